This design comes from an exercise in tuning for a short achievable clock period, few clock cycles and low power on the open sky130 flow, not from production work.
Function was checked by simulation only, so behaviour that the tests miss may differ from the original.
Runs are listed by start time; runs that overlapped did not see each other's results, and the first one shown may already differ from the original design.
Not every run is shown, and edits may drop behaviour that the tests do not exercise.

File: design/flow/run.sh
#!/bin/bash
# synth_recipe.tcl (not shown) runs the flow's synth.tcl, then flattens the netlist and writes it again
# the make line also repeats each setting of config.mk as NAME=value (left out here)
make -C /OpenROAD-flow-scripts/flow DESIGN_CONFIG=/design/flow/config.mk WORK_HOME=/design/flow/orfs CLKGATE_MAP_FILE= SYNTH_SCRIPT=/design/flow/synth_recipe.tcl finish
File: design/flow/config.mk
export PLATFORM = sky130hd
export DESIGN_NAME = procsi_core
export DESIGN_NICKNAME = procsi_core
export VERILOG_FILES = /design/flow/design.v
export SDC_FILE = /design/flow/constraint.sdc
export NUM_CORES = 4
export LEC_CHECK = 0
export CAP_MARGIN = 20
export CORE_MARGIN = 2
export CORE_UTILIZATION = 40
export PLACE_DENSITY = 0.6
export SLEW_MARGIN = 20
File: design/flow/design.v
module procsi_core (
    input  wire        clk,
    input  wire        rst,         
    output reg         mem_req,
    output reg         mem_we,
    output reg  [7:0]  mem_addr,
    output reg  [15:0] mem_wdata,
    input  wire [15:0] mem_rdata,
    output wire        halted,
    output wire        faulted,
    input  wire [3:0]  dbg_sel,
    output reg  [15:0] dbg_data
);
    localparam [1:0] RUN_READY   = 2'd0;
    localparam [1:0] RUN_HALTED  = 2'd1;
    localparam [1:0] RUN_FAULTED = 2'd2;
    localparam [2:0] F_INVALID_OPCODE = 3'd1;
    localparam [2:0] F_INVALID_MODE   = 3'd2;
    localparam [2:0] F_ILLEGAL_MODE   = 3'd3;
    localparam [2:0] F_MEM_RANGE      = 3'd4;
    localparam [2:0] F_STACK_OVER     = 3'd6;
    localparam [2:0] F_STACK_UNDER    = 3'd7;
    localparam [5:0] OP_LOAD  = 6'd0,  OP_STORE = 6'd1,  OP_ADD  = 6'd2,
                     OP_SUB   = 6'd3,  OP_AND   = 6'd4,  OP_OR   = 6'd5,
                     OP_SHL   = 6'd6,  OP_SHR   = 6'd7,  OP_JMP  = 6'd8,
                     OP_JEQ   = 6'd9,  OP_CALL  = 6'd10, OP_RET  = 6'd11,
                     OP_PUSH  = 6'd12, OP_POP   = 6'd13, OP_MOV  = 6'd14,
                     OP_HALT  = 6'd15;
    localparam [3:0] S_FETCH = 4'd0,    
                     S_DEC   = 4'd1,    
                     S_W1    = 4'd2,    
                     S_W2    = 4'd3,    
                     S_RWV   = 4'd4,    
                     S_RWD   = 4'd5,    
                     S_RWP   = 4'd6,    
                     S_VAL   = 4'd7,    
                     S_DVAL  = 4'd8,    
                     S_POPV  = 4'd9,    
                     S_MX    = 4'd10,   
                     S_WR    = 4'd11,   
                     S_CALL  = 4'd12,   
                     S_RET   = 4'd13,   
                     S_STOP  = 4'd14;
    reg [15:0] x [0:7];
    reg [15:0] pc, sr;
    reg [7:0]  sp;
    reg [1:0]  run;
    reg        halt_reason;
    reg [2:0]  fault_code;
    reg [3:0]  st;
    reg [15:0] ir;
    reg [15:0] sv;
    reg [7:0]  da;
    reg [2:0]  cnt;
    reg        xp;            
    assign halted  = (run == RUN_HALTED);
    assign faulted = (run == RUN_FAULTED);
    function legal(input [5:0] op, input [2:0] m);
        reg [7:0] lm;
        begin
            case (op)
                OP_LOAD:  lm = 8'h0E;
                OP_STORE: lm = 8'hF0;
                OP_ADD, OP_SUB, OP_AND, OP_OR,
                OP_SHL, OP_SHR, OP_MOV:
                          lm = 8'hFF;
                OP_JMP, OP_JEQ, OP_CALL, OP_PUSH:
                          lm = 8'h0F;
                OP_RET:   lm = 8'h01;
                OP_POP:   lm = 8'hA1;
                default:  lm = 8'h00;
            endcase
            legal = lm[m];
        end
    endfunction
    wire [5:0] f_op   = mem_rdata[5:0];
    wire [3:0] f_mode = mem_rdata[9:6];
    wire [2:0] f_rs   = mem_rdata[12:10];
    wire [2:0] f_rd   = mem_rdata[15:13];
    wire f_hd   = (f_op <= OP_SHR) || f_op == OP_POP || f_op == OP_MOV;
    wire f_hs   = (f_op <= OP_CALL) || f_op == OP_PUSH || f_op == OP_MOV;
    wire f_ddir = f_hd && f_mode[2:1] == 2'b10;
    wire f_dind = f_hd && f_mode[2:1] == 2'b11;
    wire f_simm = f_hs && (f_mode[2:0] == 3'd1 || f_mode[2:0] == 3'd4 || f_mode[2:0] == 3'd6);
    wire f_sdir = f_hs && f_mode[2:0] == 3'd2;
    wire f_sind = f_hs && f_mode[2:0] == 3'd3;
    wire [1:0] f_nw = {1'b0, f_ddir} + {1'b0, f_simm | f_sdir};
    wire f_alu2 = f_op >= OP_ADD && f_op <= OP_SHR;
    wire [5:0] i_op   = ir[5:0];
    wire [2:0] i_mode = ir[8:6];
    wire [2:0] i_rs   = ir[12:10];
    wire [2:0] i_rd   = ir[15:13];
    wire i_hd   = (i_op <= OP_SHR) || i_op == OP_POP || i_op == OP_MOV;
    wire i_hs   = (i_op <= OP_CALL) || i_op == OP_PUSH || i_op == OP_MOV;
    wire i_ddir = i_hd && i_mode[2:1] == 2'b10;
    wire i_dind = i_hd && i_mode[2:1] == 2'b11;
    wire i_simm = i_hs && (i_mode == 3'd1 || i_mode == 3'd4 || i_mode == 3'd6);
    wire i_sdir = i_hs && i_mode == 3'd2;
    wire i_sreg = i_mode == 3'd0 || i_mode == 3'd5 || i_mode == 3'd7;
    wire [1:0] i_nw = {1'b0, i_ddir} + {1'b0, i_simm | i_sdir};
    wire i_alu2 = i_op >= OP_ADD && i_op <= OP_SHR;
    wire i_mov  = i_op == OP_MOV;
    wire i_sets_sr = i_alu2 || i_mov;
    wire [8:0] i_npc = {1'b0, pc[7:0]} + {7'd0, i_nw} + 9'd1;
    wire [15:0] alu_a = (st == S_MX) ? mem_wdata : x[i_rd];
    wire [15:0] alu_b = i_sreg ? x[i_rs] : sv;
    reg  [15:0] res;
    always @(*) begin
        case (i_op)
            OP_ADD:  res = alu_a + alu_b;
            OP_SUB:  res = alu_a - alu_b;
            OP_AND:  res = alu_a & alu_b;
            OP_OR:   res = alu_a | alu_b;
            OP_SHL:  res = (alu_b[15:4] == 12'd0) ? (alu_a << alu_b[3:0]) : 16'd0;
            OP_SHR:  res = (alu_b[15:4] == 12'd0) ? (alu_a >> alu_b[3:0]) : 16'd0;
            default: res = alu_b;                        
        endcase
    end
    wire wb_now = (st == S_DEC) && xp;
    wire [15:0] v_rs = (wb_now && i_rd == f_rs) ? res : x[f_rs];
    wire [15:0] v_rd = (wb_now && i_rd == f_rd) ? res : x[f_rd];
    wire [15:0] sr_fw = (wb_now && i_sets_sr) ? res : sr;
    always @(*) begin
        case (dbg_sel)
            4'd0, 4'd1, 4'd2, 4'd3,
            4'd4, 4'd5, 4'd6, 4'd7: dbg_data = x[dbg_sel[2:0]];
            4'd8:  dbg_data = pc;
            4'd9:  dbg_data = {8'd0, sp};
            4'd10: dbg_data = sr;
            4'd11: dbg_data = {13'd0, fault_code};
            4'd12: dbg_data = faulted ? pc : 16'd0;
            4'd13: dbg_data = faulted ? ir : 16'd0;
            4'd14: dbg_data = {13'd0, halted & halt_reason, run};
            default: dbg_data = 16'd0;
        endcase
    end
    reg [15:0] pc_n, sr_n, ir_n, sv_n, wd_n;
    reg [7:0]  sp_n, da_n, addr_n;
    reg [1:0]  run_n;
    reg        halt_reason_n, xp_n, req_n, we_n;
    reg [2:0]  fault_code_n, cnt_n;
    reg [3:0]  st_n;
    reg        x_we;
    reg [2:0]  x_wa;
    reg [15:0] x_wd;
    reg [16:0] t1;
    task automatic fault(input [2:0] code);
        begin
            run_n        = RUN_FAULTED;
            fault_code_n = code;
            st_n         = S_STOP;
            req_n        = 1'b0;
            we_n         = 1'b0;
        end
    endtask
    task automatic stop_halt(input reason);
        begin
            run_n         = RUN_HALTED;
            halt_reason_n = reason;
            st_n          = S_STOP;
            req_n         = 1'b0;
            we_n          = 1'b0;
        end
    endtask
    task automatic go_dec(input [8:0] np);
        begin
            pc_n   = {7'd0, np};
            req_n  = 1'b1;
            addr_n = mem_addr + 8'd1;
            st_n   = S_DEC;
        end
    endtask
    task automatic wr(input [7:0] a, input [15:0] d);
        begin
            req_n  = 1'b1;
            we_n   = 1'b1;
            addr_n = a;
            wd_n   = d;
        end
    endtask
    task automatic jump(input [15:0] t);
        begin
            if (t[15:8] != 8'd0)
                fault(F_MEM_RANGE);
            else begin
                pc_n   = t;
                req_n  = 1'b1;
                addr_n = t[7:0];
                st_n   = S_FETCH;
            end
        end
    endtask
    task automatic action(input [5:0] aop, input [15:0] v, input [8:0] np);
        begin
            case (aop)
                OP_JMP: jump(v);
                OP_JEQ: begin
                    if (sr_fw != 16'd0) go_dec(np);
                    else                jump(v);
                end
                OP_CALL: begin
                    if (sp < 8'd5)
                        fault(F_STACK_OVER);
                    else if (v[15:8] != 8'd0)
                        fault(F_MEM_RANGE);
                    else begin
                        wr(sp, {7'd0, np} - 16'd1);
                        sp_n  = sp - 8'd1;
                        sv_n  = v;
                        cnt_n = 3'd0;
                        st_n  = S_CALL;
                    end
                end
                OP_PUSH: begin
                    if (sp == 8'd0)
                        fault(F_STACK_OVER);
                    else begin
                        wr(sp, v);
                        sp_n = sp - 8'd1;
                        pc_n = {7'd0, np};
                        st_n = S_WR;
                    end
                end
                default: begin      
                    sv_n = v;
                    xp_n = 1'b1;
                    go_dec(np);
                end
            endcase
        end
    endtask
    always @(*) begin
        pc_n          = pc;
        sr_n          = sr;
        sp_n          = sp;
        run_n         = run;
        halt_reason_n = halt_reason;
        fault_code_n  = fault_code;
        st_n          = st;
        ir_n          = ir;
        sv_n          = sv;
        da_n          = da;
        cnt_n         = cnt;
        xp_n          = 1'b0;
        req_n         = 1'b0;
        we_n          = 1'b0;
        addr_n        = mem_addr;
        wd_n          = mem_wdata;
        x_we          = 1'b0;
        x_wa          = i_rd;
        x_wd          = res;
        t1            = 17'd0;
        if (wb_now) begin
            x_we = 1'b1;
            if (i_sets_sr) sr_n = res;
        end
        case (st)
            S_FETCH: begin
                req_n  = 1'b1;
                addr_n = mem_addr + 8'd1;
                st_n   = S_DEC;
            end
            S_DEC: begin
                ir_n = mem_rdata;
                if (pc[8])
                    stop_halt(1'b1);
                else if (f_op == OP_HALT)
                    stop_halt(1'b0);
                else if (f_op > OP_HALT)
                    fault(F_INVALID_OPCODE);
                else if (f_mode[3])
                    fault(F_INVALID_MODE);
                else if (!legal(f_op, f_mode[2:0]))
                    fault(F_ILLEGAL_MODE);
                else if ({1'b0, pc[7:0]} + {7'd0, f_nw} > 9'd255)
                    fault(F_MEM_RANGE);
                else if (f_dind && v_rd[15:8] != 8'd0)
                    fault(F_MEM_RANGE);
                else if (f_sind && v_rs[15:8] != 8'd0)
                    fault(F_MEM_RANGE);
                else if (f_ddir) begin
                    st_n = S_W1;
                    if (!f_mode[0]) begin             
                        req_n  = 1'b1;
                        addr_n = mem_addr + 8'd1;
                    end else if (f_op == OP_POP) begin
                        req_n  = 1'b1;
                        addr_n = sp + 8'd1;
                    end
                end else if (f_dind) begin
                    da_n = v_rd[7:0];
                    if (!f_mode[0]) begin             
                        st_n = S_W1;
                        if (f_alu2) begin
                            req_n  = 1'b1;
                            addr_n = v_rd[7:0];
                        end
                    end else if (f_op == OP_POP) begin
                        if (sp == 8'd255)
                            fault(F_STACK_UNDER);
                        else begin
                            req_n  = 1'b1;
                            addr_n = sp + 8'd1;
                            sp_n   = sp + 8'd1;
                            st_n   = S_RWP;
                        end
                    end else if (f_alu2) begin
                        req_n  = 1'b1;
                        addr_n = v_rd[7:0];
                        st_n   = S_RWD;
                    end else begin                    
                        wr(v_rd[7:0], v_rs);
                        if (f_op == OP_MOV) sr_n = v_rs;
                        pc_n = pc + 16'd1;
                        st_n = S_WR;
                    end
                end else if (f_simm || f_sdir) begin
                    st_n = S_W1;
                    if (f_simm) begin
                        req_n  = 1'b1;
                        addr_n = mem_addr + 8'd1;
                    end
                end else if (f_sind) begin
                    req_n  = 1'b1;
                    addr_n = v_rs[7:0];
                    st_n   = S_RWV;
                end else if (f_op == OP_RET) begin
                    if (sp >= 8'd251)
                        fault(F_STACK_UNDER);
                    else begin
                        req_n  = 1'b1;
                        addr_n = sp + 8'd1;
                        sp_n   = sp + 8'd1;
                        cnt_n  = 3'd0;
                        st_n   = S_RET;
                    end
                end else if (f_op == OP_POP) begin
                    if (sp == 8'd255)
                        fault(F_STACK_UNDER);
                    else begin
                        req_n  = 1'b1;
                        addr_n = sp + 8'd1;
                        sp_n   = sp + 8'd1;
                        st_n   = S_RWP;
                    end
                end else
                    action(f_op, v_rs, {1'b0, pc[7:0]} + 9'd1);
            end
            S_W1: begin
                if (i_ddir) begin
                    if (mem_rdata[15:8] != 8'd0)
                        fault(F_MEM_RANGE);
                    else begin
                        da_n = mem_rdata[7:0];
                        if (!i_mode[0]) begin         
                            st_n = S_W2;
                            if (i_alu2) begin
                                req_n  = 1'b1;
                                addr_n = mem_rdata[7:0];
                            end
                        end else if (i_op == OP_POP) begin
                            if (sp == 8'd255)
                                fault(F_STACK_UNDER);
                            else begin
                                sp_n = sp + 8'd1;
                                st_n = S_POPV;
                            end
                        end else if (i_alu2) begin
                            req_n  = 1'b1;
                            addr_n = mem_rdata[7:0];
                            st_n   = S_RWD;
                        end else begin                
                            wr(mem_rdata[7:0], x[i_rs]);
                            if (i_mov) sr_n = x[i_rs];
                            pc_n = {7'd0, i_npc};
                            st_n = S_WR;
                        end
                    end
                end else if (i_dind) begin            
                    if (i_alu2) begin
                        sv_n = mem_rdata;
                        st_n = S_DVAL;
                    end else begin
                        wr(da, mem_rdata);
                        if (i_mov) sr_n = mem_rdata;
                        pc_n = {7'd0, i_npc};
                        st_n = S_WR;
                    end
                end else if (i_simm)
                    action(i_op, mem_rdata, i_npc);
                else begin                            
                    if (mem_rdata[15:8] != 8'd0)
                        fault(F_MEM_RANGE);
                    else begin
                        req_n  = 1'b1;
                        addr_n = mem_rdata[7:0];
                        st_n   = S_RWV;
                    end
                end
            end
            S_W2: begin                               
                if (i_alu2) begin
                    sv_n = mem_rdata;
                    st_n = S_DVAL;
                end else begin
                    wr(da, mem_rdata);
                    if (i_mov) sr_n = mem_rdata;
                    pc_n = {7'd0, i_npc};
                    st_n = S_WR;
                end
            end
            S_RWV: begin
                req_n  = 1'b1;
                addr_n = i_npc[7:0];
                st_n   = S_VAL;
            end
            S_RWD: st_n = S_DVAL;
            S_RWP: begin
                if (i_mode == 3'd0) begin
                    req_n  = 1'b1;
                    addr_n = i_npc[7:0];
                end
                st_n = S_POPV;
            end
            S_VAL: action(i_op, mem_rdata, i_npc);
            S_DVAL: begin
                wd_n = mem_rdata;
                st_n = S_MX;
            end
            S_MX: begin
                wr(da, res);
                sr_n = res;
                pc_n = {7'd0, i_npc};
                st_n = S_WR;
            end
            S_POPV: begin
                if (i_mode == 3'd0) begin
                    x_we = 1'b1;
                    x_wa = i_rd;
                    x_wd = mem_rdata;
                    go_dec(i_npc);
                end else begin
                    wr(da, mem_rdata);
                    pc_n = {7'd0, i_npc};
                    st_n = S_WR;
                end
            end
            S_WR: begin
                req_n  = 1'b1;
                addr_n = pc[7:0];
                st_n   = S_FETCH;
            end
            S_CALL: begin
                if (cnt != 3'd4) begin
                    wr(sp, x[{1'b1, cnt[1:0]}]);
                    sp_n  = sp - 8'd1;
                    cnt_n = cnt + 3'd1;
                end else begin
                    pc_n   = sv;
                    req_n  = 1'b1;
                    addr_n = sv[7:0];
                    st_n   = S_FETCH;
                end
            end
            S_RET: begin
                cnt_n = cnt + 3'd1;
                if (cnt <= 3'd3) begin
                    req_n  = 1'b1;
                    addr_n = sp + 8'd1;
                    sp_n   = sp + 8'd1;
                end
                if (cnt >= 3'd1 && cnt <= 3'd4) begin
                    x_we = 1'b1;
                    x_wa = 3'd0 - cnt;      
                    x_wd = mem_rdata;
                end
                if (cnt == 3'd5) begin
                    t1   = {1'b0, mem_rdata} + 17'd1;
                    pc_n = t1[15:0];
                    if (t1 >= 17'd256)
                        stop_halt(1'b1);
                    else begin
                        req_n  = 1'b1;
                        addr_n = t1[7:0];
                        st_n   = S_FETCH;
                    end
                end
            end
            default: st_n = S_STOP;
        endcase
    end
    integer i;
    always @(posedge clk) begin
        if (rst) begin
            for (i = 0; i < 8; i = i + 1)
                x[i] <= 16'd0;
            pc          <= 16'd0;
            sp          <= 8'd255;
            sr          <= 16'd0;
            run         <= RUN_READY;
            halt_reason <= 1'b0;
            fault_code  <= 3'd0;
            st          <= S_FETCH;
            ir          <= 16'd0;
            sv          <= 16'd0;
            da          <= 8'd0;
            cnt         <= 3'd0;
            xp          <= 1'b0;
            mem_req     <= 1'b1;
            mem_we      <= 1'b0;
            mem_addr    <= 8'd0;
            mem_wdata   <= 16'd0;
        end else begin
            if (x_we)
                x[x_wa] <= x_wd;
            pc          <= pc_n;
            sp          <= sp_n;
            sr          <= sr_n;
            run         <= run_n;
            halt_reason <= halt_reason_n;
            fault_code  <= fault_code_n;
            st          <= st_n;
            ir          <= ir_n;
            sv          <= sv_n;
            da          <= da_n;
            cnt         <= cnt_n;
            xp          <= xp_n;
            mem_req     <= req_n;
            mem_we      <= we_n;
            mem_addr    <= addr_n;
            mem_wdata   <= wd_n;
        end
    end
endmodule
File: design/flow/constraint.sdc
create_clock -name core_clock -period 10.0 [get_ports {clk}]
set_input_delay 2.0000 -clock core_clock [delete_from_list [all_inputs] [get_ports {clk}]]
set_output_delay 2.0000 -clock core_clock [all_outputs]
set_load 0.01 [all_outputs]
==> summary.txt, run 1 <==
Flow run
  • Max-Cap Viols: 0

CTS
  • Worst-path clk slew: 0.06 ns
  • PostCTS Resize Cnt: 0
  • CTS sink cnt: 256
  • Setup Buffers After CTS: 0
  • CTS tree: built
  • CTS Buffer Depth: 3
  • Cts hold-fix bufs: 0
  • Root Driver: clkbuf_16
  • CTS buffer count: 35
  • H-tree depth: 2
  • Clock latency (worst-skew pair): 0.60 ns

Drt
  • Initial DRC Count: 7156
  • Via density: 7.68
  • DRC errors left: 0
  • Post-DR wirelength/cell: a little under 40 um
  • Routed WL: 187000 um
  • DR pass1 iterations: 11
  • Overall via count from detail_route: roughly 37k
  • ANT nets after route: 0

Synthesis
  • Top cell type by total area after synthesis: edfxtp_1
  • Cell variety after synth: 119
  • Post-synthesis sequential area ratio: 21.2%
  • Mapped cell area: between 30000 and 40000 sq um
  • Flop and latch count out of synthesis: 256
  • Post-Syn Nets: 3955
  • Avg Inst Size Synth: just under 8 sq um
  • Post-synthesis async set-or-reset flop share: 0%
  • Top cell type's share of synthesized area: around 13%
  • Ys Warns: 1
  • Ys flop type: edfxtp_1
  • Post-synth EDFFs: around 130
  • Synth area leaders: edfxtp_1, dfxtp_1, mux4_2
  • Syn Inst Count: roughly 4k

Finish
  • Commonest non-fill, non-tap cell in the layout: nor2_1
  • Layout Nets: 3909
  • Multi-input logic area: about 22000 sq um
  • Fillers: 7605
  • Register area: 6410 sq um
  • Fin area: 33400 sq um
  • Finished Layout Cells: 4855
  • Fraction of layout cells with a size suffix above 1: 14.8%
  • Most frequent cells in the layout: nor2_1, nand2_1, a21oi_1, o21ai_0, mux2i_1
  • P&R area growth vs syn: 10.7%

Setup path
  • Slowest-stage cell, CP: a21oi_2
  • Critical Path Max Stage Delay: 0.88 ns
  • Largest fanout on the critical path: 25
  • Crit path top cell by count: buf_4
  • Critical path class: reg -> reg
  • CP Data Arrival Time: 9.05 ns
  • Crit path required time: ~10 ns
  • Critical path capture point type: register
  • Setup crit start kind: register

STA
  • Unrepaired setup endpoints after global routing: no
  • Fin. Hold Viols: 0
  • Setup TNS: 0 ns
  • Final clock skew: 0.0319 ns
  • Share of the clock period used by the worst path: between 80% and 90%
  • # setup viols final: 0
  • Slew @ Worst Pin: 1.30 ns
  • Hold Slack: 0.458 ns
  • Period minus WS final: 8.62 ns
  • F_max: approximately 120 MHz
  • Final slew viol count: 0
  • Slew margin rel.: 12.5%

Outcome
  • Outcome: finished clean

Global route
  • First-pass GRT wire length: 261000 um
  • Total global routing overflow: 0
  • Number of global-route vias before repair: about 34k
  • Initial antenna violation count: 17
  • Largest net degree at the start of global routing: 61
  • GRT Overall Usage: 46.4%

Placement
  • RD Place Congestion: about 1.2
  • DP HPWL: roughly 140000 um
  • Placed inst area: 32200 sq um
  • Placed Instances: 4774
  • I/O Buffers: 65

Die
  • Core box area: between 70000 and 80000 sq um
  • # rows: 100
  • Starting Density: 40.5%
  • Die height: between 200 and 300 um
  • IO Count: 66
  • DIE WIDTH: around 280 um
  • Die ar.: 77700 sq um

Min path
  • Worst min-delay path class: reg -> reg
-- sequential cells by signal, indices dropped and copies added (netlist names), 2 cells and up, named ones only --
signal / count
pc: 16
mem_addr: 8
sp: 8
mem_wdata: 16
x: 128
ir: 16
cnt: 3
sr: 16
sv: 16
fault_code: 3
run: 2
st: 4
da: 8
-- cells by family after synthesis --
logic type               after synthesis  synth area share, %
AND/OR/NAND/NOR                     1358                 20.4
AO/OA/AOI/OAI                       1326                 29.8
flip-flops                           256                 21.2
buffers and inverters                407                 5.62
XOR/XNOR                              88                 2.55
multiplexers                         410                 18.5
adder cells (fa/ha/maj)               44                 1.90
-- metrics by stage --
step                      worst slack (ns)  util, %
after global placement                1.98     43.2
after CTS                             1.73     44.7
after global routing                  1.10     44.8
final                                 1.38     44.8
after floorplan                       3.59        -
after detailed placement              1.78     43.2
-- final cells by class --
cell class	instances	area share (%)
inverter	62	0.704
antenna	16	0.120
tap	969	3.63
clock buffer	42	2.82
multi-input combinational	3226	66.6
timing repair buffer	262	6.29
sequential	256	19.2
clock inverter	22	0.606
-- critical path, delay by kind of cell (launching register included) --
kind | cells | cell delay (ns)
AOI/OAI and AO/OA | 10 | 3.53
and+or+nand+nor | 9 | 1.87
buffers and inverters | 3 | 1.19
muxes | 2 | 0.66
DFF | 1 | 0.60
adders and majority gates | 1 | 0.34
xor gates and xnor gates | 1 | 0.19
-- synthesized netlist by cell type, drive strengths merged (17+ instances only) --
| cell type | number |
|---|---|
| nand4 | 23 |
| edfxtp | 128 |
| a22oi | 67 |
| o211ai | 38 |
| o22ai | 67 |
| nand3 | 87 |
| or3 | 22 |
| buf | 88 |
| a22o | 47 |
| nor4 | 39 |
| a31oi | 52 |
| o2111ai | 19 |
| o221ai | 62 |
| mux2i | 204 |
| a221oi | 65 |
| dfxtp | 128 |
| inv | 60 |
| ha | 41 |
| mux4 | 108 |
| and2 | 28 |
| o31a | 20 |
| a211oi | 49 |
| clkbuf | 257 |
| nor2b | 30 |
| a21oi | 314 |
| a2111oi | 17 |
| nand2 | 425 |
| nor2 | 496 |
| xnor2 | 59 |
| o31ai | 39 |
| and3 | 29 |
| xor2 | 29 |
| nor3 | 92 |
| nand2b | 26 |
| mux2 | 98 |
| o21ai | 297 |
-- metal layers --
layer | share of wire [%] | up-vias | routed length, um | global-route usage, %
met3 | 16 | 1006 | 30200 | 21.0
met5 | 0.11 | - | 200 | 0
met2 | 39 | 3659 | 73600 | 65.4
met1 | 36 | 17818 | 67300 | 56.8
li1 | - | 14806 | - | -
met4 | 8.6 | 12 | 16100 | 29.9
-- final timing paths --
path / startpoint / end / slack, ns / cells past startpoint
setup / recovery: register / mem_wdata[1]$_SDFFE_PP0P_ / 1.38 / 26
hold / removal: ir[9]$_SDFFE_PP0P_ / ir[9]$_SDFFE_PP0P_ / 0.46 / 2
setup reg to reg: register / mem_wdata[1]$_SDFFE_PP0P_ / 1.38 / 26
hold reg to reg: ir[9]$_SDFFE_PP0P_ / ir[9]$_SDFFE_PP0P_ / 0.46 / 2
Testbench counts, summed over its fixed seeds: cycles 150,220.
Power of run 1 is not shown: the default activity estimate is doubtful for this run.
==> inputs of run 2 (changes only) <==
==> design/flow/design.v (replaced) <==
module procsi_core (
    input  wire        clk,
    input  wire        rst,         
    output reg         mem_req,
    output reg         mem_we,
    output reg  [7:0]  mem_addr,
    output reg  [15:0] mem_wdata,
    input  wire [15:0] mem_rdata,
    output wire        halted,
    output wire        faulted,
    input  wire [3:0]  dbg_sel,
    output reg  [15:0] dbg_data
);
    localparam [1:0] RUN_READY   = 2'd0;
    localparam [1:0] RUN_HALTED  = 2'd1;
    localparam [1:0] RUN_FAULTED = 2'd2;
    localparam [2:0] F_INVALID_OPCODE = 3'd1;
    localparam [2:0] F_INVALID_MODE   = 3'd2;
    localparam [2:0] F_ILLEGAL_MODE   = 3'd3;
    localparam [2:0] F_MEM_RANGE      = 3'd4;
    localparam [2:0] F_STACK_OVER     = 3'd6;
    localparam [2:0] F_STACK_UNDER    = 3'd7;
    localparam [5:0] OP_LOAD  = 6'd0,  OP_STORE = 6'd1,  OP_ADD  = 6'd2,
                     OP_SUB   = 6'd3,  OP_AND   = 6'd4,  OP_OR   = 6'd5,
                     OP_SHL   = 6'd6,  OP_SHR   = 6'd7,  OP_JMP  = 6'd8,
                     OP_JEQ   = 6'd9,  OP_CALL  = 6'd10, OP_RET  = 6'd11,
                     OP_PUSH  = 6'd12, OP_POP   = 6'd13, OP_MOV  = 6'd14,
                     OP_HALT  = 6'd15;
    localparam [3:0] S_FETCH = 4'd0,    
                     S_LOAD  = 4'd1,    
                     S_E     = 4'd2,    
                     S_W2    = 4'd3,    
                     S_RWV   = 4'd4,    
                     S_RWD   = 4'd5,    
                     S_RWP   = 4'd6,    
                     S_VAL   = 4'd7,    
                     S_DVAL  = 4'd8,    
                     S_POPV  = 4'd9,    
                     S_MX    = 4'd10,   
                     S_WR    = 4'd11,   
                     S_CALL  = 4'd12,   
                     S_RET   = 4'd13,   
                     S_STOP  = 4'd14;
    reg [15:0] x [0:7];
    reg [15:0] pc, sr;
    reg [7:0]  sp;
    reg [1:0]  run;
    reg        halt_reason;
    reg [2:0]  fault_code;
    reg [3:0]  st;
    reg [15:0] ir;
    reg [15:0] sv;
    reg [7:0]  da;
    reg [2:0]  cnt;
    reg        xp;            
    assign halted  = (run == RUN_HALTED);
    assign faulted = (run == RUN_FAULTED);
    function legal(input [5:0] op, input [2:0] m);
        reg [7:0] lm;
        begin
            case (op)
                OP_LOAD:  lm = 8'h0E;
                OP_STORE: lm = 8'hF0;
                OP_ADD, OP_SUB, OP_AND, OP_OR,
                OP_SHL, OP_SHR, OP_MOV:
                          lm = 8'hFF;
                OP_JMP, OP_JEQ, OP_CALL, OP_PUSH:
                          lm = 8'h0F;
                OP_RET:   lm = 8'h01;
                OP_POP:   lm = 8'hA1;
                default:  lm = 8'h00;
            endcase
            legal = lm[m];
        end
    endfunction
    wire [5:0] i_op   = ir[5:0];
    wire [3:0] i_m4   = ir[9:6];
    wire [2:0] i_mode = ir[8:6];
    wire [2:0] i_rs   = ir[12:10];
    wire [2:0] i_rd   = ir[15:13];
    wire i_hd   = (i_op <= OP_SHR) || i_op == OP_POP || i_op == OP_MOV;
    wire i_hs   = (i_op <= OP_CALL) || i_op == OP_PUSH || i_op == OP_MOV;
    wire i_ddir = i_hd && i_mode[2:1] == 2'b10;
    wire i_dind = i_hd && i_mode[2:1] == 2'b11;
    wire i_simm = i_hs && (i_mode == 3'd1 || i_mode == 3'd4 || i_mode == 3'd6);
    wire i_sdir = i_hs && i_mode == 3'd2;
    wire i_sind = i_hs && i_mode == 3'd3;
    wire i_sreg = i_mode == 3'd0 || i_mode == 3'd5 || i_mode == 3'd7;
    wire [1:0] i_nw = {1'b0, i_ddir} + {1'b0, i_simm | i_sdir};
    wire i_alu2 = i_op >= OP_ADD && i_op <= OP_SHR;
    wire i_mov  = i_op == OP_MOV;
    wire i_pop  = i_op == OP_POP;
    wire i_sets_sr = i_alu2 || i_mov;
    wire [8:0] i_npc = {1'b0, pc[7:0]} + {7'd0, i_nw} + 9'd1;
    wire [2:0]  rb = (st == S_CALL) ? {1'b1, cnt[1:0]} : i_rs;
    wire [15:0] xa = x[i_rd];
    wire [15:0] xb = x[rb];
    wire [15:0] alu_a = (st == S_MX) ? mem_wdata : xa;
    wire [15:0] alu_b = i_sreg ? xb : sv;
    reg  [15:0] res;
    always @(*) begin
        case (i_op)
            OP_ADD:  res = alu_a + alu_b;
            OP_SUB:  res = alu_a - alu_b;
            OP_AND:  res = alu_a & alu_b;
            OP_OR:   res = alu_a | alu_b;
            OP_SHL:  res = (alu_b[15:4] == 12'd0) ? (alu_a << alu_b[3:0]) : 16'd0;
            OP_SHR:  res = (alu_b[15:4] == 12'd0) ? (alu_a >> alu_b[3:0]) : 16'd0;
            default: res = alu_b;                        
        endcase
    end
    always @(*) begin
        case (dbg_sel)
            4'd0, 4'd1, 4'd2, 4'd3,
            4'd4, 4'd5, 4'd6, 4'd7: dbg_data = x[dbg_sel[2:0]];
            4'd8:  dbg_data = pc;
            4'd9:  dbg_data = {8'd0, sp};
            4'd10: dbg_data = sr;
            4'd11: dbg_data = {13'd0, fault_code};
            4'd12: dbg_data = faulted ? pc : 16'd0;
            4'd13: dbg_data = faulted ? ir : 16'd0;
            4'd14: dbg_data = {13'd0, halted & halt_reason, run};
            default: dbg_data = 16'd0;
        endcase
    end
    reg [15:0] pc_n, sr_n, ir_n, sv_n, wd_n;
    reg [7:0]  sp_n, da_n, addr_n;
    reg [1:0]  run_n;
    reg        halt_reason_n, xp_n, req_n, we_n;
    reg [2:0]  fault_code_n, cnt_n;
    reg [3:0]  st_n;
    reg        x_we;
    reg [2:0]  x_wa;
    reg [15:0] x_wd;
    reg [16:0] t1;
    task automatic fault(input [2:0] code);
        begin
            run_n        = RUN_FAULTED;
            fault_code_n = code;
            st_n         = S_STOP;
            req_n        = 1'b0;
            we_n         = 1'b0;
        end
    endtask
    task automatic stop_halt(input reason);
        begin
            run_n         = RUN_HALTED;
            halt_reason_n = reason;
            st_n          = S_STOP;
            req_n         = 1'b0;
            we_n          = 1'b0;
        end
    endtask
    task automatic go_load(input [8:0] np);
        begin
            pc_n   = {7'd0, np};
            req_n  = 1'b1;
            addr_n = mem_addr + 8'd1;
            st_n   = S_LOAD;
        end
    endtask
    task automatic take_next;
        begin
            ir_n   = mem_rdata;
            pc_n   = {7'd0, pc[7:0]} + 16'd1;
            req_n  = 1'b1;
            addr_n = mem_addr + 8'd1;
            st_n   = S_E;
        end
    endtask
    task automatic wr(input [7:0] a, input [15:0] d);
        begin
            req_n  = 1'b1;
            we_n   = 1'b1;
            addr_n = a;
            wd_n   = d;
        end
    endtask
    task automatic rd(input [7:0] a);
        begin
            req_n  = 1'b1;
            addr_n = a;
        end
    endtask
    task automatic jump(input [15:0] t);
        begin
            if (t[15:8] != 8'd0)
                fault(F_MEM_RANGE);
            else begin
                pc_n   = t;
                rd(t[7:0]);
                st_n   = S_FETCH;
            end
        end
    endtask
    task automatic flow_op(input [15:0] v, input [8:0] np);
        begin
            case (i_op)
                OP_JMP, OP_JEQ: jump(v);
                OP_CALL: begin
                    if (sp < 8'd5)
                        fault(F_STACK_OVER);
                    else if (v[15:8] != 8'd0)
                        fault(F_MEM_RANGE);
                    else begin
                        wr(sp, {7'd0, np} - 16'd1);
                        sp_n  = sp - 8'd1;
                        sv_n  = v;
                        cnt_n = 3'd0;
                        st_n  = S_CALL;
                    end
                end
                default: begin        
                    if (sp == 8'd0)
                        fault(F_STACK_OVER);
                    else begin
                        wr(sp, v);
                        sp_n = sp - 8'd1;
                        pc_n = {7'd0, np};
                        st_n = S_WR;
                    end
                end
            endcase
        end
    endtask
    task automatic mem_action(input [15:0] v, input [8:0] np);
        begin
            if (i_hd) begin           
                sv_n = v;
                xp_n = 1'b1;
                go_load(np);
            end else if (i_op == OP_JEQ && sr != 16'd0)
                go_load(np);
            else
                flow_op(v, np);
        end
    endtask
    always @(*) begin
        pc_n          = pc;
        sr_n          = sr;
        sp_n          = sp;
        run_n         = run;
        halt_reason_n = halt_reason;
        fault_code_n  = fault_code;
        st_n          = st;
        ir_n          = ir;
        sv_n          = sv;
        da_n          = da;
        cnt_n         = cnt;
        xp_n          = 1'b0;
        req_n         = 1'b0;
        we_n          = 1'b0;
        addr_n        = mem_addr;
        wd_n          = mem_wdata;
        x_we          = 1'b0;
        x_wa          = i_rd;
        x_wd          = res;
        t1            = 17'd0;
        case (st)
            S_FETCH: begin
                rd(mem_addr + 8'd1);
                st_n = S_LOAD;
            end
            S_LOAD: begin
                if (xp) begin         
                    x_we = 1'b1;
                    if (i_sets_sr) sr_n = res;
                end
                ir_n = mem_rdata;
                rd(mem_addr + 8'd1);
                st_n = S_E;
            end
            S_E: begin
                if (pc[8])
                    stop_halt(1'b1);
                else if (i_op == OP_HALT)
                    stop_halt(1'b0);
                else if (i_op > OP_HALT)
                    fault(F_INVALID_OPCODE);
                else if (i_m4[3])
                    fault(F_INVALID_MODE);
                else if (!legal(i_op, i_mode))
                    fault(F_ILLEGAL_MODE);
                else if ({1'b0, pc[7:0]} + {7'd0, i_nw} > 9'd255)
                    fault(F_MEM_RANGE);
                else if (i_dind && xa[15:8] != 8'd0)
                    fault(F_MEM_RANGE);
                else if (i_sind && xb[15:8] != 8'd0)
                    fault(F_MEM_RANGE);
                else if (i_ddir) begin        
                    if (mem_rdata[15:8] != 8'd0)
                        fault(F_MEM_RANGE);
                    else begin
                        da_n = mem_rdata[7:0];
                        if (!i_mode[0]) begin         
                            if (i_alu2) rd(mem_rdata[7:0]);
                            st_n = S_W2;
                        end else if (i_pop) begin
                            if (sp == 8'd255)
                                fault(F_STACK_UNDER);
                            else begin
                                rd(sp + 8'd1);
                                sp_n = sp + 8'd1;
                                st_n = S_RWP;
                            end
                        end else if (i_alu2) begin
                            rd(mem_rdata[7:0]);
                            st_n = S_RWD;
                        end else begin                
                            wr(mem_rdata[7:0], xb);
                            if (i_mov) sr_n = xb;
                            pc_n = {7'd0, i_npc};
                            st_n = S_WR;
                        end
                    end
                end else if (i_dind) begin    
                    da_n = xa[7:0];
                    if (!i_mode[0]) begin             
                        if (i_alu2) begin
                            sv_n = mem_rdata;
                            rd(xa[7:0]);
                            st_n = S_RWD;
                        end else begin
                            wr(xa[7:0], mem_rdata);
                            if (i_mov) sr_n = mem_rdata;
                            pc_n = {7'd0, i_npc};
                            st_n = S_WR;
                        end
                    end else if (i_pop) begin
                        if (sp == 8'd255)
                            fault(F_STACK_UNDER);
                        else begin
                            rd(sp + 8'd1);
                            sp_n = sp + 8'd1;
                            st_n = S_RWP;
                        end
                    end else if (i_alu2) begin
                        rd(xa[7:0]);
                        st_n = S_RWD;
                    end else begin                    
                        wr(xa[7:0], xb);
                        if (i_mov) sr_n = xb;
                        pc_n = {7'd0, i_npc};
                        st_n = S_WR;
                    end
                end else if (i_simm)                  
                    mem_action(mem_rdata, i_npc);
                else if (i_sdir) begin                
                    if (mem_rdata[15:8] != 8'd0)
                        fault(F_MEM_RANGE);
                    else begin
                        rd(mem_rdata[7:0]);
                        st_n = S_RWV;
                    end
                end else if (i_sind) begin            
                    rd(xb[7:0]);
                    st_n = S_RWV;
                end else if (i_op == OP_RET) begin
                    if (sp >= 8'd251)
                        fault(F_STACK_UNDER);
                    else begin
                        rd(sp + 8'd1);
                        sp_n  = sp + 8'd1;
                        cnt_n = 3'd0;
                        st_n  = S_RET;
                    end
                end else if (i_pop) begin             
                    if (sp == 8'd255)
                        fault(F_STACK_UNDER);
                    else begin
                        rd(sp + 8'd1);
                        sp_n = sp + 8'd1;
                        st_n = S_RWP;
                    end
                end else if (i_hd) begin              
                    x_we = 1'b1;
                    if (i_sets_sr) sr_n = res;
                    take_next;
                end else if (i_op == OP_JEQ && sr != 16'd0)
                    take_next;
                else
                    flow_op(xb, i_npc);
            end
            S_W2: begin                               
                if (i_alu2) begin
                    sv_n = mem_rdata;
                    st_n = S_DVAL;
                end else begin
                    wr(da, mem_rdata);
                    if (i_mov) sr_n = mem_rdata;
                    pc_n = {7'd0, i_npc};
                    st_n = S_WR;
                end
            end
            S_RWV: begin
                rd(i_npc[7:0]);
                st_n = S_VAL;
            end
            S_RWD: st_n = S_DVAL;
            S_RWP: begin
                if (i_mode == 3'd0) rd(i_npc[7:0]);
                st_n = S_POPV;
            end
            S_VAL: mem_action(mem_rdata, i_npc);
            S_DVAL: begin
                wd_n = mem_rdata;
                st_n = S_MX;
            end
            S_MX: begin
                wr(da, res);
                sr_n = res;
                pc_n = {7'd0, i_npc};
                st_n = S_WR;
            end
            S_POPV: begin
                if (i_mode == 3'd0) begin
                    x_we = 1'b1;
                    x_wd = mem_rdata;
                    go_load(i_npc);
                end else begin
                    wr(da, mem_rdata);
                    pc_n = {7'd0, i_npc};
                    st_n = S_WR;
                end
            end
            S_WR: begin
                rd(pc[7:0]);
                st_n = S_FETCH;
            end
            S_CALL: begin
                if (cnt != 3'd4) begin
                    wr(sp, xb);
                    sp_n  = sp - 8'd1;
                    cnt_n = cnt + 3'd1;
                end else begin
                    pc_n = sv;
                    rd(sv[7:0]);
                    st_n = S_FETCH;
                end
            end
            S_RET: begin
                cnt_n = cnt + 3'd1;
                if (cnt <= 3'd3) begin
                    rd(sp + 8'd1);
                    sp_n = sp + 8'd1;
                end
                if (cnt >= 3'd1 && cnt <= 3'd4) begin
                    x_we = 1'b1;
                    x_wa = 3'd0 - cnt;      
                    x_wd = mem_rdata;
                end
                if (cnt == 3'd5) begin
                    t1   = {1'b0, mem_rdata} + 17'd1;
                    pc_n = t1[15:0];
                    if (t1 >= 17'd256)
                        stop_halt(1'b1);
                    else begin
                        rd(t1[7:0]);
                        st_n = S_FETCH;
                    end
                end
            end
            default: st_n = S_STOP;
        endcase
    end
    integer i;
    always @(posedge clk) begin
        if (rst) begin
            for (i = 0; i < 8; i = i + 1)
                x[i] <= 16'd0;
            pc          <= 16'd0;
            sp          <= 8'd255;
            sr          <= 16'd0;
            run         <= RUN_READY;
            halt_reason <= 1'b0;
            fault_code  <= 3'd0;
            st          <= S_FETCH;
            ir          <= 16'd0;
            sv          <= 16'd0;
            da          <= 8'd0;
            cnt         <= 3'd0;
            xp          <= 1'b0;
            mem_req     <= 1'b1;
            mem_we      <= 1'b0;
            mem_addr    <= 8'd0;
            mem_wdata   <= 16'd0;
        end else begin
            if (x_we)
                x[x_wa] <= x_wd;
            pc          <= pc_n;
            sp          <= sp_n;
            sr          <= sr_n;
            run         <= run_n;
            halt_reason <= halt_reason_n;
            fault_code  <= fault_code_n;
            st          <= st_n;
            ir          <= ir_n;
            sv          <= sv_n;
            da          <= da_n;
            cnt         <= cnt_n;
            xp          <= xp_n;
            mem_req     <= req_n;
            mem_we      <= we_n;
            mem_addr    <= addr_n;
            mem_wdata   <= wd_n;
        end
    end
endmodule
==> run 2 against run 1 <==
Effect of this change:
- critical endpoint is now x[0][13]$_SDFFCE_PN0P_
- setup slack better by 0.12 ns
- register-to-register slack better by 0.12 ns
- core utilization down 0.10 points
- synthesized cell count up 1.7%
==> summary.txt, run 2 <==
Outcome
  • Outcome: finished clean

STA
  • Final slew viol count: 0 (unchanged)
  • Setup ws final: 1.50 ns (+0.123 ns)
  • Slew @ Worst Pin: 1.24 ns (-0.0622 ns)
  • Share of the clock period used by the worst path: 85.0% (-1.2 points)
  • Final clock skew: 0.0226 ns (-0.00931 ns)
  • # setup viols final: 0 (unchanged)
  • Setup TNS: 0 ns (unchanged)
  • Unrepaired setup endpoints after global routing: no
  • Period minus WS final: 8.50 ns (-0.123 ns)
  • Fin. Hold Viols: 0 (unchanged)
  • Slew margin rel.: 16.6% (+4.1 points)
  • F_max: 118 MHz (+1.4%)

Global route
  • First-pass GRT wire length: 262000 um (+0.26%)
  • GRT Overall Usage: 49.0% (+2.6 points)
  • Total global routing overflow: 0 (unchanged)
  • Number of global-route vias before repair: 33.1k (-2.7%)
  • Initial antenna violation count: 22 (+5)
  • Largest net degree at the start of global routing: 56 (-8.2%)

Finish
  • Fin area: 32100 sq um (-4.0%)
  • Most frequent cells in the layout: nor2_1, nand2_1, a21oi_1, o21ai_0, buf_4
  • Fraction of layout cells with a size suffix above 1: 11.7% (-3.0 points)
  • Layout Nets: 3920 (+0.28%)
  • Commonest non-fill, non-tap cell in the layout: nor2_1
  • P&R area growth vs syn: 10.5%
  • Largest Register: x
  • Max reg flops: 128 (unchanged)
  • Fillers: 7465 (-1.8%)
  • Finished Layout Cells: 4843 (-0.25%)

Min path
  • HP Start: da[6]$_SDFFE_PP0P_
  • Worst min-delay path class: reg -> reg
  • Hold Path Depth: 2 (unchanged)
  • Hold EP: da[6]$_SDFFE_PP0P_

Die
  • Starting Density: 40.5% (about the same)
  • Die ar.: 74800 sq um (-3.8%)
  • Core box area: 71700 sq um (-3.8%)
  • # rows: 98 (-2.0%)
  • DIE WIDTH: 273 um (-1.9%)
  • IO Count: 66 (unchanged)
  • Die height: 273 um (-1.9%)

Placement
  • Placed inst area: 30800 sq um (-4.4%)
  • RD Place Congestion: 1.10 (-6.9%)
  • Pre-CTS setup slack: 1.92 ns (+0.137 ns)
  • I/O Buffers: 65 (unchanged)
  • Placed Instances: 4765 (-0.19%)
  • DP HPWL: 134000 um (-2.1%)

Synthesis
  • Top cell type's share of synthesized area: 13.2% (+0.52 points)
  • Flop and latch count out of synthesis: 255 (-0.39%)
  • Synth area leaders: edfxtp_1, dfxtp_1, a21oi_1
  • Ys Warns: 1 (unchanged)
  • Post-synthesis sequential area ratio: 22.0% (+0.79 points)
  • Mapped cell area: 29000 sq um (-3.9%)
  • Post-synth EDFFs: 128 (unchanged)
  • Most frequent cells after synthesis: nor2_1, nand2_1, a21oi_1
  • Avg Inst Size Synth: 7.34 sq um (-5.5%)
  • Ys flop type: edfxtp_1
  • Top cell type by total area after synthesis: edfxtp_1
  • Post-Syn Nets: 4020 (+1.6%)
  • Cell variety after synth: 119 (unchanged)
  • Post-synthesis async set-or-reset flop share: 0% (unchanged)
  • Most frequent cell after synthesis: nor2_1
  • Syn Inst Count: 3956 (+1.7%)

Setup path
  • R2R depth: 20 (-23%)
  • CP Data Arrival Time: 8.79 ns (-0.26 ns)
  • Largest fanout on the critical path: 49 (+96%)
  • Critical path capture point type: register
  • Crit path required time: 10.29 ns (-0.14 ns)
  • Critical path class: reg -> reg
  • RR Startpoint: st[0]$_SDFFE_PP0P_
  • Crit. Startpoint: st[0]$_SDFFE_PP0P_
  • Setup crit start kind: register
  • R2r setup slk: 1.50 ns (+0.12 ns)
  • FF-to-FF End: x[0][13]$_SDFFCE_PN0P_

Drt
  • Post-DR wirelength/cell: 38.9 um (+0.81%)
  • ANT nets after route: 0 (unchanged)
  • Via density: 7.55 (-1.7%)
  • DRC errors left: 0 (unchanged)
  • Routed WL: 188000 um (+0.56%)
  • DR pass1 iterations: 11 (unchanged)
  • Overall via count from detail_route: 36.6k (-2.0%)
  • Initial DRC Count: 6825 (-4.6%)

CTS
  • Setup Buffers After CTS: 0 (unchanged)
  • CTS sink cnt: 255 (-0.39%)
  • CTS buffer count: 36 (+2.9%)
  • H-tree depth: 2 (unchanged)
  • Root Driver: clkbuf_16
  • CTS Buffer Depth: 3 (unchanged)
  • Clock latency (worst-skew pair): 0.59 ns (about the same)
  • PostCTS Resize Cnt: 0 (unchanged)
  • Worst-path clk slew: 0.07 ns (about the same)
  • CTS tree: built
  • Cts hold-fix bufs: 0 (unchanged)

Flow run
  • Max-Cap Viols: 0 (unchanged)
==> run 2: cell types whose count changed after synthesis, sizes merged, moves of 38 or more <==
cell    previous run  this run
o21ai            297       367
mux2              98        24
a22o              47         5
mux4             108        70
o211ai            38        88
a21oi            314       397
mux2i            204       151
==> run 2: final cells by class <==
| class | instances | area, sq um | area share, % |
|---|---|---|---|
| Timing Repair Buffer | 252 | 2040 | 6.37 |
| Tap cell | 950 | 1190 | 3.70 |
| Sequential cell | 255 | 6390 | 19.9 |
| Multi-Input combinational cell | 3238 | 21000 | 65.3 |
| Antenna cell | 11 | 27.5 | 0.0858 |
| Clock inverter | 25 | 293 | 0.913 |
| Clock buffer | 39 | 912 | 2.84 |
| Inverter | 73 | 274 | 0.854 |
==> run 2: critical path, cell delays in order (launching register included) <==
cell and delay (ns):
dfxtp_1 0.49, nand4bb_4 0.89, a2bb2oi_4 0.96, o21ai_0 0.26, o32a_1 0.51, inv_2 0.52
nand2_1 0.21, nor4b_2 0.56, a21oi_1 0.15, xor2_1 0.17, ha_1 0.23, nor2_1 0.17
nand2_1 0.11, o311ai_0 0.54, a311oi_1 0.29, xnor2_1 0.20, a221o_1 0.38, a31oi_1 0.55
nor2_1 0.09, a21oi_1 0.72, nor2_1 0.10
==> run 2: metal layers <==
metal / GRT usage [%] / wire [um] / vias up / share of wire, %
met5: 0 / 214 / - / 0.11
met4: 40.4 / 19900 / 28 / 11
met3: 18.5 / 27200 / 969 / 14
met2: 69.7 / 75600 / 3369 / 40
met1: 58.4 / 65500 / 17329 / 35
li1: - / - / 14878 / -
==> run 2: how the worst max path moves through the flow <==
stage | end | slack, ns
after floorplan | x[2][0]$_SDFFCE_PN0P_ | 3.80
after global placement | x[3][13]$_SDFFCE_PN0P_ | 1.99
after detailed placement | x[3][13]$_SDFFCE_PN0P_ | 1.92
after CTS | x[3][13]$_SDFFCE_PN0P_ | 1.86
after global routing | x[5][13]$_SDFFCE_PN0P_ | 1.24
final | x[0][13]$_SDFFCE_PN0P_ | 1.50
==> run 2: metrics by stage <==
| stage | hold slack, ns | util [%] |
|---|---|---|
| floorplan | 0.437 | - |
| global placement | 0.482 | 42.9 |
| detailed placement | 0.493 | 42.9 |
| CTS | 0.507 | 44.6 |
| global route | 0.543 | 44.7 |
| finish | 0.503 | 44.7 |
==> run 2: logic make-up (layout without fill, tap and decap cells) <==
group / after synthesis / after routing / synth area share, %
AOI/OAI and AO/OA: 1509 / 1509 / 34.3
xor gates and xnor gates: 75 / 75 / 2.26
adders and majority gates: 42 / 42 / 1.86
buffers and inverters: 463 / 389 / 6.54
DFF: 255 / 255 / 22.0
muxes: 245 / 245 / 11.6
other: 0 / 11 / 0
and+or+nand+nor: 1367 / 1367 / 21.4
Testbench counts for the RTL of run 2, summed over its fixed seeds: cycles 162,220.
Power of run 2 is not shown: the default activity estimate is doubtful for this run.
==> inputs of run 3 (changes only) <==
--- a/design/flow/design.v
+++ b/design/flow/design.v
@@ -36,7 +36,6 @@
                      S_VAL   = 4'd7,    
                      S_DVAL  = 4'd8,    
                      S_POPV  = 4'd9,    
-                     S_MX    = 4'd10,   
                      S_WR    = 4'd11,   
                      S_CALL  = 4'd12,   
                      S_RET   = 4'd13,   
@@ -91,21 +90,33 @@
     wire i_mov  = i_op == OP_MOV;
     wire i_pop  = i_op == OP_POP;
     wire i_sets_sr = i_alu2 || i_mov;
+    wire wrange = (i_nw != 2'd0 && pc[7:0] == 8'hFF) || (i_nw == 2'd2 && pc[7:0] == 8'hFE);
     wire [8:0] i_npc = {1'b0, pc[7:0]} + {7'd0, i_nw} + 9'd1;
-    wire [2:0]  rb = (st == S_CALL) ? {1'b1, cnt[1:0]} : i_rs;
     wire [15:0] xa = x[i_rd];
-    wire [15:0] xb = x[rb];
-    wire [15:0] alu_a = (st == S_MX) ? mem_wdata : xa;
-    wire [15:0] alu_b = i_sreg ? xb : sv;
+    wire [15:0] xb = x[i_rs];
+    wire        alu_on = (st == S_DVAL) || (st == S_E) || (st == S_LOAD);
+    wire [15:0] alu_a = ((st == S_DVAL) ? mem_rdata : xa) & {16{alu_on}};
+    wire [15:0] alu_b = (i_sreg ? xb : sv) & {16{alu_on}};
     reg  [15:0] res;
+    wire        is_sub = (i_op == OP_SUB);
+    wire [15:0] addsub = alu_a + (alu_b ^ {16{is_sub}}) + {15'd0, is_sub};
+    wire        is_shr = i_op[0];
+    reg  [15:0] sh_in, sh_out;
+    wire [15:0] sh_l = sh_in << alu_b[3:0];
+    integer k;
+    always @(*)
+        for (k = 0; k < 16; k = k + 1)
+            sh_in[k] = is_shr ? alu_a[15-k] : alu_a[k];
+    integer j;
+    always @(*)
+        for (j = 0; j < 16; j = j + 1)
+            sh_out[j] = is_shr ? sh_l[15-j] : sh_l[j];
     always @(*) begin
         case (i_op)
-            OP_ADD:  res = alu_a + alu_b;
-            OP_SUB:  res = alu_a - alu_b;
+            OP_ADD, OP_SUB: res = addsub;
             OP_AND:  res = alu_a & alu_b;
             OP_OR:   res = alu_a | alu_b;
-            OP_SHL:  res = (alu_b[15:4] == 12'd0) ? (alu_a << alu_b[3:0]) : 16'd0;
-            OP_SHR:  res = (alu_b[15:4] == 12'd0) ? (alu_a >> alu_b[3:0]) : 16'd0;
+            OP_SHL, OP_SHR: res = (alu_b[15:4] == 12'd0) ? sh_out : 16'd0;
             default: res = alu_b;                        
         endcase
     end
@@ -129,9 +140,13 @@
     reg        halt_reason_n, xp_n, req_n, we_n;
     reg [2:0]  fault_code_n, cnt_n;
     reg [3:0]  st_n;
-    reg        x_we;
-    reg [2:0]  x_wa;
-    reg [15:0] x_wd;
+    wire rr_op  = (i_alu2 || i_mov) && ir[9:6] == 4'd0;      
+    wire wr_pop = (st == S_POPV) && i_mode == 3'd0;
+    wire wr_ret = (st == S_RET) && cnt != 3'd0 && cnt != 3'd5;
+    wire x_we   = (st == S_E && rr_op && !pc[8]) || (st == S_LOAD && xp) ||
+                  wr_pop || wr_ret;
+    wire [2:0]  x_wa = wr_ret ? 3'd0 - cnt : i_rd;         
+    wire [15:0] x_wd = (wr_pop || wr_ret) ? mem_rdata : res;
     reg [16:0] t1;
     task automatic fault(input [2:0] code);
         begin
@@ -204,9 +219,10 @@
                         fault(F_MEM_RANGE);
                     else begin
                         wr(sp, {7'd0, np} - 16'd1);
+                        cnt_n = 3'd0;
                         sp_n  = sp - 8'd1;
                         sv_n  = v;
-                        cnt_n = 3'd0;
+                        ir_n[12:10] = 3'd4;     
                         st_n  = S_CALL;
                     end
                 end
@@ -252,9 +268,6 @@
         we_n          = 1'b0;
         addr_n        = mem_addr;
         wd_n          = mem_wdata;
-        x_we          = 1'b0;
-        x_wa          = i_rd;
-        x_wd          = res;
         t1            = 17'd0;
         case (st)
             S_FETCH: begin
@@ -263,7 +276,6 @@
             end
             S_LOAD: begin
                 if (xp) begin         
-                    x_we = 1'b1;
                     if (i_sets_sr) sr_n = res;
                 end
                 ir_n = mem_rdata;
@@ -281,7 +293,7 @@
                     fault(F_INVALID_MODE);
                 else if (!legal(i_op, i_mode))
                     fault(F_ILLEGAL_MODE);
-                else if ({1'b0, pc[7:0]} + {7'd0, i_nw} > 9'd255)
+                else if (wrange)
                     fault(F_MEM_RANGE);
                 else if (i_dind && xa[15:8] != 8'd0)
                     fault(F_MEM_RANGE);
@@ -373,7 +385,6 @@
                         st_n = S_RWP;
                     end
                 end else if (i_hd) begin              
-                    x_we = 1'b1;
                     if (i_sets_sr) sr_n = res;
                     take_next;
                 end else if (i_op == OP_JEQ && sr != 16'd0)
@@ -402,11 +413,7 @@
                 st_n = S_POPV;
             end
             S_VAL: mem_action(mem_rdata, i_npc);
-            S_DVAL: begin
-                wd_n = mem_rdata;
-                st_n = S_MX;
-            end
-            S_MX: begin
+            S_DVAL: begin                             
                 wr(da, res);
                 sr_n = res;
                 pc_n = {7'd0, i_npc};
@@ -414,8 +421,6 @@
             end
             S_POPV: begin
                 if (i_mode == 3'd0) begin
-                    x_we = 1'b1;
-                    x_wd = mem_rdata;
                     go_load(i_npc);
                 end else begin
                     wr(da, mem_rdata);
@@ -428,10 +433,11 @@
                 st_n = S_FETCH;
             end
             S_CALL: begin
-                if (cnt != 3'd4) begin
+                if (!cnt[0]) begin
                     wr(sp, xb);
                     sp_n  = sp - 8'd1;
-                    cnt_n = cnt + 3'd1;
+                    ir_n[12:10] = i_rs + 3'd1;
+                    if (i_rs == 3'd7) cnt_n = 3'd1;
                 end else begin
                     pc_n = sv;
                     rd(sv[7:0]);
@@ -444,11 +450,6 @@
                     rd(sp + 8'd1);
                     sp_n = sp + 8'd1;
                 end
-                if (cnt >= 3'd1 && cnt <= 3'd4) begin
-                    x_we = 1'b1;
-                    x_wa = 3'd0 - cnt;      
-                    x_wd = mem_rdata;
-                end
                 if (cnt == 3'd5) begin
                     t1   = {1'b0, mem_rdata} + 17'd1;
                     pc_n = t1[15:0];
--- a/design/flow/config.mk
+++ b/design/flow/config.mk
@@ -7,6 +7,7 @@
 export LEC_CHECK = 0
 export CAP_MARGIN = 20
 export CORE_MARGIN = 2
-export CORE_UTILIZATION = 40
-export PLACE_DENSITY = 0.6
+export CORE_UTILIZATION = 65
+export PLACE_DENSITY = 0.8
+export SETUP_SLACK_MARGIN = 5
 export SLEW_MARGIN = 20
==> run 3 against run 2 <==
Effect of this change:
- the run now fails in global routing
- synthesized cell count fell by 4.5%
- area after synthesis fell by 2.7%
==> summary.txt, run 3 <==
Outcome
  • Outcome: did not finish
  • Failing step: global routing
  • Err: [ERROR GRT-0116] Global routing finished with congestion. Check the congestion regions in the DRC Viewer.

Synthesis
  • Cell variety after synth: 113 (-5.0%)
  • Post-synthesis async set-or-reset flop share: 0% (unchanged)
  • Avg Inst Size Synth: 7.48 sq um (+1.9%)
  • Ys flop type: dfxtp_1
  • Adder-cell share of the synthesized area: 2.19% (+0.33 points)
  • Post-synthesis sequential area ratio: 22.8% (+0.82 points)
  • Ys Warns: 1 (unchanged)
  • Largest family of logic cells by synthesized area: compound AO/OA/AOI/OAI gates
  • Top cell type by total area after synthesis: edfxtp_1
  • Most frequent cell after synthesis: nor2_1
  • Synthesized-area fraction occupied by xor and xnor cells: 2.70% (+0.43 points)
  • Post-synthesis compound-gate area fraction: 33.3% (-1.0 points)
  • Syn Inst Count: 3777 (-4.5%)
  • Post-synth EDFFs: 128 (unchanged)
  • Flop and latch count out of synthesis: 258 (+1.2%)
  • Post-Syn Nets: 3840 (-4.5%)
  • Top cell type's share of synthesized area: 13.6% (+0.37 points)
  • Post-synthesis mux area share: 11.5% (-0.14 points)
  • Most frequent cells after synthesis: nor2_1, nand2_1, a21oi_1
  • Synth area leaders: edfxtp_1, dfxtp_1, nor2_1
  • Mapped cell area: 28300 sq um (-2.7%)
  • Simple-gate share of the synthesized area: 21.6% (+0.22 points)

Placement
  • RD Place Congestion: 1.23 (+12%)
  • I/O Buffers: 65 (unchanged)
  • DP HPWL: 105000 um (-22%)
  • Placed Instances: 4223 (-11%)

Die
  • DIE WIDTH: 212 um (-22%)
  • # rows: 76 (-22%)
  • Starting Density: 65.7% (+25 points)
  • IO Count: 66 (unchanged)
  • Die height: 212 um (-22%)

Global route
  • GRT Overall Usage: 76.3%
  • Largest net degree at the start of global routing: 86
  • Number of global-route vias before repair: 37.8k
  • First-pass GRT wire length: roughly 260000 um
  • Total global routing overflow: 37

CTS
  • H-tree depth: 1 (-1)
  • CTS sink cnt: 258 (+1.2%)
  • Root Driver: clkbuf_16
  • CTS buffer count: 30 (-17%)
  • CTS Buffer Depth: 3 (unchanged)
  • Cts hold-fix bufs: 0 (unchanged)
## run 3: cell count changes after synthesis, sizes merged, moves of 29 or more
cell    previous run  this run
a211oi            57       123
a21oi            397       314
clkbuf           290       261
mux2i            151       121
nand2            423       330
nor2             493       539
nor3              89       129
o21ai            367       275
## run 3: worst min-delay path by stage
stage / start / end / cells past startpoint
CTS: da[3]$_SDFFE_PP0P_ / da[3]$_SDFFE_PP0P_ / 2
detailed placement: da[3]$_SDFFE_PP0P_ / da[3]$_SDFFE_PP0P_ / 2
global placement: da[3]$_SDFFE_PP0P_ / da[3]$_SDFFE_PP0P_ / 2
floorplan: pc[10]$_SDFFE_PP0P_ / pc[10]$_SDFFE_PP0P_ / 1
## run 3: through the flow
| step | util, % | setup WS, ns | cell area [sq um] |
|---|---|---|---|
| 3_3_place_gp | 68.6 | 2.91 | 29500 |
| 3_5_place_dp | 68.6 | 2.79 | 29500 |
| 2_1_floorplan | - | 4.85 | 28400 |
| 4_1_cts | 74.1 | 4.50 | 31800 |
## run 3: logic make-up after synthesis
kind of cell,after synthesis
compound gates,1388
simple gates,1348
buf+inv,411
flops,258
mux,235
xor+xnor,87
fa+ha+maj,50
## run 3: repair_timing
action,4_1_cts
gates cloned,8
gates resized for setup,243
setup endpoints to repair,231
setup buffers,50
pin swaps,27
## run 3: metal layers
layer / overflow / global-route usage, %
met1: 1 / 79.4
met2: 15 / 89.8
met3: 4 / 66.0
met4: 17 / 68.0
met5: 0 / 24.1
Testbench counts for the RTL of run 3, summed over its fixed seeds: cycles 158,997.
==> inputs of run 4 (changes only) <==
--- a/design/flow/design.v
+++ b/design/flow/design.v
@@ -36,6 +36,7 @@
                      S_VAL   = 4'd7,    
                      S_DVAL  = 4'd8,    
                      S_POPV  = 4'd9,    
+                     S_MX    = 4'd10,   
                      S_WR    = 4'd11,   
                      S_CALL  = 4'd12,   
                      S_RET   = 4'd13,   
@@ -46,7 +47,8 @@
     reg [1:0]  run;
     reg        halt_reason;
     reg [2:0]  fault_code;
-    reg [3:0]  st;
+    reg [14:0] so;            
+    integer    si;
     reg [15:0] ir;
     reg [15:0] sv;
     reg [7:0]  da;
@@ -94,8 +96,8 @@
     wire [8:0] i_npc = {1'b0, pc[7:0]} + {7'd0, i_nw} + 9'd1;
     wire [15:0] xa = x[i_rd];
     wire [15:0] xb = x[i_rs];
-    wire        alu_on = (st == S_DVAL) || (st == S_E) || (st == S_LOAD);
-    wire [15:0] alu_a = ((st == S_DVAL) ? mem_rdata : xa) & {16{alu_on}};
+    wire        alu_on = so[S_MX] || so[S_E] || so[S_LOAD];
+    wire [15:0] alu_a = (so[S_MX] ? mem_wdata : xa) & {16{alu_on}};
     wire [15:0] alu_b = (i_sreg ? xb : sv) & {16{alu_on}};
     reg  [15:0] res;
     wire        is_sub = (i_op == OP_SUB);
@@ -141,9 +143,9 @@
     reg [2:0]  fault_code_n, cnt_n;
     reg [3:0]  st_n;
     wire rr_op  = (i_alu2 || i_mov) && ir[9:6] == 4'd0;      
-    wire wr_pop = (st == S_POPV) && i_mode == 3'd0;
-    wire wr_ret = (st == S_RET) && cnt != 3'd0 && cnt != 3'd5;
-    wire x_we   = (st == S_E && rr_op && !pc[8]) || (st == S_LOAD && xp) ||
+    wire wr_pop = so[S_POPV] && i_mode == 3'd0;
+    wire wr_ret = so[S_RET] && cnt != 3'd0 && cnt != 3'd5;
+    wire x_we   = (so[S_E] && rr_op && !pc[8]) || (so[S_LOAD] && xp) ||
                   wr_pop || wr_ret;
     wire [2:0]  x_wa = wr_ret ? 3'd0 - cnt : i_rd;         
     wire [15:0] x_wd = (wr_pop || wr_ret) ? mem_rdata : res;
@@ -258,7 +260,9 @@
         run_n         = run;
         halt_reason_n = halt_reason;
         fault_code_n  = fault_code;
-        st_n          = st;
+        st_n          = S_STOP;
+        for (si = 0; si < 15; si = si + 1)       
+            if (so[si]) st_n = si[3:0];
         ir_n          = ir;
         sv_n          = sv;
         da_n          = da;
@@ -269,12 +273,12 @@
         addr_n        = mem_addr;
         wd_n          = mem_wdata;
         t1            = 17'd0;
-        case (st)
-            S_FETCH: begin
+        case (1'b1)
+            so[S_FETCH]: begin
                 rd(mem_addr + 8'd1);
                 st_n = S_LOAD;
             end
-            S_LOAD: begin
+            so[S_LOAD]: begin
                 if (xp) begin         
                     if (i_sets_sr) sr_n = res;
                 end
@@ -282,7 +286,7 @@
                 rd(mem_addr + 8'd1);
                 st_n = S_E;
             end
-            S_E: begin
+            so[S_E]: begin
                 if (pc[8])
                     stop_halt(1'b1);
                 else if (i_op == OP_HALT)
@@ -392,7 +396,7 @@
                 else
                     flow_op(xb, i_npc);
             end
-            S_W2: begin                               
+            so[S_W2]: begin                               
                 if (i_alu2) begin
                     sv_n = mem_rdata;
                     st_n = S_DVAL;
@@ -403,23 +407,27 @@
                     st_n = S_WR;
                 end
             end
-            S_RWV: begin
+            so[S_RWV]: begin
                 rd(i_npc[7:0]);
                 st_n = S_VAL;
             end
-            S_RWD: st_n = S_DVAL;
-            S_RWP: begin
+            so[S_RWD]: st_n = S_DVAL;
+            so[S_RWP]: begin
                 if (i_mode == 3'd0) rd(i_npc[7:0]);
                 st_n = S_POPV;
             end
-            S_VAL: mem_action(mem_rdata, i_npc);
-            S_DVAL: begin                             
+            so[S_VAL]: mem_action(mem_rdata, i_npc);
+            so[S_DVAL]: begin
+                wd_n = mem_rdata;
+                st_n = S_MX;
+            end
+            so[S_MX]: begin
                 wr(da, res);
                 sr_n = res;
                 pc_n = {7'd0, i_npc};
                 st_n = S_WR;
             end
-            S_POPV: begin
+            so[S_POPV]: begin
                 if (i_mode == 3'd0) begin
                     go_load(i_npc);
                 end else begin
@@ -428,11 +436,11 @@
                     st_n = S_WR;
                 end
             end
-            S_WR: begin
+            so[S_WR]: begin
                 rd(pc[7:0]);
                 st_n = S_FETCH;
             end
-            S_CALL: begin
+            so[S_CALL]: begin
                 if (!cnt[0]) begin
                     wr(sp, xb);
                     sp_n  = sp - 8'd1;
@@ -444,7 +452,7 @@
                     st_n = S_FETCH;
                 end
             end
-            S_RET: begin
+            so[S_RET]: begin
                 cnt_n = cnt + 3'd1;
                 if (cnt <= 3'd3) begin
                     rd(sp + 8'd1);
@@ -461,7 +469,7 @@
                     end
                 end
             end
-            default: st_n = S_STOP;
+            default: ;
         endcase
     end
     integer i;
@@ -475,7 +483,7 @@
             run         <= RUN_READY;
             halt_reason <= 1'b0;
             fault_code  <= 3'd0;
-            st          <= S_FETCH;
+            so          <= 15'd1 << S_FETCH;
             ir          <= 16'd0;
             sv          <= 16'd0;
             da          <= 8'd0;
@@ -494,7 +502,7 @@
             run         <= run_n;
             halt_reason <= halt_reason_n;
             fault_code  <= fault_code_n;
-            st          <= st_n;
+            so          <= 15'd1 << st_n;
             ir          <= ir_n;
             sv          <= sv_n;
             da          <= da_n;
==> design/flow/config.mk (replaced) <==
export PLATFORM = sky130hd
export DESIGN_NAME = procsi_core
export DESIGN_NICKNAME = procsi_core
export VERILOG_FILES = /design/flow/design.v
export SDC_FILE = /design/flow/constraint.sdc
export NUM_CORES = 4
export LEC_CHECK = 0
export CAP_MARGIN = 25
export CORE_MARGIN = 2
export CORE_UTILIZATION = 50
export PLACE_DENSITY = 0.7
export SETUP_SLACK_MARGIN = 5
export SLEW_MARGIN = 25
==> run 4 against run 3 <==
Effect of this change:
- the run now finishes clean
- area after synthesis down 0.17%
- synthesized cell count down 0.71%
==> summary.txt, run 4 <==
Outcome
  • Outcome: finished clean

Synthesis
  • Ys flop type: dfxtp_1
  • Top cell type by total area after synthesis: edfxtp_1
  • Syn Inst Count: 3750 (-0.71%)
  • Post-synth EDFFs: 128 (unchanged)
  • Post-synthesis sequential area ratio: 23.6% (+0.82 points)
  • Synth area leaders: edfxtp_1, dfxtp_1, nor2_1
  • Post-Syn Nets: 3812 (-0.73%)
  • Post-synthesis async set-or-reset flop share: 0% (unchanged)
  • Mapped cell area: 28200 sq um (-0.17%)
  • Avg Inst Size Synth: 7.52 sq um (+0.55%)
  • Cell variety after synth: 109 (-3.5%)
  • Flop and latch count out of synthesis: 269 (+4.3%)
  • Most frequent cells after synthesis: nor2_1, nand2_1, a21oi_1
  • Most frequent cell after synthesis: nor2_1
  • Top cell type's share of synthesized area: 13.6% (+0.023 points)
  • Ys Warns: 1 (unchanged)

Min path
  • Worst min-delay path class: reg -> reg
  • HP Start: halt_reason$_SDFFE_PP0P_
  • Hold Path Depth: 1
  • Hold EP: halt_reason$_SDFFE_PP0P_

STA
  • Slew @ Worst Pin: 1.34 ns
  • Setup ws final: 4.43 ns
  • Final clock skew: roughly 0.053 ns
  • Final slew viol count: 0
  • # setup viols final: 0
  • F_max: 179 MHz
  • Fin. Hold Viols: 0
  • Slew margin rel.: 10.8%
  • Period minus WS final: ~5.6 ns
  • Share of the clock period used by the worst path: between 50% and 60%
  • Setup TNS: 0 ns
  • Unrepaired setup endpoints after global routing: yes

CTS
  • H-tree depth: 2 (+1)
  • CTS sink cnt: 269 (+4.3%)
  • Worst-path clk slew: 0.06 ns
  • CTS tree: built
  • Root Driver: clkbuf_16
  • CTS buffer count: 35 (+17%)
  • Cts hold-fix bufs: 0 (unchanged)
  • CTS Buffer Depth: 3 (unchanged)
  • Clock latency (worst-skew pair): 0.64 ns

Die
  • DIE WIDTH: 242 um (+14%)
  • Die ar.: 58300 sq um
  • Die height: 242 um (+14%)
  • # rows: 87 (+14%)
  • IO Count: 66 (unchanged)
  • Core box area: ~56000 sq um
  • Starting Density: 50.3% (-15 points)

Finish
  • Fillers: 4992
  • Layout Nets: 3943
  • Final design utilization: just over 60%
  • Largest Register: x
  • Fin area: 34600 sq um
  • P&R area growth vs syn: 22.5%
  • Commonest non-fill, non-tap cell in the layout: nor2_1
  • Fraction of layout cells with a size suffix above 1: 21.0%
  • Most frequent cells in the layout: nor2_1, nand2_1, a21oi_1, buf_4, o21ai_0
  • Max reg flops: between 100 and 150

Setup path
  • FF-to-FF End: x[4][15]$_SDFFCE_PN0P_
  • R2r setup slk: 4.49 ns
  • RR Startpoint: ir[0]$_SDFFE_PP0P_
  • Largest fanout on the critical path: 6
  • R2R depth: 9
  • CP Data Arrival Time: between 3 and 4 ns
  • Critical path capture point type: output pin
  • Crit path required time: 8.00 ns
  • Setup crit start kind: input port
  • Critical path class: in -> out

Drt
  • ANT nets after route: 0
  • M1 WL: 57800 um
  • Routed WL: 186000 um
  • WL met2: 70600 um
  • Post-DR wirelength/cell: 39.8 um
  • Via density: 8.02
  • DR pass1 iterations: 13
  • Overall via count from detail_route: around 38k
  • Uppermost routed layer: met5
  • DRC errors left: 0
  • Initial DRC Count: 7701
  • Met3 WL: 33100 um

Global route
  • First-pass GRT wire length: 255000 um
  • Initial antenna violation count: 21
  • Largest net degree at the start of global routing: 77
  • GRT Overall Usage: 60.8%
  • Total global routing overflow: 0
  • Number of global-route vias before repair: 32.9k

Flow run
  • Max-Cap Viols: 0

Placement
  • Placed inst area: 29800 sq um (+1.1%)
  • Pre-CTS setup slack: 2.95 ns (+0.162 ns)
  • I/O Buffers: 65 (unchanged)
  • RD Place Congestion: 1.15 (-6.7%)
  • DP HPWL: 123000 um (+17%)
run 4: cell count changes after synthesis, moves of 11 or more:
cell,previous run,this run
a211oi_1,118,67
a21oi_1,312,359
a22oi_1,62,82
buf_2,39,17
dfxtp_1,130,141
mux2_2,50,37
mux2i_1,117,146
mux4_2,60,71
nand2_1,329,379
nand3_1,111,84
nor3_1,126,96
o211ai_1,71,45
run 4: routing by layer:
layer / vias to the layer above / track usage (%)
met1: 17353 / 67.0
met2: 4178 / 81.3
li1: 14533 / -
met4: 20 / 58.1
met5: - / 2.29
met3: 1513 / 34.0
run 4: cells by family (layout without fill, tap and decap cells):
kind of cell             count (synthesis)  count (layout)  synth area share (%)
adder cells (fa/ha/maj)                 51              51                  2.22
other                                    0              24                     0
AO/OA/AOI/OAI                         1333            1334                  31.3
AND/OR/NAND/NOR                       1345            1345                  21.2
flip-flops                             269             269                  23.6
buffers and inverters                  392             547                  5.66
XOR/XNOR                                95              95                  2.95
multiplexers                           265             265                  13.0
run 4: stage by stage:
step,hold WS (ns),std cells
6_report,0.495,4686
5_1_grt,0.515,4664
4_1_cts,0.493,4557
3_5_place_dp,0.476,4403
3_3_place_gp,0.477,4401
2_1_floorplan,0.440,3750
run 4: cell type report:
cell class | count | area (sq um) | share of cell area (%)
diodes | 24 | 60.1 | 0.174
clock buffers | 41 | 920 | 2.66
clock inverters | 21 | 226 | 0.655
inverters | 63 | 251 | 0.728
multi-input cells | 3090 | 21200 | 61.5
flip-flops and latches | 269 | 6690 | 19.4
well taps | 756 | 946 | 2.74
repair buffers | 421 | 4220 | 12.2
repair inverters | 1 | 5.00 | 0.0145
run 4: worst max path at each step:
stage | from | slack (ns) | endpoint | depth (start not counted)
6_report | dbg_sel[0] | 4.43 | dbg_data[14] | 7
5_1_grt | dbg_sel[0] | 4.43 | dbg_data[14] | 7
4_1_cts | dbg_sel[2] | 4.54 | dbg_data[1] | 7
3_5_place_dp | mem_rdata[11] | 2.95 | pc[13]$_SDFFE_PP0P_ | 13
3_3_place_gp | dbg_sel[0] | 3.04 | dbg_data[14] | 6
2_1_floorplan | dbg_sel[0] | 4.77 | dbg_data[3] | 6
run 4: worst max-delay path, cell delays in order:
cell,delay [ns]
buf_16,0.12
buf_16,0.14
buf_8,0.11
mux4_2,0.52
mux2i_4,0.34
o221ai_2,0.14
buf_2,0.17
run 4: timing repair:
item | in CTS | in global routing
endpoints found under the hold margin | 0 | 0
resized for setup | 276 | 171
setup buffers | 78 | 89
pin swaps | 32 | 57
endpoints found under the setup margin | 378 | 321
cloned | 14 | 4
Testbench counts for the RTL of run 4, summed over its fixed seeds: cycles 162,220.
Power of run 4 is not shown: the default activity estimate is doubtful for this run.
==> inputs of run 5 (changes only) <==
==> design/flow/config.mk (replaced) <==
export PLATFORM = sky130hd
export DESIGN_NAME = procsi_core
export DESIGN_NICKNAME = procsi_core
export VERILOG_FILES = /design/flow/design.v
export SDC_FILE = /design/flow/constraint.sdc
export NUM_CORES = 4
export LEC_CHECK = 0
export CAP_MARGIN = 20
export CORE_MARGIN = 2
export CORE_UTILIZATION = 55
export CTS_BUF_LIST = sky130_fd_sc_hd__clkbuf_8
export PLACE_DENSITY = 0.72
export SETUP_SLACK_MARGIN = 4.6
export SLEW_MARGIN = 20
==> run 5 against run 4 <==
Effect of this change:
- the flow now stops in global routing
- area after synthesis unchanged
- synthesized cell count unchanged
==> summary.txt, run 5 <==
Synthesis
  • Mapped cell area: 28200 sq um (unchanged)
  • Most frequent cell after synthesis: nor2_1
  • Flop and latch count out of synthesis: 269 (unchanged)
  • Top cell type's share of synthesized area: 13.6% (unchanged)
  • Ys Warns: 1 (unchanged)
  • Most frequent cells after synthesis: nor2_1, nand2_1, a21oi_1
  • Post-Syn Nets: 3812 (unchanged)
  • Post-synthesis async set-or-reset flop share: 0% (unchanged)
  • Syn Inst Count: 3750 (unchanged)
  • Synth area leaders: edfxtp_1, dfxtp_1, nor2_1
  • Post-synthesis sequential area ratio: 23.6% (unchanged)
  • Top cell type by total area after synthesis: edfxtp_1
  • Cell variety after synth: 109 (unchanged)
  • Ys flop type: dfxtp_1
  • Avg Inst Size Synth: 7.52 sq um (unchanged)
  • Post-synth EDFFs: 128 (unchanged)

Global route
  • Total global routing overflow: 29
  • Largest net degree at the start of global routing: 77
  • Number of global-route vias before repair: 37.7k
  • First-pass GRT wire length: between 200000 and 300000 um
  • GRT Overall Usage: a little under three quarters

CTS
  • CTS sink cnt: 269 (unchanged)
  • Cts hold-fix bufs: 0 (unchanged)
  • CTS buffer count: 51 (+46%)
  • H-tree depth: 2 (unchanged)
  • CTS Buffer Depth: 3 (unchanged)
  • Root Driver: clkbuf_8

Outcome
  • Err: [ERROR GRT-0116] Global routing finished with congestion. Check the congestion regions in the DRC Viewer.
  • Failing step: global routing
  • Outcome: did not finish

Placement
  • RD Place Congestion: 1.21 (+5.6%)
  • I/O Buffers: 65 (unchanged)
  • DP HPWL: 120000 um (-2.2%)

Die
  • Starting Density: 56.0% (+5.7 points)
  • # rows: 82 (-5.7%)
  • IO Count: 66 (unchanged)
  • DIE WIDTH: 230 um (-4.6%)
  • Die height: 230 um (-4.6%)
## run 5: per-layer routing
metal / track usage, % / overflow
met5: 17.6 / 0
met3: 55.1 / 0
met4: 66.7 / 20
met1: 73.3 / 0
met2: 87.4 / 9
## run 5: how the worst max path moves through the flow
stage	startpoint	end	slack [ns]	cells past startpoint
floorplan	dbg_sel[0]	dbg_data[5]	4.59	6
global placement	mem_rdata[14]	pc[13]$_SDFFE_PP0P_	3.21	12
detailed placement	dbg_sel[3]	dbg_data[9]	3.15	6
CTS	dbg_sel[0]	dbg_data[14]	4.43	7
## run 5: cell families after synthesis
group,synth area share [%]
flip-flops,23.6
AO/OA/AOI/OAI,31.3
multiplexers,13.0
AND/OR/NAND/NOR,21.2
buffers and inverters,5.66
adder cells (fa/ha/maj),2.22
XOR/XNOR,2.95
## run 5: through the flow
stage	instances	setup slack (ns)	hold WS [ns]	util, %	instance area (sq um)
after floorplan	3750	4.59	0.440	-	28200
after global placement	4307	3.21	0.472	58.6	29500
after detailed placement	4309	3.15	0.477	58.7	29600
after CTS	4437	4.43	0.486	62.7	31600
## run 5: timing repair
item / in CTS
gates resized for setup: 194
cloned: 7
setup endpoints to repair: 194
pin swaps: 12
setup buffers: 26
==> inputs of run 6 (changes only) <==
==> design/flow/config.mk (replaced) <==
export PLATFORM = sky130hd
export DESIGN_NAME = procsi_core
export DESIGN_NICKNAME = procsi_core
export VERILOG_FILES = /design/flow/design.v
export SDC_FILE = /design/flow/constraint.sdc
export NUM_CORES = 4
export LEC_CHECK = 0
export CAP_MARGIN = 25
export CORE_MARGIN = 2
export CORE_UTILIZATION = 50
export CTS_BUF_LIST = sky130_fd_sc_hd__clkbuf_16
export CTS_CLUSTER_DIAMETER = 80
export CTS_CLUSTER_SIZE = 20
export PLACE_DENSITY = 0.7
export SETUP_SLACK_MARGIN = 5
export SLEW_MARGIN = 25
==> run 6 against run 5 <==
Effect of this change:
- the run now finishes clean
- synthesized cell count unchanged
- area after synthesis unchanged
==> summary.txt, run 6 <==
Synthesis
  • Post-synthesis compound-gate area fraction: 31.3% (unchanged)
  • Simple-gate share of the synthesized area: 21.2% (unchanged)
  • Syn Inst Count: 3750 (unchanged)
  • Top cell type by total area after synthesis: edfxtp_1
  • Most frequent cell after synthesis: nor2_1
  • Post-synthesis mux area share: 13.0% (unchanged)
  • Post-synthesis sequential area ratio: 23.6% (unchanged)
  • Flop and latch count out of synthesis: 269 (unchanged)
  • Ys flop type: dfxtp_1
  • Post-synth EDFFs: 128 (unchanged)
  • Most frequent cells after synthesis: nor2_1, nand2_1, a21oi_1
  • Avg Inst Size Synth: 7.52 sq um (unchanged)
  • Post-synthesis async set-or-reset flop share: 0% (unchanged)
  • Post-Syn Nets: 3812 (unchanged)
  • Ys Warns: 1 (unchanged)
  • Cell variety after synth: 109 (unchanged)
  • Synth area leaders: edfxtp_1, dfxtp_1, nor2_1
  • Largest family of logic cells by synthesized area: compound AO/OA/AOI/OAI gates
  • Top cell type's share of synthesized area: 13.6% (unchanged)
  • Synthesized-area fraction occupied by xor and xnor cells: 2.95% (unchanged)
  • Mapped cell area: 28200 sq um (unchanged)
  • Adder-cell share of the synthesized area: 2.22% (unchanged)

Global route
  • Total global routing overflow: 0
  • First-pass GRT wire length: approximately 250000 um
  • GRT Overall Usage: about 60%
  • Largest net degree at the start of global routing: 77
  • Number of global-route vias before repair: 32.6k
  • Initial antenna violation count: 26

Setup path
  • Largest fanout on the critical path: 5
  • Critical path capture point type: output pin
  • CP Data Arrival Time: 3.52 ns
  • R2r setup slk: 4.76 ns
  • Setup crit start kind: input port
  • Critical path class: in -> out
  • Crit path required time: 8.00 ns

STA
  • Slew @ Worst Pin: 1.32 ns
  • Final slew viol count: 0
  • Slew margin rel.: 11.4%
  • Period minus WS final: 5.52 ns
  • Unrepaired setup endpoints after global routing: yes
  • Share of the clock period used by the worst path: 55.2%
  • Setup TNS: 0 ns
  • # setup viols final: 0
  • Fin. Hold Viols: 0
  • Final clock skew: between 0.04 and 0.05 ns
  • F_max: 181 MHz

Finish
  • Layout Nets: 3892
  • Max reg flops: 128
  • Commonest non-fill, non-tap cell in the layout: nor2_1
  • P&R area growth vs syn: 20.0%
  • Fraction of layout cells with a size suffix above 1: roughly a fifth
  • Most frequent cells in the layout: nor2_1, nand2_1, a21oi_1, o21ai_0, buf_4
  • Fin area: 33800 sq um
  • Largest Register: x
  • Final design utilization: 60.4%

Drt
  • Post-DR wirelength/cell: 39.9 um
  • DR pass1 iterations: 14
  • DRC errors left: 0
  • Via density: 8.03
  • Initial DRC Count: ~7.8k
  • Routed WL: between 150000 and 200000 um
  • ANT nets after route: 0
  • Overall via count from detail_route: ~37k

Die
  • DIE WIDTH: 242 um (+4.8%)
  • Die height: 242 um (+4.8%)
  • # rows: 87 (+6.1%)
  • Starting Density: 50.3% (-5.7 points)
  • IO Count: 66 (unchanged)
  • Core box area: about 56000 sq um
  • Die ar.: about 58000 sq um

CTS
  • Worst-path clk slew: ~0.070 ns
  • Clock latency (worst-skew pair): approximately 0.64 ns
  • CTS sink cnt: 269 (unchanged)
  • H-tree depth: 1 (-1)
  • CTS Buffer Depth: 3 (unchanged)
  • Root Driver: clkbuf_16
  • CTS buffer count: 24 (-53%)
  • CTS tree: built
  • Cts hold-fix bufs: 0 (unchanged)

Placement
  • RD Place Congestion: 1.15 (-5.3%)
  • DP HPWL: 123000 um (+2.3%)
  • I/O Buffers: 65 (unchanged)
  • Placed inst area: 29800 sq um (+0.77%)

Outcome
  • Outcome: finished clean

Min path
  • Worst min-delay path class: reg -> reg

Flow run
  • Max-Cap Viols: 0
run 6: cell counts after synthesis:
Identical to the previous run, type by type.
run 6: layout make-up:
cell class	instances	area (sq um)
repair buffers	381	3880
fillers	5086	22200
inverters	63	254
clock inverters	19	226
well taps	756	946
clock buffers	24	601
diodes	13	32.5
repair inverters	1	5.00
flip-flops and latches	269	6680
multi-input cells	3090	21200
run 6: layer usage:
layer  GRT usage (%)  share of wire [%]  up-vias
met1            67.0                 31    17168
met3            30.8                 17     1442
met2            80.5                 38     4060
li1                -                  -    14379
met5            5.31              0.093        -
met4            58.7                 13       20
run 6: timing repair:
item,4_1_cts,5_1_grt
gates resized for setup,264,158
pin swaps,23,46
setup endpoints to repair,376,322
cloned,13,5
setup buffers,62,68
run 6: per-stage QoR:
step / cells / worst slack [ns] / hold WS (ns)
final: 4616 / 4.48 / 0.499
after global routing: 4605 / 4.49 / 0.517
after CTS: 4521 / 4.54 / 0.496
after detailed placement: 4403 / 2.95 / 0.476
after global placement: 4401 / 3.04 / 0.477
after floorplan: 3750 / 4.77 / 0.440
run 6: path summary, 6_finish.rpt:
check,depth (start not counted),from,to
min,1,halt_reason$_SDFFE_PP0P_,halt_reason$_SDFFE_PP0P_
max reg2reg,11,cnt[0]$_SDFFE_PP0P_,x[2][15]$_SDFFCE_PN0P_
min reg2reg,1,halt_reason$_SDFFE_PP0P_,halt_reason$_SDFFE_PP0P_
max,7,dbg_sel[0],dbg_data[9]
run 6: cells by family after synthesis:
kind of cell	after synthesis
compound gates	1333
xor+xnor	95
fa+ha+maj	51
buf+inv	392
flops	269
mux	265
simple gates	1345
run 6: critical path: stages:
cell,delay (ns)
buf_16,0.11
buf_16,0.13
buf_4,0.11
mux4_2,0.52
mux2i_4,0.29
o221ai_2,0.16
buf_2,0.18
Power of run 6 is not shown: the default activity estimate is doubtful for this run.
==> inputs of run 7 (changes only) <==
--- a/design/flow/config.mk
+++ b/design/flow/config.mk
@@ -9,8 +9,8 @@
 export CORE_MARGIN = 2
 export CORE_UTILIZATION = 50
 export CTS_BUF_LIST = sky130_fd_sc_hd__clkbuf_16
-export CTS_CLUSTER_DIAMETER = 80
-export CTS_CLUSTER_SIZE = 20
+export CTS_CLUSTER_DIAMETER = 90
+export CTS_CLUSTER_SIZE = 24
 export PLACE_DENSITY = 0.7
-export SETUP_SLACK_MARGIN = 5
+export SETUP_SLACK_MARGIN = 4.5
 export SLEW_MARGIN = 25
==> run 7 against run 6 <==
Effect of this change:
- still clean
- critical path depth is 1 higher
- area after synthesis stayed put
- first-iteration DRC count is 3.4% lower
- final area is 5.7% lower
- critical path type unchanged
- largest cell class unchanged
==> summary.txt, run 7 <==
Synthesis
  • Post-synthesis async set-or-reset flop share: 0% (unchanged)
  • Mapped cell area: 28200 sq um (unchanged)
  • Post-synth EDFFs: 128 (unchanged)
  • Cell variety after synth: 109 (unchanged)
  • Synth area leaders: edfxtp_1, dfxtp_1, nor2_1
  • Ys Warns: 1 (unchanged)
  • Most frequent cells after synthesis: nor2_1, nand2_1, a21oi_1
  • Ys flop type: dfxtp_1
  • Avg Inst Size Synth: 7.52 sq um (unchanged)
  • Top cell type by total area after synthesis: edfxtp_1
  • Most frequent cell after synthesis: nor2_1
  • Flop and latch count out of synthesis: 269 (unchanged)
  • Post-Syn Nets: 3812 (unchanged)
  • Syn Inst Count: 3750 (unchanged)
  • Post-synthesis sequential area ratio: 23.6% (unchanged)
  • Top cell type's share of synthesized area: 13.6% (unchanged)

Finish
  • P&R area growth vs syn: 13.2%
  • Layout Nets: 3773 (-3.1%)
  • Largest Register: x
  • Fillers: 5212 (+2.5%)
  • Commonest non-fill, non-tap cell in the layout: nor2_1
  • Max reg flops: 128 (unchanged)
  • Most frequent cells in the layout: nor2_1, nand2_1, a21oi_1, o21ai_0, buf_4
  • Fraction of layout cells with a size suffix above 1: 15.1% (-4.5 points)

Die
  • IO Count: 66 (unchanged)
  • Starting Density: 50.3% (unchanged)
  • Die height: 242 um (unchanged)
  • DIE WIDTH: 242 um (unchanged)
  • Die ar.: 58300 sq um (unchanged)
  • # rows: 87 (unchanged)
  • Core box area: 56100 sq um (unchanged)

STA
  • Period minus WS final: 5.60 ns (+0.0776 ns)
  • # setup viols final: 0 (unchanged)
  • Slew margin rel.: 10.4% (-1.1 points)
  • Slew @ Worst Pin: 1.31 ns (-0.0166 ns)
  • Final slew viol count: 0 (unchanged)
  • Share of the clock period used by the worst path: 56.0% (+0.78 points)
  • Setup TNS: 0 ns (unchanged)
  • F_max: 179 MHz (-1.4%)
  • Unrepaired setup endpoints after global routing: yes
  • Fin. Hold Viols: 0 (unchanged)
  • Final clock skew: 0.0543 ns (+0.0136 ns)

Global route
  • GR Util met1: 67.4% (+0.40 points)
  • Total global routing overflow: 0 (unchanged)
  • GR peak layer: met2
  • Met2 Use GR: 81.5% (+0.91 points)
  • Number of global-route vias before repair: 32.7k (+0.28%)
  • First-pass GRT wire length: 251000 um (-0.49%)
  • Initial antenna violation count: 19 (-27%)
  • Largest net degree at the start of global routing: 77 (unchanged)
  • GRT Overall Usage: 59.6% (-0.52 points)
  • GRT met3 Usage: 29.8% (-0.97 points)

Setup path
  • Crit path cell chain: buf_16, buf_16, buf_6, buf_6, mux4_2, mux2i_4, o221ai_2, buf_2
  • Setup crit start kind: input port
  • Largest fanout on the critical path: 6 (+1)
  • Slowest-stage cell, CP: mux4_2
  • Crit. Startpoint: dbg_sel[0]
  • CP bufs+invs: 5 (+1)
  • Crit path required time: 8.00 ns (about the same)
  • Critical path capture point type: output pin
  • Critical Path Max Stage Delay: 0.52 ns (about the same)
  • CP Data Arrival Time: 3.60 ns (+0.08 ns)
  • Critical path class: in -> out
  • Crit path max-delay family: multiplexers

Drt
  • Routed WL: 181000 um (-1.7%)
  • DR pass1 iterations: 12 (-2)
  • Post-DR wirelength/cell: 40.3 um (+0.86%)
  • Initial DRC Count: 7497 (-3.4%)
  • Via density: 8.04 (+0.10%)
  • Overall via count from detail_route: 36.2k (-2.5%)
  • DRC errors left: 0 (unchanged)
  • ANT nets after route: 0 (unchanged)

Placement
  • RD Place Congestion: 1.14 (-0.68%)
  • I/O Buffers: 65 (unchanged)
  • DP HPWL: 124000 um (+0.53%)

CTS
  • Cts hold-fix bufs: 0 (unchanged)
  • Clock latency (worst-skew pair): 0.64 ns (about the same)
  • Worst-path clk slew: 0.09 ns (+0.02 ns)
  • H-tree depth: 1 (unchanged)
  • Root Driver: clkbuf_16
  • CTS Buffer Depth: 3 (unchanged)
  • CTS buffer count: 24 (unchanged)
  • CTS sink cnt: 269 (unchanged)
  • CTS tree: built

Outcome
  • Outcome: finished clean

Min path
  • Worst min-delay path class: reg -> reg
  • HP Start: halt_reason$_SDFFE_PP0P_

Flow run
  • Max-Cap Viols: 0 (unchanged)
[run 7: cell counts after synthesis]
Identical to the previous run, type by type.
[run 7: kinds of logic after synthesis]
kind of cell | after synthesis | synth area share (%)
and+or+nand+nor | 1345 | 21.2
AOI/OAI and AO/OA | 1333 | 31.3
buffers and inverters | 392 | 5.66
DFF | 269 | 23.6
muxes | 265 | 13.0
xor gates and xnor gates | 95 | 2.95
adders and majority gates | 51 | 2.22
[run 7: path summary, 6_finish.rpt]
check	depth (start not counted)	slack (ns)	end
max	8	4.40	dbg_data[13]
min	1	0.49	halt_reason$_SDFFE_PP0P_
max reg2reg	10	4.40	da[2]$_SDFFE_PP0P_
min reg2reg	1	0.49	halt_reason$_SDFFE_PP0P_
[run 7: per-layer routing]
metal	up-vias	part of all wire, %
li1	14161	-
met1	16640	32
met2	3958	38
met3	1375	17
met4	24	12
met5	-	0.21
[run 7: timing repair]
| action | 4_1_cts | 5_1_grt |
|---|---|---|
| pin swaps | 8 | 7 |
| setup buffers | 20 | 12 |
| cloned | 8 | 1 |
| endpoints found under the setup margin | 211 | 163 |
| gates resized for setup | 190 | 64 |
[run 7: area by class of cell]
type                            instances  area (sq um)  share of cell area [%]
Clock buffer                           25           626                    1.96
Timing Repair Buffer                  263          2430                    7.61
Multi-Input combinational cell       3090         20700                    64.9
Antenna cell                           13          32.5                   0.102
Sequential cell                       269          6680                    20.9
Tap cell                              756           946                    2.96
Clock inverter                         19           246                   0.772
Inverter                               63           248                   0.776
[run 7: per-stage QoR]
| stage | instance area (sq um) | hold slack (ns) | setup WS, ns | utilization (%) | cells |
|---|---|---|---|---|---|
| finish | 31900 | 0.494 | 4.40 | 56.9 | 4498 |
| global route | 31900 | 0.508 | 4.41 | 56.9 | 4488 |
| CTS | 31500 | 0.487 | 4.42 | 56.1 | 4469 |
| detailed placement | 29700 | 0.459 | 2.74 | 53.0 | 4397 |
| global placement | 29700 | 0.462 | 2.94 | 52.9 | 4394 |
| floorplan | 28200 | 0.440 | 4.53 | - | 3750 |
Power of run 7 is not shown: the default activity estimate is doubtful for this run.
==> inputs of run 8 (changes only) <==
==> design/flow/config.mk (replaced) <==
export PLATFORM = sky130hd
export DESIGN_NAME = procsi_core
export DESIGN_NICKNAME = procsi_core
export VERILOG_FILES = /design/flow/design.v
export SDC_FILE = /design/flow/constraint.sdc
export NUM_CORES = 4
export LEC_CHECK = 0
export CAP_MARGIN = 20
export CORE_MARGIN = 2
export CORE_UTILIZATION = 50
export CTS_BUF_LIST = sky130_fd_sc_hd__clkbuf_16
export CTS_CLUSTER_DIAMETER = 80
export CTS_CLUSTER_SIZE = 20
export PLACE_DENSITY = 0.7
export SETUP_SLACK_MARGIN = 5
export SLEW_MARGIN = 20
==> run 8 against run 7 <==
Effect of this change:
- die area did not move
- largest cell class unchanged
- still clean
- synthesized cell count did not move
- routed wire length rose by 2.2%
- final cell count rose by 2.7%
- first-iteration DRC count rose by 1.9%
- non-clock buffer count rose by 119
- clock skew fell by 0.030 ns
==> summary.txt, run 8 <==
Outcome
  • Outcome: finished clean

CTS
  • CTS Buffer Depth: 3 (unchanged)
  • CTS buffer count: 24 (unchanged)
  • Root Driver: clkbuf_16
  • Clock latency (worst-skew pair): 0.65 ns (about the same)
  • CTS sink cnt: 269 (unchanged)
  • H-tree depth: 1 (unchanged)
  • Worst-path clk slew: 0.09 ns (about the same)
  • CTS tree: built

Synthesis
  • Top cell type's share of synthesized area: 13.6% (unchanged)
  • Flop and latch count out of synthesis: 269 (unchanged)
  • Ys flop type: dfxtp_1
  • Ys Warns: 1 (unchanged)
  • Cell variety after synth: 109 (unchanged)
  • Post-synthesis mux area share: 13.0% (unchanged)
  • Synth area leaders: edfxtp_1, dfxtp_1, nor2_1
  • Most frequent cells after synthesis: nor2_1, nand2_1, a21oi_1
  • Post-synthesis compound-gate area fraction: 31.3% (unchanged)
  • Mapped cell area: 28200 sq um (unchanged)
  • Synthesized-area fraction occupied by xor and xnor cells: 2.95% (unchanged)
  • Post-Syn Nets: 3812 (unchanged)
  • Syn Inst Count: 3750 (unchanged)
  • Avg Inst Size Synth: 7.52 sq um (unchanged)
  • Most frequent cell after synthesis: nor2_1
  • Post-synth EDFFs: 128 (unchanged)
  • Top cell type by total area after synthesis: edfxtp_1
  • Post-synthesis async set-or-reset flop share: 0% (unchanged)
  • Adder-cell share of the synthesized area: 2.22% (unchanged)
  • Simple-gate share of the synthesized area: 21.2% (unchanged)
  • Post-synthesis sequential area ratio: 23.6% (unchanged)
  • Largest family of logic cells by synthesized area: compound AO/OA/AOI/OAI gates

Global route
  • Largest net degree at the start of global routing: 77 (unchanged)
  • Initial antenna violation count: 29 (+10)
  • First-pass GRT wire length: 253000 um (+0.50%)
  • GRT Overall Usage: 60.1% (+0.53 points)
  • Total global routing overflow: 0 (unchanged)
  • Number of global-route vias before repair: 32.5k (-0.55%)

STA
  • Fin. Hold Viols: 0 (unchanged)
  • Setup TNS: 0 ns (unchanged)
  • Hold Slack: 0.503 ns (+0.00890 ns)
  • Unrepaired setup endpoints after global routing: yes
  • Period minus WS final: 5.63 ns (+0.0337 ns)
  • Final slew viol count: 0 (unchanged)
  • Share of the clock period used by the worst path: 56.3% (+0.34 points)
  • # setup viols final: 0 (unchanged)
  • Slew margin rel.: 8.52% (-1.9 points)
  • Slew @ Worst Pin: 1.37 ns (+0.0654 ns)
  • F_max: 178 MHz (-0.60%)
  • Final clock skew: 0.0246 ns (-0.0297 ns)

Die
  • DIE WIDTH: 242 um (unchanged)
  • IO Count: 66 (unchanged)
  • Die height: 242 um (unchanged)
  • Starting Density: 50.3% (unchanged)
  • Die ar.: 58300 sq um (unchanged)
  • Core box area: 56100 sq um (unchanged)
  • # rows: 87 (unchanged)

Min path
  • Worst min-delay path class: reg -> reg
  • Hold Path Depth: 2 (+1)

Drt
  • Initial DRC Count: 7640 (+1.9%)
  • Post-DR wirelength/cell: 40.1 um (-0.45%)
  • DRC errors left: 0 (unchanged)
  • Via density: 8.06 (+0.28%)
  • Overall via count from detail_route: 37.2k (+3.0%)
  • DR pass1 iterations: 12 (unchanged)
  • Routed WL: 185000 um (+2.2%)
  • ANT nets after route: 0 (unchanged)

Setup path
  • Crit path required time: 10.28 ns (+2.28 ns)
  • R2R depth: 9 (-1)
  • Critical path capture point type: register
  • WP depth: 9 (+1)
  • Crit path max-delay family: simple AND/OR/NAND/NOR gates
  • Critical Path Max Stage Delay: 0.79 ns (+0.27 ns)
  • Slowest-stage cell, CP: a31oi_1
  • Largest fanout on the critical path: 29 (+23)
  • CP Data Arrival Time: 5.92 ns (+2.32 ns)
  • Critical path class: reg -> reg
  • CP bufs+invs: 1 (-4)
  • Setup crit start kind: register
  • Crit path cell chain: buf_4, nand4bb_1, or2_2, a21oi_2, nand4_1, a31oi_1, nor2b_1, nand2_1, nand2_2

Placement
  • I/O Buffers: 65 (unchanged)
  • RD Place Congestion: 1.15 (+0.69%)
  • Placed Instances: 4401 (+0.091%)
  • DP HPWL: 123000 um (-0.59%)

Finish
  • Fraction of layout cells with a size suffix above 1: 19.9% (+4.8 points)
  • P&R area growth vs syn: 19.9%
  • Final design utilization: 60.3% (+3.4 points)
  • Commonest non-fill, non-tap cell in the layout: nor2_1
  • Largest Register: x
  • Max reg flops: 128 (unchanged)
  • Most frequent cells in the layout: nor2_1, nand2_1, a21oi_1, o21ai_0, buf_4
  • Layout Nets: 3894 (+3.2%)
  • Fillers: 5058 (-3.0%)
  • Finished Layout Cells: 4619 (+2.7%)

Flow run
  • Max-Cap Viols: 0 (unchanged)
-- run 8: per-layer routing --
metal	part of all wire, %	track usage [%]
met5	0.076	0.735
met4	13	56.9
met3	18	32.8
met2	38	80.5
met1	31	66.9
-- run 8: worst min-delay path, stage by stage, from the launching register on --
cell and delay, ns:
dfxtp_1 0.33, nand2_1 0.06, a211oi_1 0.07
-- run 8: worst paths after layout --
kind	from	to	slack, ns
max reg2reg	ir[2]$_SDFFE_PP0P_	x[7][11]$_SDFFCE_PN0P_	4.37
min	run[0]$_SDFFE_PP0P_	run[0]$_SDFFE_PP0P_	0.50
max	ir[2]$_SDFFE_PP0P_	x[7][11]$_SDFFCE_PN0P_	4.37
min reg2reg	run[0]$_SDFFE_PP0P_	run[0]$_SDFFE_PP0P_	0.50
-- run 8: layout make-up --
class | instances | area [sq um] | area share (%)
Timing Repair Buffer | 382 | 3780 | 11.2
Clock buffer | 24 | 601 | 1.78
Tap cell | 756 | 946 | 2.80
Timing Repair inverter | 1 | 5.00 | 0.0148
Inverter | 63 | 254 | 0.751
Clock inverter | 19 | 223 | 0.659
Sequential cell | 269 | 6690 | 19.8
Antenna cell | 14 | 35.0 | 0.104
Multi-Input combinational cell | 3091 | 21300 | 62.9
-- run 8: per-stage QoR --
step                      setup slack (ns)  area, sq um
after floorplan                       4.77        28300
after detailed placement              2.97        29800
final                                 4.37        33800
after global placement                3.04        29800
after CTS                             4.54        32200
after global routing                  4.52        33800
-- run 8: logic make-up (layout without fill, tap and decap cells) --
logic type	after synthesis	in the layout
other	0	14
and+or+nand+nor	1345	1345
muxes	265	265
buffers and inverters	392	489
adders and majority gates	51	51
AOI/OAI and AO/OA	1333	1335
xor gates and xnor gates	95	95
DFF	269	269
-- run 8: timing repair --
item	4_1_cts	5_1_grt
hold buffers	0	0
setup buffers	52	80
pin swaps	22	48
gates cloned	12	8
gates resized for setup	272	152
setup endpoints to repair	370	317
Power of run 8 is not shown: the default activity estimate is doubtful for this run.

[re-timing with driven ports]
The results above use ideal ports. As a check the final layouts listed here were re-extracted and re-timed, cells and wires unchanged.
Step 1: set_driving_cell puts a clkbuf_16 on clk and a buf_2 on each other input, an assumption about the parent block.
Step 2 moves the port delays by t, midway between the first and last clock arrival at a register: inputs arrive t later, outputs are due t later. That takes back most of the time a late clock gives input paths.
a / b / c = no drivers / after step 1 / after step 2; a / b = the first two.
| run | shift t [ns] | setup WS [ns] | worst data-port slew with drivers (ns) |
|---|---|---|---|
| run 1 | 0.648 | 1.380 / 1.380 / 1.380 | 0.06 |
| run 2 | 0.655 | 1.502 / 1.502 / 1.502 | 0.04 |
| run 4 | 0.676 | 4.429 / 4.127 / 4.127 | 0.33 |
| run 6 | 0.688 | 4.478 / 4.221 / 4.221 | 0.27 |
| run 7 | 0.678 | 4.400 / 4.235 / 3.812 | 0.17 |
| run 8 | 0.706 | 4.367 / 4.235 / 4.235 | 0.32 |
After both steps setup and hold are still met in every run listed. For run 7, which loses most, drivers alone change the setup slack by -0.165 ns; drivers and shift together by -0.588 ns.
